Background: an optimization exercise with open tools, aiming at small area, a short achievable clock period and few clock cycles per item. Do not read the settings as production practice. Only simulation tests tie the RTL to the original design; equivalence was not proved. Runs are listed by start time; runs that overlapped did not see each other's results, and the first one shown may already differ from the original design. The series may have gaps, and a smaller design here may also do less where the tests do not look. The flow treats the clock pin as an ideal source, which a real chip does not have. No activity file was given, so power comes from the tool's default toggle rates.

File: flow/run.sh
#!/bin/bash
# synth_recipe.tcl (not shown) runs the flow's synth.tcl, then flattens the netlist and writes it again
# the make line also repeats each setting of config.mk as NAME=value (left out here)
make -C /OpenROAD-flow-scripts/flow DESIGN_CONFIG=/design/flow/config.mk WORK_HOME=/design/flow/orfs CLKGATE_MAP_FILE= SYNTH_SCRIPT=/design/flow/synth_recipe.tcl finish
File: flow/config.mk
export PLATFORM = sky130hd
export DESIGN_NAME = rt_lpm
export DESIGN_NICKNAME = rt_lpm
export VERILOG_FILES = /design/flow/design.v
export SDC_FILE = /design/flow/constraint.sdc
export NUM_CORES = 4
export LEC_CHECK = 0
export CAP_MARGIN = 20
export CORE_MARGIN = 2
export CORE_UTILIZATION = 40
export SLEW_MARGIN = 20
File: flow/constraint.sdc
create_clock -name core_clock -period 35.0 [get_ports {clk}]
set_input_delay 7.0000 -clock core_clock [delete_from_list [all_inputs] [get_ports {clk}]]
set_output_delay 7.0000 -clock core_clock [all_outputs]
set_load 0.01 [all_outputs]
File: flow/design.v
module rt_lpm #(
    parameter ROUTE_CAP = 16,
    parameter NUM_IF    = 8
) (
    input  wire        clk,
    input  wire        rst,
    input  wire        in_valid,
    output wire        in_ready,
    input  wire [7:0]  in_opc,
    input  wire [7:0]  in_sel,
    input  wire [31:0] in_w0,
    input  wire [31:0] in_w1,
    input  wire [31:0] in_w2,
    output reg         out_valid,
    output reg  [7:0]  out_status,
    output reg  [31:0] out_w0,
    output reg  [31:0] out_w1,
    output reg  [31:0] out_w2,
    output reg         faulted
);
    localparam IFW = (NUM_IF > 1) ? $clog2(NUM_IF) : 1;
    localparam CW  = $clog2(ROUTE_CAP + 1);
    localparam [7:0] OPC_NOP    = 8'h00;
    localparam [7:0] OPC_RESET  = 8'h01;
    localparam [7:0] OPC_ADD    = 8'h50;
    localparam [7:0] OPC_LOOKUP = 8'h52;
    localparam [7:0] ST_OK         = 8'h00;
    localparam [7:0] ST_ILLEGAL    = 8'h01;
    localparam [7:0] ST_MALFORMED  = 8'h02;
    localparam [7:0] ST_BAD_IF     = 8'h03;
    localparam [7:0] ST_BAD_ARG    = 8'h04;
    function [31:0] len_mask;
        input [5:0] len;
        begin
            if (len == 6'd0)
                len_mask = 32'h0;
            else
                len_mask = ~(32'hffffffff >> len);
        end
    endfunction
    assign in_ready = !faulted;
    wire fire = in_valid && in_ready;
    reg            c_v;
    reg [7:0]      c_opc;
    reg [IFW-1:0]  c_ifx;        
    reg [1:0]      c_sel_hi;     
    reg [31:0]     c_w0;
    reg [31:0]     c_w1;
    reg [5:0]      c_len;        
    reg            c_nhv;        
    reg [6:0]      c_resv;       
    always @(posedge clk) begin
        if (rst)
            c_v <= 1'b0;
        else
            c_v <= fire;
        c_opc    <= in_opc;
        c_ifx    <= in_sel[IFW-1:0];
        c_sel_hi <= {|in_sel[7:5], |in_sel[4:IFW]};
        c_w0     <= in_w0;
        c_w1     <= in_w1;
        c_len    <= in_w2[5:0];
        c_nhv    <= in_w2[8];
        c_resv   <= {|in_w2[7:6],   |in_w2[12:9],  |in_w2[16:13],
                     |in_w2[20:17], |in_w2[24:21], |in_w2[28:25],
                     |in_w2[31:29]};
    end
    wire sel_nz  = (|c_sel_hi) || (|c_ifx);
    wire sel_bad = |c_sel_hi;              
    wire resv    = |c_resv;
    reg  [7:0] status;
    always @(*) begin
        case (c_opc)
            OPC_NOP, OPC_RESET, OPC_LOOKUP:
                status = sel_nz ? ST_MALFORMED : ST_OK;
            OPC_ADD:
                if (resv)
                    status = ST_MALFORMED;
                else if (sel_bad)
                    status = ST_BAD_IF;
                else if (c_len > 6'd32)
                    status = ST_BAD_ARG;
                else
                    status = ST_OK;
            default:
                status = ST_ILLEGAL;
        endcase
    end
    wire act       = c_v && !faulted;
    wire st_ok     = (status == ST_OK);
    wire do_reset  = act && st_ok && (c_opc == OPC_RESET);
    wire do_add    = act && st_ok && (c_opc == OPC_ADD);
    wire lk_ok     = st_ok && (c_opc == OPC_LOOKUP);
    reg [CW-1:0]   count;
    reg [5:0]      t_len [0:ROUTE_CAP-1];
    reg [31:0]     t_pfx [0:ROUTE_CAP-1];    
    reg            t_nhv [0:ROUTE_CAP-1];
    reg [31:0]     t_nh  [0:ROUTE_CAP-1];    
    reg [IFW-1:0]  t_ifx [0:ROUTE_CAP-1];
    reg [ROUTE_CAP-1:0] match;
    reg [ROUTE_CAP-1:0] same;
    integer i, b;
    always @(*) begin
        for (i = 0; i < ROUTE_CAP; i = i + 1) begin
            match[i] = (i < count) &&
                       (((c_w0 ^ t_pfx[i]) & len_mask(t_len[i])) == 32'd0);
            same[i]  = match[i] && (t_len[i] == c_len);
        end
    end
    wire same_found = |same;
    wire full       = (count == ROUTE_CAP);
    wire overflow   = do_add && !same_found && full;
    reg [ROUTE_CAP-1:0] wr;
    always @(*) begin
        for (i = 0; i < ROUTE_CAP; i = i + 1)
            wr[i] = do_add && (same[i] || (!same_found && count == i));
    end
    wire [31:0] add_key = c_w0 & len_mask(c_len);
    wire [31:0] add_nh  = c_nhv ? c_w1 : 32'd0;
    always @(posedge clk) begin
        for (i = 0; i < ROUTE_CAP; i = i + 1) begin
            if (wr[i]) begin
                t_len[i] <= c_len;
                t_pfx[i] <= add_key;
                t_nhv[i] <= c_nhv;
                t_nh[i]  <= add_nh;
                t_ifx[i] <= c_ifx;
            end
        end
    end
    always @(posedge clk) begin
        if (rst || do_reset)
            count <= {CW{1'b0}};
        else if (do_add && !same_found && !full)
            count <= count + 1'b1;
    end
    reg [ROUTE_CAP-1:0] cand;
    reg [ROUTE_CAP-1:0] with_bit;
    reg [5:0]           lk_len;
    always @(*) begin
        cand = match;
        for (b = 5; b >= 0; b = b - 1) begin
            for (i = 0; i < ROUTE_CAP; i = i + 1)
                with_bit[i] = cand[i] && t_len[i][b];
            lk_len[b] = |with_bit;
            if (lk_len[b])
                cand = with_bit;
        end
    end
    wire                 lk_hit = lk_ok && (|match);
    wire [ROUTE_CAP-1:0] pick   = lk_ok ? cand : {ROUTE_CAP{1'b0}};
    wire [5:0]           lk_lg  = lk_ok ? lk_len : 6'd0;
    reg            lk_nhv;
    reg [31:0]     lk_nh;
    reg [IFW-1:0]  lk_ifx;
    always @(*) begin
        lk_nhv = 1'b0;
        lk_nh  = 32'd0;
        lk_ifx = {IFW{1'b0}};
        for (i = 0; i < ROUTE_CAP; i = i + 1) begin
            lk_nhv = lk_nhv | (pick[i] & t_nhv[i]);
            lk_nh  = lk_nh  | ({32{pick[i]}} & t_nh[i]);
            lk_ifx = lk_ifx | ({IFW{pick[i]}} & t_ifx[i]);
        end
    end
    always @(posedge clk) begin
        if (rst) begin
            faulted   <= 1'b0;
            out_valid <= 1'b0;
        end else begin
            out_valid <= act && !overflow;
            if (act && overflow)
                faulted <= 1'b1;
        end
        out_status <= status;
        out_w0     <= {8'd0, {(8-IFW){1'b0}}, lk_ifx, 2'b00, lk_lg,
                       6'd0, lk_nhv, lk_hit};
        out_w1     <= lk_nh;
        out_w2     <= c_w0 & len_mask(lk_lg);
    end
endmodule
==> out/metrics.cfg, run 1 <==
[outcome]
status = no timing/DRC/antenna violations

[clock_network]
insertion_delay_ns = 0.83
cts_root_buffer = clkbuf_16
clkTransAtPathRegs_ns = 0.06
cts.sinks = 1361
htree_levels = 4
cts_tree = built
cts_inserted_buffers = 149
clock_path_buffers = 3
ctsHoldBuffers = 0
post-cts-setup-buffer-count = 0
cts-resized-gates = 0

[floorplanning]
start_util_pct = 40.2
ios = 222
die_w_um = 402
dieArea_um2 = 162000
rows = 146
coreArea_um2 = 158000
die-height_um = 402

[power]
p_per_area_nw_per_um2 = 48.9
p_int_w = 0.00275
switching_share_pct = 23.2
power_switching_w = 0.000830
p_comb_share_pct = 4.7
peakVddDrop_mv = 0.0505
seqPwrFrac_pct = 49.6
p_clk_share_pct = 45.7
leakage_nw = 23.9

[yosys]
synth_most_common_cell = edfxtp_1
yosys_register_bits = 1361
synth_cell_types = 102
yosys.area.top_type = edfxtp_1
synth_area_leaders = edfxtp_1 56%, dfxtp_1 5.6%, xor2_1 4.6%
netlist_area_um2 = 63500
synthTopCellsByCount = 1184 x edfxtp_1, 334 x nand3_1, 334 x xor2_1
yosysWarnings = 6
syn_avg_cell_area_um2 = 12.4
synth.top_cell.area_share_pct = 56.0
async_flop_share_pct = 0
ys.flop_type = edfxtp_1
synth_edf_count = 1184
ys_seq_area_share_pct = 61.6
syn_inst = 5124

[global_route]
grt_pass1_vias = 46000
antenna_found_initial = 20
grt_max_degree = 65
grt_pass1_wl_um = 362000
grt-ovfl-total = 0
grt_use_total_pct = 31.7

[sta]
rsz0062_at_grt = no
setup_viol = 0
maxSlewHeadroom_pct = 12.6
worstMarginPinSlew_ns = 1.30
fin_ws_ns = 25.35
period_needed_ns = 9.65
setup-tns-final_ns = 0
min_period_over_period_pct = 27.6
clock-skew-final_ns = 0.0632
fmax_mhz = 104
drv_slew = 0
finalHoldViolCount = 0

[routing]
wl_per_cell_um = 35.5
drc_errors = 0
drt-initial-drc-count = 7573
drtPass1Iterations = 8
vias = 48600
post_drt_via_cell_ratio = 6.57
ant_nets = 0
routed_wl_um = 263000

[placed_design]
numPortBuffers = 195
dp_hpwl_um = 158000
place_ws_ns = 25.73
place.gp.congestion = 1.05

[setup_path]
cp-start-kind = flip-flop
required_ns = 35.74
critPathArrivalTime_ns = 10.39
critPathCaptureType = flip-flop
path_max_fanout = 53
crit_type = reg -> reg

[layout]
drive_above_1_share_pct = 11.2
final_nets = 5315
synthToLayoutAreaGrowth_pct = 15.3
nFillCells = 14000

[worst_hold_path]
hp-class = reg -> reg

[job]
drv_cap = 0

per-layer routing:
layer  track usage, %  up-vias  wire [µm]
met5                0        -        208
met4             19.9       18      18800
met3             7.50      901      30100
met2             48.0     3722     115000
met1             41.0    24200      98300
li1                 -    19800          -
through the flow:
stage               hold WS, ns  instance area, µm²  cells  utilization [%]  total power, W
floorplan                 0.433               63600   5149                -         0.00188
global placement          0.486               67800   7108             42.9         0.00197
detailed placement        0.484               68000   7116             43.0         0.00198
CTS                       0.493               73200   7393             46.3         0.00359
global route              0.516               73200   7395             46.3         0.00366
finish                    0.485               73200   7399             46.3         0.00358
logic make-up (layout without fill, tap and decap cells):
group / Yosys count / in the layout / share of synthesized area, %
flip-flops: 1361 / 1361 / 61.6
buffers and inverters: 537 / 711 / 3.77
AND/OR/NAND/NOR: 1393 / 1393 / 12.5
AO/OA/AOI/OAI: 1215 / 1215 / 13.7
adder cells (fa/ha/maj): 6 / 6 / 0.106
XOR/XNOR: 609 / 609 / 8.40
multiplexers: 2 / 2 / 0.0335
other: 1 / 30 / 0.00590
layout make-up:
type	instances	area (µm²)	share of cell area, %
sequential	1361	39100	53.4
clock inverter	62	795	1.08
tap	2072	2590	3.54
inverter	86	323	0.441
antenna	4	10.0	0.0137
timing repair buffer	348	3250	4.44
clock buffer	215	4350	5.93
multi-input combinational	3251	22800	31.1
registers in the layout, summed over array words and instances (netlist names), 2 cells and up:
name,flops
c_opc,8
out_w1,32
c_ifx,3
t_nh,512
out_w2,32
c_sel_hi,2
c_resv,7
out_w0,11
c_w1,32
c_len,6
t_ifx,48
out_status,3
c_w0,32
count,5
t_pfx,512
t_len,96
t_nhv,16
placed cells by master, fill, tap and decap left out, types with 25 or more instances in the layout:
cell type / n
edfxtp_1: 1184
a221oi_2: 30
o211ai_1: 46
o211a_1: 26
dfxtp_1: 146
o21a_1: 57
inv_1: 84
o2111ai_1: 26
or3_1: 29
or2_2: 32
nand3_1: 333
or4_1: 25
xnor2_1: 275
xor2_1: 334
dfxtp_2: 29
nor4_1: 61
a221oi_1: 125
o21ai_0: 169
conb_1: 26
clkdlybuf4s50_1: 195
nand4_1: 76
a211oi_1: 56
o22ai_1: 187
clkbuf_8: 28
nor3_1: 66
buf_4: 142
and2_1: 62
clkbuf_16: 153
nand2_1: 120
a21oi_1: 192
and3_1: 162
nor3b_1: 153
a31oi_1: 32
nor2_1: 148
clkbuf_1: 33
power by group through the flow:
stage / clock [W] / combinational (W) / sequential, W
after floorplan: 0 / 0.0000757 / 0.00181
after global placement: 0 / 0.000160 / 0.00181
after detailed placement: 0 / 0.000164 / 0.00181
after CTS: 0.00165 / 0.000164 / 0.00178
after global routing: 0.00171 / 0.000172 / 0.00178
final: 0.00164 / 0.000169 / 0.00178
path summary, 6_finish.rpt:
path,start,endpoint,slack (ns),cells after the start
worst max-delay path,t_len[7][0],out_w1[9],25.35,22
worst min-delay path,c_v,out_valid,0.49,2
worst max register to register,t_len[7][0],out_w1[9],25.35,22
worst min register to register,c_v,out_valid,0.49,2
critical path, stage by stage (launching register included):
cell	delay (ns)
edfxtp_1	1.10
a211oi_1	0.27
nor3b_1	0.55
or4_1	0.23
and4bb_2	0.34
and2_1	0.21
a2111oi_0	0.69
nand4_1	0.27
a2111oi_4	0.40
buf_4	0.53
o21ai_0	0.30
o32ai_1	0.18
or4_1	0.18
a211o_1	0.10
buf_4	0.35
inv_2	0.13
o221ai_1	0.61
o311ai_1	0.24
nor4_4	1.00
and2_4	0.44
or2_2	0.90
a221oi_1	0.27
nand4_1	0.18
Testbench counts, summed over its fixed seeds: cycles 24,016, items 24,000.
==> inputs of run 2 (changes only) <==
--- a/flow/design.v
+++ b/flow/design.v
@@ -39,5 +39,30 @@
         end
     endfunction
-    assign in_ready = !faulted;
+    function pfx_match;
+        input [31:0] x;
+        input [5:0]  len;
+        reg   [3:0]  bz;        
+        reg   [2:0]  nb;        
+        reg   [7:0]  pb;        
+        integer g;
+        begin
+            for (g = 0; g < 4; g = g + 1)
+                bz[g] = (x[31-8*g -: 8] == 8'd0);
+            nb = len[5:3];
+            pfx_match = 1'b1;
+            for (g = 0; g < 4; g = g + 1)
+                if (g < nb && !bz[g])
+                    pfx_match = 1'b0;
+            case (len[4:3])
+                2'd0: pb = x[31:24];
+                2'd1: pb = x[23:16];
+                2'd2: pb = x[15:8];
+                default: pb = x[7:0];
+            endcase
+            if (!len[5] && ((pb & ~(8'hff >> len[2:0])) != 8'd0))
+                pfx_match = 1'b0;
+        end
+    endfunction
+    assign in_ready = !faulted && !fault_pend;
     wire fire = in_valid && in_ready;
     reg            c_v;
@@ -87,5 +112,6 @@
         endcase
     end
-    wire act       = c_v && !faulted;
+    reg  fault_pend;      
+    wire act       = c_v && !faulted && !fault_pend;
     wire st_ok     = (status == ST_OK);
     wire do_reset  = act && st_ok && (c_opc == OPC_RESET);
@@ -103,6 +129,5 @@
     always @(*) begin
         for (i = 0; i < ROUTE_CAP; i = i + 1) begin
-            match[i] = (i < count) &&
-                       (((c_w0 ^ t_pfx[i]) & len_mask(t_len[i])) == 32'd0);
+            match[i] = (i < count) && pfx_match(c_w0 ^ t_pfx[i], t_len[i]);
             same[i]  = match[i] && (t_len[i] == c_len);
         end
@@ -116,5 +141,4 @@
             wr[i] = do_add && (same[i] || (!same_found && count == i));
     end
-    wire [31:0] add_key = c_w0 & len_mask(c_len);
     wire [31:0] add_nh  = c_nhv ? c_w1 : 32'd0;
     always @(posedge clk) begin
@@ -122,5 +146,5 @@
             if (wr[i]) begin
                 t_len[i] <= c_len;
-                t_pfx[i] <= add_key;
+                t_pfx[i] <= c_w0;
                 t_nhv[i] <= c_nhv;
                 t_nh[i]  <= add_nh;
@@ -135,9 +159,26 @@
             count <= count + 1'b1;
     end
+    reg                 s_v;
+    reg [2:0]           s_status;
+    reg [ROUTE_CAP-1:0] s_match;     
+    reg [31:0]          s_dst;
+    always @(posedge clk) begin
+        if (rst) begin
+            s_v        <= 1'b0;
+            fault_pend <= 1'b0;
+        end else begin
+            s_v <= act && !overflow;
+            if (act && overflow)
+                fault_pend <= 1'b1;
+        end
+        s_status <= status[2:0];
+        s_match  <= lk_ok ? match : {ROUTE_CAP{1'b0}};
+        s_dst    <= c_w0;
+    end
     reg [ROUTE_CAP-1:0] cand;
     reg [ROUTE_CAP-1:0] with_bit;
     reg [5:0]           lk_len;
     always @(*) begin
-        cand = match;
+        cand = s_match;
         for (b = 5; b >= 0; b = b - 1) begin
             for (i = 0; i < ROUTE_CAP; i = i + 1)
@@ -148,7 +189,5 @@
         end
     end
-    wire                 lk_hit = lk_ok && (|match);
-    wire [ROUTE_CAP-1:0] pick   = lk_ok ? cand : {ROUTE_CAP{1'b0}};
-    wire [5:0]           lk_lg  = lk_ok ? lk_len : 6'd0;
+    wire lk_hit = |s_match;
     reg            lk_nhv;
     reg [31:0]     lk_nh;
@@ -159,7 +198,7 @@
         lk_ifx = {IFW{1'b0}};
         for (i = 0; i < ROUTE_CAP; i = i + 1) begin
-            lk_nhv = lk_nhv | (pick[i] & t_nhv[i]);
-            lk_nh  = lk_nh  | ({32{pick[i]}} & t_nh[i]);
-            lk_ifx = lk_ifx | ({IFW{pick[i]}} & t_ifx[i]);
+            lk_nhv = lk_nhv | (cand[i] & t_nhv[i]);
+            lk_nh  = lk_nh  | ({32{cand[i]}} & t_nh[i]);
+            lk_ifx = lk_ifx | ({IFW{cand[i]}} & t_ifx[i]);
         end
     end
@@ -169,13 +208,13 @@
             out_valid <= 1'b0;
         end else begin
-            out_valid <= act && !overflow;
-            if (act && overflow)
+            out_valid <= s_v && !faulted;
+            if (fault_pend)
                 faulted <= 1'b1;
         end
-        out_status <= status;
-        out_w0     <= {8'd0, {(8-IFW){1'b0}}, lk_ifx, 2'b00, lk_lg,
+        out_status <= {5'd0, s_status};
+        out_w0     <= {8'd0, {(8-IFW){1'b0}}, lk_ifx, 2'b00, lk_len,
                        6'd0, lk_nhv, lk_hit};
         out_w1     <= lk_nh;
-        out_w2     <= c_w0 & len_mask(lk_lg);
+        out_w2     <= s_dst & len_mask(lk_len);
     end
 endmodule
--- a/flow/config.mk
+++ b/flow/config.mk
@@ -8,4 +8,5 @@
 export CAP_MARGIN = 20
 export CORE_MARGIN = 2
-export CORE_UTILIZATION = 40
+export CORE_UTILIZATION = 60
+export PLACE_DENSITY = 0.7
 export SLEW_MARGIN = 20
==> run 2 against run 1 <==
Compared with the run above: critical path depth increased by 6; sequential power increased by 3%; combinational power decreased by 27%; sequential share of layout area increased by 4.3 points; highest routed layer unchanged; global-route usage increased by 6.5 points; largest cell class unchanged; largest power group unchanged; synthesized cell count decreased by 8.5%; core utilization increased by 22 points; worst hold slack got worse by 0.16 ns; design area decreased by 4.9%.
==> out/metrics.cfg, run 2 <==
[outcome]
status = no timing/DRC/antenna violations

[global_route]
grt_pass1_wl_um = 292000
grt-ovfl-total = 0
grt_pass1_vias = 42400
antenna_found_initial = 7
grt_use_total_pct = 38.2
grt_max_degree = 62

[setup_path]
path_max_fanout = 48
r2r_start = t_len[7][5]
slowest_delay_ns = 0.66
crit_end = out_w1[6]
r2r_slack_ns = 25.34
critPathCaptureType = flip-flop
r2r-end = out_w1[6]
crit_type = reg -> reg
cpMaxStageDelayCell = and4_4
rr_worst_depth = 28
critPathArrivalTime_ns = 10.28
startpoint = t_len[7][5]
cp-start-kind = flip-flop
required_ns = 35.62

[floorplanning]
coreArea_um2 = 102000
rows = 117
die_w_um = 324
start_util_pct = 60.5
die-height_um = 324
dieArea_um2 = 105000
ios = 222

[routing]
routed_wl_um = 204000
ant_nets = 0
wl_per_cell_um = 32.4
drtPass1Iterations = 10
drc_errors = 0
post_drt_via_cell_ratio = 7.04
vias = 44400
drt-initial-drc-count = 7429

[clock_network]
cts-resized-gates = 0
clock_path_buffers = 3
ctsHoldBuffers = 0
cts_tree = built
cts.sinks = 1414
cts_inserted_buffers = 145
insertion_delay_ns = 0.79
clkTransAtPathRegs_ns = 0.06
post-cts-setup-buffer-count = 0
htree_levels = 4
cts_root_buffer = clkbuf_16

[sta]
min_period_over_period_pct = 27.6
rsz0062_at_grt = no
setup-tns-final_ns = 0
worstMarginPinSlew_ns = 1.22
clock-skew-final_ns = 0.0324
finalHoldViolCount = 0
fin_hold_ws_ns = 0.327
setup_viol = 0
period_needed_ns = 9.66
drv_slew = 0
maxSlewHeadroom_pct = 17.8
fmax_mhz = 104

[layout]
final_common_cell = edfxtp_1
top_regs = t_nh (512), t_pfx (512), t_len (96)
layout_common_cells = 1184 x edfxtp_1, 456 x a22oi_1, 345 x xor2_1, 295 x nand2_1, 268 x xnor2_1
nFillCells = 7184
synthToLayoutAreaGrowth_pct = 13.1
drive_above_1_share_pct = 9.04
final_cell_area_um2 = 69700
final_nets = 4932
stdcell_count = 6303

[power]
peakVddDrop_mv = 0.0516
leakage_nw = 22.6
p_per_area_nw_per_um2 = 50.1

[placed_design]
dpl-instance-area_um2 = 65000
dp_hpwl_um = 121000
place.gp.congestion = 0.991
placedCellCount = 6035
numPortBuffers = 195

[worst_hold_path]
hp-class = reg -> reg

[yosys]
synth.top_cell.area_share_pct = 57.7
synth_area_leaders = edfxtp_1 58%, dfxtp_1 7.5%, a22oi_1 5.6%
ys_seq_area_share_pct = 65.2
yosys_register_bits = 1414
yosysWarnings = 6
ys.flop_type = edfxtp_1
netlist_area_um2 = 61600
syn_inst = 4688
synth_edf_count = 1184
synthTopCellsByCount = 1184 x edfxtp_1, 456 x a22oi_1, 345 x xor2_1
synth_cell_types = 89
async_flop_share_pct = 0
synth_most_common_cell = edfxtp_1
yosys.area.top_type = edfxtp_1
syn_avg_cell_area_um2 = 13.1

[job]
drv_cap = 0

run 2: changes by cell type in the layout (fill, tap and decap cells not counted), moves of 67 or more:
cell,change
a221oi_1,-67
a22oi_1,+441
and3_1,-153
nand2_1,+175
nand3_1,-269
nor3b_1,-146
o22ai_1,-148
run 2: cell families after synthesis:
kind of cell | synth area share, %
compound gates | 14.3
xor+xnor | 8.72
fa+ha+maj | 0.0610
buf+inv | 2.80
flops | 65.2
mux | 0.614
other cells | 0.00609
simple gates | 8.33
run 2: worst max-delay path, delay by kind of cell (launching register included):
family | cells | cell delay [ns]
buffers and inverters | 8 | 2.91
flip-flops | 1 | 0.57
AO/OA/AOI/OAI | 11 | 3.14
AND/OR/NAND/NOR | 9 | 2.82
run 2: through the flow:
| stage | power, W | worst slack (ns) | util, % |
|---|---|---|---|
| floorplan | 0.00194 | 26.17 | - |
| global placement | 0.00199 | 25.75 | 63.9 |
| detailed placement | 0.00199 | 25.46 | 63.9 |
| CTS | 0.00349 | 25.40 | 68.5 |
| global route | 0.00357 | 24.94 | 68.5 |
| finish | 0.00349 | 25.34 | 68.5 |
run 2: cell type report:
class	instances	area [µm²]	area share, %
diodes	1	2.50	0.00359
clock buffers	191	3930	5.63
clock inverters	76	723	1.04
inverters	57	214	0.307
multi-input cells	2895	20100	28.9
flip-flops and latches	1414	40200	57.7
well taps	1368	1710	2.46
repair buffers	301	2750	3.94
run 2: where the power goes:
part	internal [W]	leakage (nW)	switching (W)
Sequential	0.00183	12.6	0.00000870
Clock	0.000869	2.27	0.000660
Combinational	0.0000410	7.72	0.0000821
Total	0.00274	22.6	0.000751
run 2: worst min-delay path by stage:
stage | from | to | slack [ns] | cells after the start
3_3_place_gp | s_status[0] | out_status[0] | 0.31 | 0
5_1_grt | s_status[0] | out_status[0] | 0.33 | 0
2_1_floorplan | s_status[0] | out_status[0] | 0.31 | 0
4_1_cts | s_status[2] | out_status[2] | 0.33 | 0
6_report | s_status[2] | out_status[2] | 0.33 | 0
3_5_place_dp | s_status[0] | out_status[0] | 0.31 | 0
run 2: per-layer routing:
metal / share of wire [%] / routed length, µm / global-route usage, % / up-vias
li1: - / - / - / 18400
met1: 38 / 77800 / 54.2 / 21600
met2: 42 / 86800 / 55.2 / 3717
met3: 14 / 29600 / 10.5 / 670
met4: 4.9 / 10000 / 16.9 / 9
met5: 0.086 / 175 / 0.906 / -
Testbench counts for the RTL of run 2, summed over its fixed seeds: cycles 24,024, items 24,000.
==> inputs of run 3 (changes only) <==
--- a/flow/design.v
+++ b/flow/design.v
@@ -67,5 +67,5 @@
     wire fire = in_valid && in_ready;
     reg            c_v;
-    reg [7:0]      c_opc;
+    reg            c_nop, c_reset, c_add, c_lookup;    
     reg [IFW-1:0]  c_ifx;        
     reg [1:0]      c_sel_hi;     
@@ -80,5 +80,8 @@
         else
             c_v <= fire;
-        c_opc    <= in_opc;
+        c_nop    <= (in_opc == OPC_NOP);
+        c_reset  <= (in_opc == OPC_RESET);
+        c_add    <= (in_opc == OPC_ADD);
+        c_lookup <= (in_opc == OPC_LOOKUP);
         c_ifx    <= in_sel[IFW-1:0];
         c_sel_hi <= {|in_sel[7:5], |in_sel[4:IFW]};
@@ -96,26 +99,24 @@
     reg  [7:0] status;
     always @(*) begin
-        case (c_opc)
-            OPC_NOP, OPC_RESET, OPC_LOOKUP:
-                status = sel_nz ? ST_MALFORMED : ST_OK;
-            OPC_ADD:
-                if (resv)
-                    status = ST_MALFORMED;
-                else if (sel_bad)
-                    status = ST_BAD_IF;
-                else if (c_len > 6'd32)
-                    status = ST_BAD_ARG;
-                else
-                    status = ST_OK;
-            default:
-                status = ST_ILLEGAL;
-        endcase
+        if (c_nop || c_reset || c_lookup)
+            status = sel_nz ? ST_MALFORMED : ST_OK;
+        else if (c_add) begin
+            if (resv)
+                status = ST_MALFORMED;
+            else if (sel_bad)
+                status = ST_BAD_IF;
+            else if (c_len > 6'd32)
+                status = ST_BAD_ARG;
+            else
+                status = ST_OK;
+        end else
+            status = ST_ILLEGAL;
     end
     reg  fault_pend;      
     wire act       = c_v && !faulted && !fault_pend;
     wire st_ok     = (status == ST_OK);
-    wire do_reset  = act && st_ok && (c_opc == OPC_RESET);
-    wire do_add    = act && st_ok && (c_opc == OPC_ADD);
-    wire lk_ok     = st_ok && (c_opc == OPC_LOOKUP);
+    wire do_reset  = act && st_ok && c_reset;
+    wire do_add    = act && st_ok && c_add;
+    wire lk_ok     = st_ok && c_lookup;
     reg [CW-1:0]   count;
     reg [5:0]      t_len [0:ROUTE_CAP-1];
@@ -159,7 +160,22 @@
             count <= count + 1'b1;
     end
+    reg [ROUTE_CAP-1:0] cand1;
+    reg [ROUTE_CAP-1:0] with_bit1;
+    reg [5:4]           lk_len1;
+    always @(*) begin
+        cand1 = lk_ok ? match : {ROUTE_CAP{1'b0}};
+        for (b = 5; b >= 4; b = b - 1) begin
+            for (i = 0; i < ROUTE_CAP; i = i + 1)
+                with_bit1[i] = cand1[i] && t_len[i][b];
+            lk_len1[b] = |with_bit1;
+            if (lk_len1[b])
+                cand1 = with_bit1;
+        end
+    end
     reg                 s_v;
     reg [2:0]           s_status;
-    reg [ROUTE_CAP-1:0] s_match;     
+    reg                 s_hit;
+    reg [ROUTE_CAP-1:0] s_cand;      
+    reg [5:4]           s_len;
     reg [31:0]          s_dst;
     always @(posedge clk) begin
@@ -173,5 +189,7 @@
         end
         s_status <= status[2:0];
-        s_match  <= lk_ok ? match : {ROUTE_CAP{1'b0}};
+        s_hit    <= lk_ok && (|match);
+        s_cand   <= cand1;
+        s_len    <= lk_len1;
         s_dst    <= c_w0;
     end
@@ -180,6 +198,7 @@
     reg [5:0]           lk_len;
     always @(*) begin
-        cand = s_match;
-        for (b = 5; b >= 0; b = b - 1) begin
+        cand = s_cand;
+        lk_len[5:4] = s_len;
+        for (b = 3; b >= 0; b = b - 1) begin
             for (i = 0; i < ROUTE_CAP; i = i + 1)
                 with_bit[i] = cand[i] && t_len[i][b];
@@ -189,5 +208,5 @@
         end
     end
-    wire lk_hit = |s_match;
+    wire lk_hit = s_hit;
     reg            lk_nhv;
     reg [31:0]     lk_nh;
==> run 3 against run 2 <==
Compared with the run above: sequential share of layout area grew 2.3 points; sequential cell count down 1; core utilization rose by 0.67 points; global-route usage is 3.7 points lower; wire length fell by 15%; design area decreased by 3.9%; worst setup slack improved by 0.79 ns; synthesized cell count down 11%; critical path depth decreased by 26; sequential power about the same; register-to-register slack improved by 1.8 ns; non-clock buffer count up 1; largest cell class unchanged.
==> out/metrics.cfg, run 3 <==
[outcome]
status = no timing/DRC/antenna violations

[setup_path]
path_max_fanout = 4
crit_type = reg -> out
rr_worst_depth = 18
critPathArrivalTime_ns = 1.87
critPathCaptureType = output pin
cp-start-kind = flip-flop
required_ns = 28.00

[power]
peakVddDrop_mv = 0.0482
leakage_nw = 21.6
p_per_area_nw_per_um2 = 52.5

[floorplanning]
coreArea_um2 = 96900
dieArea_um2 = 100000
die-height_um = 317
rows = 114
die_w_um = 317
start_util_pct = 60.6
ios = 222

[yosys]
synth_area_leaders = edfxtp_1 61%, dfxtp_1 7.8%, xor2_1 5.2%
netlist_area_um2 = 58700
synth_cell_types = 91
synth_most_common_cell = edfxtp_1
ys_seq_area_share_pct = 68.3
yosys_register_bits = 1413
syn_avg_cell_area_um2 = 14.0
yosys.area.top_type = edfxtp_1
synth.top_cell.area_share_pct = 60.5
yosysWarnings = 6
synthTopCellsByCount = 1184 x edfxtp_1, 346 x xor2_1, 267 x xnor2_1
async_flop_share_pct = 0
syn_inst = 4184
ys.flop_type = edfxtp_1
synth_edf_count = 1184

[sta]
fmax_mhz = 113
rsz0062_at_grt = no
period_needed_ns = 8.87
setup-tns-final_ns = 0
finalHoldViolCount = 0
maxSlewHeadroom_pct = 23.4
min_period_over_period_pct = 25.3
clock-skew-final_ns = 0.0323
drv_slew = 0
setup_viol = 0
worstMarginPinSlew_ns = 1.15

[placed_design]
place.gp.congestion = 1.04
numPortBuffers = 195
dp_hpwl_um = 108000

[layout]
top_regs = t_nh (512), t_pfx (512), t_len (96)
drive_above_1_share_pct = 10.3
layout_common_cells = 1184 x edfxtp_1, 346 x xor2_1, 267 x xnor2_1, 200 x nor2_1, 195 x clkdlybuf4s50_1
final_util_pct = 69.1
final_common_cell = edfxtp_1
final_nets = 4467
synthToLayoutAreaGrowth_pct = 14.0

[clock_network]
cts_inserted_buffers = 144
clock_path_buffers = 3
clkTransAtPathRegs_ns = 0.06
insertion_delay_ns = 0.78
cts_tree = built
cts.sinks = 1413
cts_root_buffer = clkbuf_16
cts-resized-gates = 0
post-cts-setup-buffer-count = 0
ctsHoldBuffers = 0
htree_levels = 4

[routing]
vias = 38200
drtPass1Iterations = 11
wl_per_cell_um = 30.1
drt-initial-drc-count = 5131
routed_wl_um = 173000
post_drt_via_cell_ratio = 6.64
drc_errors = 0
ant_nets = 0

[global_route]
grt_max_degree = 64
grt_pass1_vias = 36600
grt-ovfl-total = 0
antenna_found_initial = 3
grt_use_total_pct = 34.5
grt_pass1_wl_um = 248000

[worst_hold_path]
hold_depth = 0
hp-class = reg -> reg

[job]
drv_cap = 0

[run 3: logic make-up (layout without fill, tap and decap cells)]
| kind of cell | Yosys count | after routing | share of synthesized area (%) |
|---|---|---|---|
| XOR/XNOR | 613 | 613 | 9.14 |
| multiplexers | 24 | 24 | 0.607 |
| flip-flops | 1413 | 1413 | 68.3 |
| AND/OR/NAND/NOR | 832 | 832 | 7.26 |
| adder cells (fa/ha/maj) | 3 | 3 | 0.0639 |
| AO/OA/AOI/OAI | 923 | 923 | 11.8 |
| buffers and inverters | 375 | 638 | 2.83 |
| other | 1 | 29 | 0.00638 |
[run 3: worst paths after layout]
check                    from            end  slack (ns)
setup reg to reg  t_len[1][3]      out_w1[5]       27.15
hold / removal    s_status[1]  out_status[1]        0.34
setup / recovery      faulted       in_ready       26.13
hold reg to reg   s_status[1]  out_status[1]        0.34
[run 3: final cells by class]
cell class,count,area (µm²)
Clock inverter,63,749
Multi-Input combinational cell,2421,17300
Sequential cell,1413,40200
Tap cell,1276,1600
Clock buffer,206,4100
Timing Repair Buffer,302,2810
Fill cell,6647,29900
Inverter,67,251
Antenna cell,3,7.51
[run 3: per-layer routing]
metal  GRT usage [%]  vias to the layer above  wire, µm
met3            8.16                      415     19200
li1                -                    16400         -
met5               0                        -        13
met1            48.3                    19000     69100
met2            52.7                     2451     78300
met4            13.6                        2      6700
[run 3: worst max-delay path, stage by stage, from the launching register on]
cell and delay [ns]:
dfxtp_1 0.34, nor2_1 0.17, clkdlybuf4s50_1 0.58
[run 3: metrics by stage]
step                      power [W]  worst slack, ns  instance area (µm²)  cells  hold WS, ns
after global placement      0.00199            26.59                62000   5475        0.317
after detailed placement    0.00199            26.58                62100   5476        0.315
after global routing        0.00360            26.07                67000   5748        0.342
after CTS                   0.00353            26.09                66900   5745        0.338
final                       0.00352            26.13                67000   5751        0.338
after floorplan             0.00194            26.95                58800   4209        0.310
[run 3: report_power, final]
part           switching (W)  internal, W
clock               0.000657     0.000901
sequential         0.0000137      0.00183
combinational      0.0000745    0.0000425
Testbench counts for the RTL of run 3, summed over its fixed seeds: cycles 24,024, items 24,000.
==> inputs of run 4 (changes only) <==
==> flow/flow/run.sh (new file) <==
#!/bin/bash
set -euo pipefail
export BUFFER_PORTS_ARGS="-buffer_cell sky130_fd_sc_hd__buf_1"
bash standard.sh finish > standard_flow.log 2>&1
==> flow/standard.sh (new file) <==
#!/bin/bash
# synth_recipe.tcl (not shown) runs the flow's synth.tcl, then flattens the netlist and writes it again
# the make line also repeats each setting of config.mk as NAME=value (left out here)
make -C /OpenROAD-flow-scripts/flow DESIGN_CONFIG=/design/flow/config.mk WORK_HOME=/design/flow/orfs CLKGATE_MAP_FILE= SYNTH_SCRIPT=/design/flow/synth_recipe.tcl "${@:-finish}"
removed: flow/run.sh
==> run 4 against run 3 <==
Compared with the run above: die area unchanged; largest power group unchanged; still clean on timing, DRC and antenna; sequential cell count is the same; synthesized area unchanged; first-iteration DRC count rose by 4.8%; synthesized cell count did not move; final cell count hardly changed.
==> out/metrics.cfg, run 4 <==
[outcome]
status = no timing/DRC/antenna violations

[sta]
drv_slew = 0
worstMarginPinSlew_ns = 1.15
rsz0062_at_grt = no
fin_ws_ns = 26.56
maxSlewHeadroom_pct = 23.0
clock-skew-final_ns = 0.0353
setup_viol = 0
finalHoldViolCount = 0
min_period_over_period_pct = 24.1
period_needed_ns = 8.44
fmax_mhz = 118
setup-tns-final_ns = 0

[power]
seqPwrFrac_pct = 52.8
p_comb_share_pct = 3.0
switching_share_pct = 21.0
peakVddDrop_mv = 0.0498
p_clk_share_pct = 44.2
power_switching_w = 0.000733
leakage_nw = 21.0
p_per_area_nw_per_um2 = 53.2
p_int_w = 0.00276

[layout]
final_nets = 4466
final_common_cell = edfxtp_1
top_regs = t_nh (512), t_pfx (512), t_len (96)
synthToLayoutAreaGrowth_pct = 11.7
drive_above_1_share_pct = 10.1
layout_common_cells = 1184 x edfxtp_1, 346 x xor2_1, 267 x xnor2_1, 200 x nor2_1, 195 x buf_1
final_cell_area_um2 = 65600

[setup_path]
critPathCaptureType = output pin
cp-start-kind = flip-flop
crit_type = reg -> out
required_ns = 28.00
path_max_fanout = 4
critPathArrivalTime_ns = 1.44

[routing]
vias = 38000
drt-initial-drc-count = 5377
post_drt_via_cell_ratio = 6.61
routed_wl_um = 172000
ant_nets = 0
wl_per_cell_um = 29.9
drc_errors = 0
drtPass1Iterations = 9
met3_length_um = 17800
route.top_layer_used = met4
wl_met2_um = 77400
wl_met1_um = 69500

[clock_network]
htree_levels = 4
insertion_delay_ns = 0.77
cts_root_buffer = clkbuf_16
cts_tree = built
ctsHoldBuffers = 0
cts.sinks = 1413
post-cts-setup-buffer-count = 0
clkTransAtPathRegs_ns = 0.06
cts-resized-gates = 0
clock_path_buffers = 3
cts_inserted_buffers = 143

[placed_design]
place_ws_ns = 26.99
numPortBuffers = 195
place.gp.congestion = 1.05
dpl-instance-area_um2 = 60800
dp_hpwl_um = 107000

[global_route]
grt_use_total_pct = 34.0
grt_pass1_wl_um = 245000
grt_pass1_vias = 35800
grt_max_degree = 63
grt-ovfl-total = 0
antenna_found_initial = 5

[yosys]
syn_inst = 4184
synth-xor-area-share_pct = 9.14
synth_most_common_cell = edfxtp_1
ys.flop_type = edfxtp_1
netlist_area_um2 = 58700
syn_avg_cell_area_um2 = 14.0
ys_seq_area_share_pct = 68.3
synth.top_cell.area_share_pct = 60.5
synth_cell_types = 91
synth_adder_area_share_pct = 0.0639
yosysWarnings = 6
synth_edf_count = 1184
yosys_register_bits = 1413
synthTopCellsByCount = 1184 x edfxtp_1, 346 x xor2_1, 267 x xnor2_1
synthSimpleGateAreaFrac_pct = 7.26
synth_area_leaders = edfxtp_1 61%, dfxtp_1 7.8%, xor2_1 5.2%
synth_mux_area_share_pct = 0.607
yosys.area.top_type = edfxtp_1
synth_comb_area_leader = compound AO/OA/AOI/OAI gates
async_flop_share_pct = 0
synth_compound_area_share_pct = 11.8

[floorplanning]
start_util_pct = 60.6
dieArea_um2 = 100000
die-height_um = 317
die_w_um = 317
rows = 114
coreArea_um2 = 96900
ios = 222

[job]
drv_cap = 0

[worst_hold_path]
hp-class = reg -> reg

==> run 4: final cells by class <==
class,count,area (µm²)
clock buffers,211,4170
diodes,2,5.00
well taps,1276,1600
repair buffers,302,1530
inverters,67,251
multi-input cells,2421,17300
flip-flops and latches,1413,40200
fillers,6806,31200
clock inverters,56,606
==> run 4: logic make-up after synthesis <==
group / after synthesis
xor gates and xnor gates: 613
buffers and inverters: 375
other: 1
AOI/OAI and AO/OA: 923
and+or+nand+nor: 832
adders and majority gates: 3
DFF: 1413
muxes: 24
==> run 4: final timing paths <==
check / from / to / depth (start not counted) / slack [ns]
max: faulted / in_ready / 2 / 26.56
min: s_status[2] / out_status[2] / 0 / 0.33
max reg2reg: c_w0[9] / t_nh[0][4] / 16 / 27.37
min reg2reg: s_status[2] / out_status[2] / 0 / 0.33
==> run 4: layer usage <==
layer  vias to the layer above  GRT usage (%)
li1                      16400              -
met1                     18900           48.9
met2                      2309           51.4
met3                       388           6.53
met4                         0           14.3
met5                         -              0
==> run 4: power groups by stage <==
stage          clock, W  sequential, W  combinational [W]
2_1_floorplan         0        0.00187          0.0000679
3_3_place_gp          0        0.00188           0.000102
3_5_place_dp          0        0.00188           0.000104
4_1_cts         0.00155        0.00184           0.000104
5_1_grt         0.00162        0.00184           0.000114
6_report        0.00154        0.00184           0.000106
==> run 4: critical path: stages (launching register included) <==
cell and delay, ns:
dfxtp_1 0.34, nor2_1 0.18, buf_1 0.17
==> run 4: metrics by stage <==
| step | total power (W) | utilization, % | hold WS (ns) | std cells |
|---|---|---|---|---|
| after global routing | 0.00357 | 67.7 | 0.332 | 5746 |
| after CTS | 0.00350 | 67.7 | 0.328 | 5746 |
| after global placement | 0.00198 | 62.8 | 0.311 | 5478 |
| final | 0.00349 | 67.7 | 0.329 | 5748 |
| after floorplan | 0.00194 | - | 0.310 | 4209 |
| after detailed placement | 0.00198 | 62.8 | 0.314 | 5479 |
==> inputs of run 5 (changes only) <==
--- a/flow/design.v
+++ b/flow/design.v
@@ -64,6 +64,7 @@
         end
     endfunction
-    assign in_ready = !faulted && !fault_pend;
-    wire fire = in_valid && in_ready;
+    reg  rdy;
+    assign in_ready = rdy;
+    wire fire = in_valid && rdy;
     reg            c_v;
     reg            c_nop, c_reset, c_add, c_lookup;    
@@ -188,4 +189,5 @@
                 fault_pend <= 1'b1;
         end
+        rdy <= rst || !(faulted || fault_pend || (act && overflow));
         s_status <= status[2:0];
         s_hit    <= lk_ok && (|match);
--- a/flow/config.mk
+++ b/flow/config.mk
@@ -9,4 +9,7 @@
 export CORE_MARGIN = 2
 export CORE_UTILIZATION = 60
+export CTS_BUF_LIST = sky130_fd_sc_hd__clkbuf_16
+export CTS_CLUSTER_DIAMETER = 100
+export CTS_CLUSTER_SIZE = 20
 export PLACE_DENSITY = 0.7
 export SLEW_MARGIN = 20
==> run 5 against run 4 <==
Compared with the run above: sequential cell count grew 1; final cell count increased by 7.3%; power fell by 16%; non-clock buffer count increased by 9; critical path depth is 1 lower; largest cell class unchanged; still clean; worst setup slack improved by 0.19 ns; clock power decreased by 35%; die area is 3.2% higher; core utilization fell by 2.5 points; via count grew 7.7%; sequential share of layout area up 0.32 points.
==> out/metrics.cfg, run 5 <==
[outcome]
status = no timing/DRC/antenna violations

[clock_network]
cts_root_buffer = clkbuf_16
ctsHoldBuffers = 0
cts_inserted_buffers = 82
clkTransAtPathRegs_ns = 0.08
htree_levels = 3
post-cts-setup-buffer-count = 0
clock_path_buffers = 3
cts_tree = built
insertion_delay_ns = 0.72
cts.sinks = 1414
cts-resized-gates = 0

[sta]
clock-skew-final_ns = 0.0428
maxSlewHeadroom_pct = 25.2
fin_hold_ws_ns = 0.336
period_needed_ns = 8.24
drv_slew = 0
finalHoldViolCount = 0
setup_viol = 0
fin_ws_ns = 26.76
fmax_mhz = 121
rsz0062_at_grt = no
min_period_over_period_pct = 23.6
setup-tns-final_ns = 0
worstMarginPinSlew_ns = 1.12

[global_route]
antenna_found_initial = 6
grt_pass1_vias = 38000
grt_max_degree = 65
grt_pass1_wl_um = 264000
grt_use_total_pct = 35.4
grt-ovfl-total = 0

[power]
switching_share_pct = 21.8
p_per_area_nw_per_um2 = 45.1
leakage_nw = 21.6
p_clk_share_pct = 33.8
peakVddDrop_mv = 0.0504
p_total_w = 0.00294
seqPwrFrac_pct = 62.5
p_comb_share_pct = 3.7
p_int_w = 0.00230
power_switching_w = 0.000643

[placed_design]
dpl-instance-area_um2 = 62800
place_ws_ns = 27.08
numPortBuffers = 195
dp_hpwl_um = 116000
place.gp.congestion = 1.07

[setup_path]
crit_family = flip-flops
critPathArrivalTime_ns = 1.24
critPathCaptureType = output pin
cpMaxStageDelayCell = dfxtp_1
required_ns = 28.00
path_max_fanout = 3
path_buf_inv = 1
slowest_delay_ns = 0.36
crit_type = reg -> out
cp-start-kind = flip-flop
path_cells = buf_1

[worst_hold_path]
hp-class = reg -> reg

[layout]
final_common_cell = edfxtp_1
final_cell_area_um2 = 65300
num_antenna_cells = 0
layout_common_cells = 1184 x edfxtp_1, 539 x nand2_1, 411 x nor2_1, 316 x xnor2_1, 300 x xor2_1
top_regs = t_nh (512), t_pfx (512), t_len (96)
final_nets = 4919
drive_above_1_share_pct = 7.54
synthToLayoutAreaGrowth_pct = 7.63

[yosys]
syn_avg_cell_area_um2 = 12.9
synth_area_leaders = edfxtp_1 59%, dfxtp_1 7.6%, xnor2_1 4.6%
synth_edf_count = 1184
syn_inst = 4696
yosysWarnings = 6
async_flop_share_pct = 0
synthTopCellsByCount = 1184 x edfxtp_1, 539 x nand2_1, 412 x nor2_1
synth.top_cell.area_share_pct = 58.6
synth_cell_types = 100
synth_most_common_cell = edfxtp_1
yosys.area.top_type = edfxtp_1
ys.flop_type = edfxtp_1
yosys_register_bits = 1414
netlist_area_um2 = 60700
ys_seq_area_share_pct = 66.2

[floorplanning]
ios = 222
coreArea_um2 = 100000
start_util_pct = 60.6
die-height_um = 322
die_w_um = 322
dieArea_um2 = 104000
rows = 116

[routing]
post_drt_via_cell_ratio = 6.63
drc_errors = 0
drtPass1Iterations = 8
wl_per_cell_um = 30.0
routed_wl_um = 185000
drt-initial-drc-count = 5954
ant_nets = 0
vias = 40900

[job]
drv_cap = 0

## run 5: final timing paths
| check | start | endpoint | slack [ns] | depth (start not counted) |
|---|---|---|---|---|
| min reg2reg | s_hit | out_w0[0] | 0.34 | 0 |
| max reg2reg | t_len[0][3] | out_w1[21] | 27.59 | 18 |
| max | faulted | faulted | 26.76 | 1 |
| min | s_hit | out_w0[0] | 0.34 | 0 |
## run 5: cell families (layout without fill, tap and decap cells)
logic type	count (synthesis)	in the layout	synth area share, %
AOI/OAI and AO/OA	782	782	9.68
and+or+nand+nor	1444	1444	11.0
buffers and inverters	385	534	2.94
other	1	26	0.00618
DFF	1414	1414	66.2
adders and majority gates	4	4	0.0784
xor gates and xnor gates	616	616	8.89
muxes	50	50	1.20
## run 5: per-layer routing
metal | part of all wire, % | track usage, % | vias up
li1 | - | - | 17500
met1 | 39 | 50.1 | 20200
met2 | 45 | 54.1 | 2768
met3 | 12 | 6.70 | 459
met4 | 4.9 | 15.0 | 6
met5 | 0.019 | 0 | -
## run 5: area by class of cell
class | instances | area, µm²
clock inverter | 70 | 400
tap | 1298 | 1620
timing repair buffer | 311 | 1620
sequential | 1414 | 40200
clock buffer | 83 | 2080
inverter | 70 | 265
fill | 7473 | 34900
multi-input combinational | 2922 | 19100
## run 5: power by group through the flow
| stage | clock, W | sequential, W | combinational (W) |
|---|---|---|---|
| final | 0.000994 | 0.00184 | 0.000110 |
| after global routing | 0.00106 | 0.00184 | 0.000117 |
| after CTS | 0.00100 | 0.00184 | 0.000108 |
| after detailed placement | 0 | 0.00188 | 0.000108 |
| after global placement | 0 | 0.00188 | 0.000107 |
| after floorplan | 0 | 0.00187 | 0.0000696 |
## run 5: through the flow
step | utilization (%) | std cells
after floorplan | - | 4721
after global placement | 62.7 | 6013
after detailed placement | 62.7 | 6015
after CTS | 65.2 | 6168
after global routing | 65.2 | 6168
final | 65.2 | 6168
Testbench counts for the RTL of run 5, summed over its fixed seeds: cycles 24,024, items 24,000.
==> inputs of run 6 (changes only) <==
--- a/flow/config.mk
+++ b/flow/config.mk
@@ -8,8 +8,8 @@
 export CAP_MARGIN = 20
 export CORE_MARGIN = 2
-export CORE_UTILIZATION = 60
+export CORE_UTILIZATION = 70
 export CTS_BUF_LIST = sky130_fd_sc_hd__clkbuf_16
 export CTS_CLUSTER_DIAMETER = 100
 export CTS_CLUSTER_SIZE = 20
-export PLACE_DENSITY = 0.7
+export PLACE_DENSITY = 0.8
 export SLEW_MARGIN = 20
==> run 6 against run 5 <==
Compared with the run above: still clean; worst setup slack got worse by 0.021 ns; register-to-register slack improved by 0.06 ns; design area decreased by 0.41%; maximum frequency decreased by 0.25%; worst hold slack improved by 0.0026 ns; sequential power about the same; die area decreased by 14%; non-clock buffer count decreased by 4; critical path depth unchanged; clock skew decreased by 0.0031 ns; largest cell class unchanged; highest routed layer unchanged.
==> out/metrics.cfg, run 6 <==
[outcome]
status = no timing/DRC/antenna violations

[power]
peakVddDrop_mv = 0.0507
p_per_area_nw_per_um2 = 45.2
leakage_nw = 21.6

[setup_path]
r2r-end = out_w0[16]
cpMaxStageDelayCell = dfxtp_1
path_max_fanout = 3
rr_worst_depth = 20
cp-start-kind = flip-flop
critPathArrivalTime_ns = 1.27
r2r_slack_ns = 27.65
crit_type = reg -> out
required_ns = 28.00
path_cells = buf_1
crit_family = flip-flops
critPathCaptureType = output pin
slowest_delay_ns = 0.37
r2r_start = t_len[6][3]
path_buf_inv = 1

[yosys]
yosys_register_bits = 1414
syn_inst = 4696
synth_most_common_cell = edfxtp_1
synth_cell_types = 100
syn_avg_cell_area_um2 = 12.9
synth.top_cell.area_share_pct = 58.6
synth_adder_area_share_pct = 0.0784
synth_compound_area_share_pct = 9.68
synthTopCellsByCount = 1184 x edfxtp_1, 539 x nand2_1, 412 x nor2_1
ys_seq_area_share_pct = 66.2
synth_edf_count = 1184
synthSimpleGateAreaFrac_pct = 11.0
netlist_area_um2 = 60700
yosysWarnings = 6
synth_area_leaders = edfxtp_1 59%, dfxtp_1 7.6%, xnor2_1 4.6%
yosys.area.top_type = edfxtp_1
async_flop_share_pct = 0
synth_mux_area_share_pct = 1.20
synth-xor-area-share_pct = 8.89
synth_comb_area_leader = simple AND/OR/NAND/NOR gates
ys.flop_type = edfxtp_1

[routing]
wl_met2_um = 84100
drtPass1Iterations = 7
routed_wl_um = 190000
vias = 42000
met3_length_um = 27300
wl_per_cell_um = 31.6
ant_nets = 0
post_drt_via_cell_ratio = 6.99
drt-initial-drc-count = 7303
route.top_layer_used = met5
wl_met1_um = 67400
drc_errors = 0

[global_route]
grt-ovfl-total = 0
grt_max_degree = 65
grt_pass1_wl_um = 273000
antenna_found_initial = 8
grt_pass1_vias = 40200
grt_use_total_pct = 42.3

[sta]
worstMarginPinSlew_ns = 1.21
drv_slew = 0
setup_viol = 0
fmax_mhz = 121
fin_hold_ws_ns = 0.339
maxSlewHeadroom_pct = 19.6
period_needed_ns = 8.27
clock-skew-final_ns = 0.0397
min_period_over_period_pct = 23.6
rsz0062_at_grt = no
setup-tns-final_ns = 0
finalHoldViolCount = 0

[placed_design]
dp_hpwl_um = 119000
numPortBuffers = 195
place.gp.congestion = 1.10

[layout]
nFillCells = 5278
drive_above_1_share_pct = 7.42
num_antenna_cells = 0
final_common_cell = edfxtp_1
final_nets = 4914
synthToLayoutAreaGrowth_pct = 7.19
layout_common_cells = 1184 x edfxtp_1, 539 x nand2_1, 410 x nor2_1, 316 x xnor2_1, 300 x xor2_1
top_regs = t_nh (512), t_pfx (512), t_len (96)

[floorplanning]
die-height_um = 298
start_util_pct = 70.9
rows = 107
coreArea_um2 = 85500
ios = 222
dieArea_um2 = 89000
die_w_um = 298

[clock_network]
cts.sinks = 1414
cts_root_buffer = clkbuf_16
htree_levels = 3
clkTransAtPathRegs_ns = 0.08
post-cts-setup-buffer-count = 0
cts_tree = built
insertion_delay_ns = 0.70
ctsHoldBuffers = 0
clock_path_buffers = 3
cts-resized-gates = 0
cts_inserted_buffers = 81

[job]
drv_cap = 0

[worst_hold_path]
hold_depth = 0
holdCritStartpoint = s_status[2]
hold_end = out_status[2]
hp-class = reg -> reg

-- run 6: through the flow --
step,cells,util [%],instance area [µm²],total power [W],setup slack (ns)
detailed placement,5856,73.1,62600,0.00199,27.07
global placement,5856,73.1,62600,0.00198,27.09
floorplan,4721,-,60800,0.00194,25.63
finish,6007,76.0,65000,0.00294,26.73
global route,6007,76.0,65000,0.00300,26.68
CTS,6006,76.0,65000,0.00293,26.73
-- run 6: worst max path at each step --
stage	start	end	slack, ns	cells after the start
detailed placement	in_opc[5]	c_reset	27.07	4
global route	faulted	faulted	26.68	1
global placement	in_opc[5]	c_reset	27.09	4
finish	faulted	faulted	26.73	1
CTS	faulted	faulted	26.73	1
floorplan	c_w0[4]	t_ifx[7][0]	25.63	13
-- run 6: cell families (layout without fill, tap and decap cells) --
logic type	count (synthesis)	after routing
and+or+nand+nor	1444	1444
DFF	1414	1414
AOI/OAI and AO/OA	782	782
xor gates and xnor gates	616	616
buffers and inverters	385	527
muxes	50	50
adders and majority gates	4	4
other	1	26
-- run 6: area by class of cell --
| type | instances | area, µm² | share of cell area [%] |
|---|---|---|---|
| sequential | 1414 | 40200 | 61.8 |
| inverter | 70 | 265 | 0.408 |
| tap | 1144 | 1430 | 2.20 |
| clock inverter | 68 | 375 | 0.577 |
| multi-input combinational | 2922 | 19100 | 29.4 |
| clock buffer | 82 | 2050 | 3.16 |
| timing repair buffer | 307 | 1590 | 2.45 |
-- run 6: report_power, final --
part / total [W] / leakage (nW) / switching, W / internal [W]
Clock: 0.000984 / 1.39 / 0.000549 / 0.000435
Combinational: 0.000110 / 7.58 / 0.0000752 / 0.0000350
Sequential: 0.00184 / 12.6 / 0.0000159 / 0.00183
Total: 0.00294 / 21.6 / 0.000640 / 0.00230
-- run 6: layer usage --
layer / vias to the layer above / global-route usage, %
li1: 17500 / -
met1: 20400 / 58.2
met2: 3473 / 63.8
met3: 635 / 10.8
met4: 6 / 20.4
met5: - / 0
==> inputs of run 7 (changes only) <==
==> flow/flow/run.sh (replaced) <==
#!/bin/bash
set -euo pipefail
export BUFFER_PORTS_ARGS="-buffer_cell sky130_fd_sc_hd__buf_1"
export PRE_CTS_TCL="$(pwd)/flow/size_outputs.tcl"
bash standard.sh finish > standard_flow.log 2>&1
==> flow/flow/size_outputs.tcl (new file) <==
# Hook run before CTS: make the output ports faster to drive. Each output
# port's buffer becomes a buf_2 and the flip-flop that feeds it (if any) the
# _2 strength of the same flip-flop type. Only drive strengths change.
set block [ord::get_db_block]
set nbuf 0
set nff 0
foreach bterm [$block getBTerms] {
  if {[$bterm getIoType] != "OUTPUT"} { continue }
  set net [$bterm getNet]
  if {$net == "NULL"} { continue }
  foreach iterm [$net getITerms] {
    if {![$iterm isOutputSignal]} { continue }
    set buf [$iterm getInst]
    set bmaster [[$buf getMaster] getName]
    if {[string match "sky130_fd_sc_hd__buf_*" $bmaster] && $bmaster != "sky130_fd_sc_hd__buf_2"} {
      replace_cell [$buf getName] sky130_fd_sc_hd__buf_2
      incr nbuf
    }
    foreach it2 [$buf getITerms] {
      if {![$it2 isInputSignal]} { continue }
      set n2 [$it2 getNet]
      if {$n2 == "NULL"} { continue }
      foreach it3 [$n2 getITerms] {
        if {![$it3 isOutputSignal]} { continue }
        set drv [$it3 getInst]
        set dm [[$drv getMaster] getName]
        if {[regexp {^(sky130_fd_sc_hd__dfxtp)_1$} $dm -> base]} {
          replace_cell [$drv getName] ${base}_2
          incr nff
        }
      }
    }
  }
}
puts "size_outputs: $nbuf port buffers, $nff flip-flops resized"
--- a/flow/config.mk
+++ b/flow/config.mk
@@ -8,8 +8,8 @@
 export CAP_MARGIN = 20
 export CORE_MARGIN = 2
-export CORE_UTILIZATION = 70
+export CORE_UTILIZATION = 60
 export CTS_BUF_LIST = sky130_fd_sc_hd__clkbuf_16
 export CTS_CLUSTER_DIAMETER = 100
 export CTS_CLUSTER_SIZE = 20
-export PLACE_DENSITY = 0.8
+export PLACE_DENSITY = 0.7
 export SLEW_MARGIN = 20
==> run 7 against run 6 <==
Compared with the run above: non-clock buffer count grew 4; clock power grew 1%; sequential cell count is the same; final cell count grew 2.7%; die area grew 16%; sequential power is essentially flat; synthesized cell count is the same; worst hold slack lost 0.0043 ns.
==> out/metrics.cfg, run 7 <==
[outcome]
status = no timing/DRC/antenna violations

[layout]
final_common_cell = edfxtp_1
final_nets = 4919
drive_above_1_share_pct = 10.9
num_antenna_cells = 0
layout_common_cells = 1184 x edfxtp_1, 539 x nand2_1, 411 x nor2_1, 316 x xnor2_1, 300 x xor2_1
top_regs = t_nh (512), t_pfx (512), t_len (96)
final_util_pct = 65.4
multi_input_area_um2 = 19100
final-seq-area_um2 = 40300
final_cell_area_um2 = 65500
synthToLayoutAreaGrowth_pct = 7.96
nFillCells = 7457

[floorplanning]
start_util_pct = 60.6
die-height_um = 322
die_w_um = 322
rows = 116
ios = 222
dieArea_um2 = 104000
coreArea_um2 = 100000

[yosys]
synth_area_leaders = edfxtp_1 59%, dfxtp_1 7.6%, xnor2_1 4.6%
syn_inst = 4696
yosysWarnings = 6
netlist_area_um2 = 60700
async_flop_share_pct = 0
yosys_register_bits = 1414
ys_seq_area_share_pct = 66.2
synth_most_common_cell = edfxtp_1
synth.top_cell.area_share_pct = 58.6
synth_cell_types = 100
synth_edf_count = 1184
synthTopCellsByCount = 1184 x edfxtp_1, 539 x nand2_1, 412 x nor2_1
ys.flop_type = edfxtp_1
yosys.area.top_type = edfxtp_1
syn_avg_cell_area_um2 = 12.9

[global_route]
grt_max_degree = 65
grt-ovfl-total = 0
grt_pass1_vias = 38000
grt_pass1_wl_um = 264000
grt_use_total_pct = 35.4
antenna_found_initial = 6

[sta]
period_needed_ns = 8.17
maxSlewHeadroom_pct = 22.8
finalHoldViolCount = 0
fmax_mhz = 122
min_period_over_period_pct = 23.4
worstMarginPinSlew_ns = 1.16
setup-tns-final_ns = 0
drv_slew = 0
setup_viol = 0
clock-skew-final_ns = 0.0410
rsz0062_at_grt = no

[power]
p_per_area_nw_per_um2 = 45.0
p_comb_share_pct = 3.7
peakVddDrop_mv = 0.0504
p_clk_share_pct = 33.8
switching_share_pct = 21.8
leakage_nw = 22.0
seqPwrFrac_pct = 62.5
power_switching_w = 0.000643
p_int_w = 0.00230

[setup_path]
rr_worst_depth = 18
crit_type = reg -> out
path_cells = buf_2
r2r_start = t_len[0][3]
path_max_fanout = 3
path_buf_inv = 1
startpoint = faulted
critPathArrivalTime_ns = 1.17
crit_family = flip-flops
cp_num_cells = 1
cpMaxStageDelayCell = dfxtp_2
critPathCaptureType = output pin
required_ns = 28.00
cp-start-kind = flip-flop
slowest_delay_ns = 0.34

[clock_network]
ctsHoldBuffers = 0
cts-resized-gates = 0
clkTransAtPathRegs_ns = 0.08
cts_inserted_buffers = 82
cts.sinks = 1414
insertion_delay_ns = 0.72
post-cts-setup-buffer-count = 0
cts_tree = built

[worst_hold_path]
hold_depth = 0
hp-class = reg -> reg
holdCritStartpoint = s_hit

[placed_design]
place.gp.congestion = 1.07
numPortBuffers = 195
dp_hpwl_um = 116000
dpl-instance-area_um2 = 62800

[routing]
wl_per_cell_um = 30.0
drtPass1Iterations = 8
drt-initial-drc-count = 6008
post_drt_via_cell_ratio = 6.65
vias = 41000
drc_errors = 0
routed_wl_um = 185000
ant_nets = 0

[job]
drv_cap = 0

[run 7: cell counts after synthesis]
Identical to the previous run, type by type.
[run 7: power by group through the flow]
stage                     Clock [W]  Sequential [W]  Combinational (W)
final                      0.000994         0.00184           0.000110
after global routing        0.00106         0.00184           0.000117
after CTS                   0.00100         0.00184           0.000108
after detailed placement          0         0.00188           0.000108
after global placement            0         0.00188           0.000107
after floorplan                   0         0.00187          0.0000696
[run 7: path summary, 6_finish.rpt]
path | endpoint | slack [ns]
worst min register to register | out_w0[0] | 0.33
worst max register to register | out_w1[21] | 27.56
worst max-delay path | faulted | 26.83
worst min-delay path | out_w0[0] | 0.33
[run 7: cells by family (layout without fill, tap and decap cells)]
logic type	count (synthesis)	in the layout	synth area share, %
compound gates	782	782	9.68
xor+xnor	616	616	8.89
fa+ha+maj	4	4	0.0784
buf+inv	385	534	2.94
flops	1414	1414	66.2
mux	50	50	1.20
other cells	1	26	0.00618
simple gates	1444	1444	11.0
[run 7: stage by stage]
stage               power, W  setup slack (ns)  hold slack [ns]  instances
global placement     0.00199             27.08            0.312       6013
global route         0.00302             26.79            0.336       6168
detailed placement   0.00199             27.08            0.320       6015
finish               0.00294             26.83            0.335       6168
CTS                  0.00295             26.79            0.334       6168
floorplan            0.00194             25.63            0.310       4721
[run 7: area by class of cell]
type	instances	share of cell area, %
clock buffers	83	3.17
clock inverters	70	0.611
inverters	70	0.405
multi-input cells	2922	29.2
flip-flops and latches	1414	61.5
well taps	1298	2.48
repair buffers	311	2.62
[run 7: routing by layer]
metal | global-route usage (%) | vias to the layer above | share of wire [%]
met1 | 50.1 | 20300 | 39
met5 | 0 | - | 0.021
li1 | - | 17500 | -
met4 | 15.0 | 6 | 5.0
met3 | 6.70 | 453 | 12
met2 | 54.1 | 2797 | 45
==> inputs of run 8 (changes only) <==
--- a/flow/design.v
+++ b/flow/design.v
@@ -42,24 +42,21 @@
         input [31:0] x;
         input [5:0]  len;
-        reg   [3:0]  bz;        
-        reg   [2:0]  nb;        
-        reg   [7:0]  pb;        
+        reg   [7:0]  nz;        
+        reg   [3:0]  pn;        
         integer g;
         begin
-            for (g = 0; g < 4; g = g + 1)
-                bz[g] = (x[31-8*g -: 8] == 8'd0);
-            nb = len[5:3];
+            for (g = 0; g < 8; g = g + 1)
+                nz[g] = (x[31-4*g -: 4] == 4'd0);
             pfx_match = 1'b1;
-            for (g = 0; g < 4; g = g + 1)
-                if (g < nb && !bz[g])
+            for (g = 0; g < 8; g = g + 1)
+                if (g < len[5:2] && !nz[g])
                     pfx_match = 1'b0;
-            case (len[4:3])
-                2'd0: pb = x[31:24];
-                2'd1: pb = x[23:16];
-                2'd2: pb = x[15:8];
-                default: pb = x[7:0];
+            pn = x[31 - 4*len[4:2] -: 4];
+            case (len[1:0])
+                2'd1: if (pn[3])      pfx_match = 1'b0;
+                2'd2: if (|pn[3:2])   pfx_match = 1'b0;
+                2'd3: if (|pn[3:1])   pfx_match = 1'b0;
+                default: ;
             endcase
-            if (!len[5] && ((pb & ~(8'hff >> len[2:0])) != 8'd0))
-                pfx_match = 1'b0;
         end
     endfunction
==> run 8 against run 7 <==
Compared with the run above: worst hold slack lost 0.0063 ns; register-to-register slack got worse by 0.29 ns; wire length grew 4.7%; global-route usage rose by 1.4 points; maximum frequency fell by 1.3%; power is 0.63% lower; synthesized cell count up 0.28%; first-iteration DRC count shrank 0.15%; sequential power about the same; sequential cell count unchanged; clock skew increased by 0.0012 ns; critical endpoint is now out_w1[4]; largest power group unchanged; highest routed layer unchanged.
==> out/metrics.cfg, run 8 <==
[setup_path]
cp_num_cells = 1
r2r_start = t_len[9][2]
crit_family = flip-flops
path_buf_inv = 1
crit_end = out_w1[4]
path_cells = buf_2
cpMaxStageDelayCell = dfxtp_2
path_max_fanout = 1
critPathCaptureType = output pin
required_ns = 28.00
r2r-end = t_nh[12][2]
rr_worst_depth = 15
startpoint = out_w1[4]
r2r_slack_ns = 27.27
critPathArrivalTime_ns = 1.28
cp-start-kind = flip-flop
crit_type = reg -> out
slowest_delay_ns = 0.40

[yosys]
yosysWarnings = 6
syn_inst = 4709
netlist_area_um2 = 61600
synth_most_common_cell = edfxtp_1
synth_cell_types = 93
synth_area_leaders = edfxtp_1 58%, dfxtp_1 7.5%, xor2_1 5.7%
yosys_register_bits = 1414
syn_avg_cell_area_um2 = 13.1
ys.flop_type = edfxtp_1
ys_seq_area_share_pct = 65.2
yosys.area.top_type = edfxtp_1
synth_edf_count = 1184
synthTopCellsByCount = 1184 x edfxtp_1, 443 x nor2_1, 402 x xor2_1
synth.top_cell.area_share_pct = 57.8
async_flop_share_pct = 0

[routing]
drt-initial-drc-count = 5999
vias = 42100
ant_nets = 0
drtPass1Iterations = 6
routed_wl_um = 194000
post_drt_via_cell_ratio = 6.73
wl_per_cell_um = 31.0
drc_errors = 0

[layout]
final_nets = 4962
final-seq-area_um2 = 40300
synthToLayoutAreaGrowth_pct = 8.15
drive_above_1_share_pct = 11.2
final_util_pct = 65.4
nFillCells = 7520
final_common_cell = edfxtp_1
top_regs = t_nh (512), t_pfx (512), t_len (96)
multi_input_area_um2 = 19800
final_cell_area_um2 = 66600
layout_common_cells = 1184 x edfxtp_1, 438 x nor2_1, 402 x xor2_1, 354 x nand3_1, 225 x xnor2_1

[global_route]
antenna_found_initial = 7
grt_pass1_wl_um = 276000
grt_pass1_vias = 39800
grt-ovfl-total = 0
grt_use_total_pct = 36.8
grt_max_degree = 63

[placed_design]
numPortBuffers = 195
place.gp.congestion = 1.04
dpl-instance-area_um2 = 64000
dp_hpwl_um = 120000

[floorplanning]
die-height_um = 324
coreArea_um2 = 102000
start_util_pct = 60.5
die_w_um = 324
dieArea_um2 = 105000
rows = 117
ios = 222

[clock_network]
cts-resized-gates = 0
post-cts-setup-buffer-count = 0
clkTransAtPathRegs_ns = 0.09
cts_tree = built
cts.sinks = 1414
insertion_delay_ns = 0.72
ctsHoldBuffers = 0
cts_inserted_buffers = 81

[outcome]
status = no timing/DRC/antenna violations

[power]
p_clk_share_pct = 33.4
power_switching_w = 0.000639
peakVddDrop_mv = 0.0487
p_int_w = 0.00229
p_per_area_nw_per_um2 = 44.0
leakage_nw = 23.1
seqPwrFrac_pct = 62.9
p_total_w = 0.00293
switching_share_pct = 21.8
p_comb_share_pct = 3.6

[worst_hold_path]
hp-class = reg -> reg

[job]
drv_cap = 0

[sta]
clock-skew-final_ns = 0.0421
worstMarginPinSlew_ns = 1.08
setup-tns-final_ns = 0
rsz0062_at_grt = no
fmax_mhz = 121
min_period_over_period_pct = 23.7
setup_viol = 0
period_needed_ns = 8.28
maxSlewHeadroom_pct = 28.2
finalHoldViolCount = 0
drv_slew = 0

-- run 8: changes by cell type after synthesis, moves of 31 or more --
cell,change
nand2_1,-378
nand3_1,+316
xor2_1,+102
xnor2_1,-91
a2111oi_0,+73
inv_1,+53
clkbuf_1,+48
o21ai_0,-42
o2bb2ai_1,-36
ha_1,+32
nor2_1,+31
-- run 8: area by class of cell --
| cell class | instances | share of cell area [%] |
|---|---|---|
| inverters | 129 | 0.731 |
| flip-flops and latches | 1414 | 60.5 |
| repair buffers | 320 | 2.78 |
| well taps | 1368 | 2.57 |
| clock buffers | 81 | 3.04 |
| diodes | 2 | 0.00752 |
| multi-input cells | 2866 | 29.8 |
| clock inverters | 70 | 0.509 |
-- run 8: cells by family after synthesis --
kind of cell | Yosys count | share of synthesized area [%]
compound gates | 725 | 9.06
xor+xnor | 628 | 8.95
fa+ha+maj | 35 | 0.711
buf+inv | 454 | 3.26
flops | 1414 | 65.2
mux | 75 | 1.81
other cells | 1 | 0.00609
simple gates | 1377 | 11.0
-- run 8: how the worst min path moves through the flow --
stage	start	endpoint	slack, ns	cells past startpoint
CTS	s_hit	out_w0[0]	0.33	0
global route	s_status[0]	out_status[0]	0.34	0
finish	s_status[2]	out_status[2]	0.33	0
global placement	s_status[2]	out_status[2]	0.31	0
detailed placement	s_hit	out_w0[0]	0.31	0
floorplan	s_status[0]	out_status[0]	0.31	0
-- run 8: through the flow --
step                      hold slack [ns]  instances  setup WS (ns)
after floorplan                     0.310       4734          25.39
after global placement              0.314       6092          27.06
after detailed placement            0.312       6096          27.02
after CTS                           0.329       6247          26.69
after global routing                0.336       6248          26.69
final                               0.328       6250          26.72
-- run 8: metal layers --
layer / up-vias / global-route usage, % / wire length (µm)
li1: 17800 / - / -
met1: 20800 / 52.1 / 75600
met2: 2982 / 54.9 / 84800
met3: 525 / 8.46 / 24300
met4: 6 / 16.0 / 9350
met5: - / 0 / 38
-- run 8: power groups by stage --
stage	Combinational, W	Sequential [W]	Clock [W]
detailed placement	0.000104	0.00188	0
floorplan	0.0000679	0.00187	0
global route	0.000115	0.00184	0.00104
finish	0.000107	0.00184	0.000978
CTS	0.000105	0.00184	0.000985
global placement	0.000103	0.00188	0
Testbench counts for the RTL of run 8, summed over its fixed seeds: cycles 24,024, items 24,000.
==> inputs of run 9 (changes only) <==
--- a/flow/design.v
+++ b/flow/design.v
@@ -42,21 +42,24 @@
         input [31:0] x;
         input [5:0]  len;
-        reg   [7:0]  nz;        
-        reg   [3:0]  pn;        
+        reg   [3:0]  bz;        
+        reg   [2:0]  nb;        
+        reg   [7:0]  pb;        
         integer g;
         begin
-            for (g = 0; g < 8; g = g + 1)
-                nz[g] = (x[31-4*g -: 4] == 4'd0);
+            for (g = 0; g < 4; g = g + 1)
+                bz[g] = (x[31-8*g -: 8] == 8'd0);
+            nb = len[5:3];
             pfx_match = 1'b1;
-            for (g = 0; g < 8; g = g + 1)
-                if (g < len[5:2] && !nz[g])
+            for (g = 0; g < 4; g = g + 1)
+                if (g < nb && !bz[g])
                     pfx_match = 1'b0;
-            pn = x[31 - 4*len[4:2] -: 4];
-            case (len[1:0])
-                2'd1: if (pn[3])      pfx_match = 1'b0;
-                2'd2: if (|pn[3:2])   pfx_match = 1'b0;
-                2'd3: if (|pn[3:1])   pfx_match = 1'b0;
-                default: ;
+            case (len[4:3])
+                2'd0: pb = x[31:24];
+                2'd1: pb = x[23:16];
+                2'd2: pb = x[15:8];
+                default: pb = x[7:0];
             endcase
+            if (!len[5] && ((pb & ~(8'hff >> len[2:0])) != 8'd0))
+                pfx_match = 1'b0;
         end
     endfunction
--- a/flow/config.mk
+++ b/flow/config.mk
@@ -10,6 +10,6 @@
 export CORE_UTILIZATION = 60
 export CTS_BUF_LIST = sky130_fd_sc_hd__clkbuf_16
-export CTS_CLUSTER_DIAMETER = 100
-export CTS_CLUSTER_SIZE = 20
+export CTS_CLUSTER_DIAMETER = 120
+export CTS_CLUSTER_SIZE = 25
 export PLACE_DENSITY = 0.7
 export SLEW_MARGIN = 20
==> run 9 against run 8 <==
Compared with the run above: still clean; critical path depth unchanged; die area shrank 1.4%; count of clock-buffer cells in the layout fell by 12; synthesized area decreased by 1.4%; global-route usage down 1.5 points; wire length decreased by 4.6%; sequential cell count unchanged; first-iteration DRC count grew 4.5%; core utilization shrank 0.53 points; critical endpoint is now faulted; largest power group unchanged.
==> out/metrics.cfg, run 9 <==
[yosys]
yosys.area.top_type = edfxtp_1
synth.top_cell.area_share_pct = 58.6
synthTopCellsByCount = 1184 x edfxtp_1, 539 x nand2_1, 412 x nor2_1
yosys_register_bits = 1414
netlist_area_um2 = 60700
ys.flop_type = edfxtp_1
syn_avg_cell_area_um2 = 12.9
synth_most_common_cell = edfxtp_1
synth_edf_count = 1184
ys_seq_area_share_pct = 66.2
synth_area_leaders = edfxtp_1 59%, dfxtp_1 7.6%, xnor2_1 4.6%
async_flop_share_pct = 0
syn_inst = 4696
yosysWarnings = 6
synth_cell_types = 100

[clock_network]
cts.sinks = 1414
cts-resized-gates = 0
insertion_delay_ns = 0.70
cts_tree = built
cts_inserted_buffers = 66
post-cts-setup-buffer-count = 0
clkTransAtPathRegs_ns = 0.10
ctsHoldBuffers = 0

[layout]
synthToLayoutAreaGrowth_pct = 7.14
final_nets = 4903
final_util_pct = 64.9
drive_above_1_share_pct = 10.5
layout_common_cells = 1184 x edfxtp_1, 539 x nand2_1, 411 x nor2_1, 316 x xnor2_1, 300 x xor2_1
final_common_cell = edfxtp_1
nFillCells = 7486
final-seq-area_um2 = 40300
top_regs = t_nh (512), t_pfx (512), t_len (96)
multi_input_area_um2 = 19100

[global_route]
antenna_found_initial = 6
grt_use_total_pct = 35.3
grt_max_degree = 65
grt_pass1_wl_um = 263000
grt_pass1_vias = 38000
grt-ovfl-total = 0

[sta]
setup_viol = 0
clock-skew-final_ns = 0.0344
finalHoldViolCount = 0
maxSlewHeadroom_pct = 19.9
drv_slew = 0
period_needed_ns = 8.18
rsz0062_at_grt = no
setup-tns-final_ns = 0
worstMarginPinSlew_ns = 1.19
fin_ws_ns = 26.82
fmax_mhz = 122
min_period_over_period_pct = 23.4

[worst_hold_path]
hp-class = reg -> reg
hold_end = out_w0[0]
holdCritStartpoint = s_hit
hold_depth = 0

[routing]
drc_errors = 0
wl_met1_um = 71600
route.top_layer_used = met5
met3_length_um = 21500
vias = 41000
wl_met2_um = 82300
wl_per_cell_um = 30.2
ant_nets = 0
drt-initial-drc-count = 6271
post_drt_via_cell_ratio = 6.68
routed_wl_um = 185000
drtPass1Iterations = 6

[setup_path]
critPathArrivalTime_ns = 1.18
r2r_slack_ns = 27.60
path_cells = buf_2
r2r-end = out_w1[21]
cp-start-kind = flip-flop
cpMaxStageDelayCell = dfxtp_2
r2r_start = t_len[0][3]
critPathCaptureType = output pin
slowest_delay_ns = 0.35
crit_type = reg -> out
path_max_fanout = 3
crit_family = flip-flops
rr_worst_depth = 18
path_buf_inv = 1
cp_num_cells = 1
required_ns = 28.00

[placed_design]
numPortBuffers = 195
place_ws_ns = 27.08
place.gp.congestion = 1.07
dp_hpwl_um = 116000

[floorplanning]
ios = 222
die_w_um = 322
coreArea_um2 = 100000
start_util_pct = 60.6
die-height_um = 322
rows = 116
dieArea_um2 = 104000

[outcome]
status = no timing/DRC/antenna violations

[power]
leakage_nw = 21.7
peakVddDrop_mv = 0.0473
p_per_area_nw_per_um2 = 43.6

[job]
drv_cap = 0

==> run 9: cell types whose count changed after synthesis, moves of 29 or more <==
cell,change
a2111oi_0,-73
a221oi_1,+29
clkbuf_1,-48
ha_1,-32
inv_1,-53
nand2_1,+378
nand3_1,-316
nor2_1,-31
o21ai_0,+42
o2bb2ai_1,+36
xnor2_1,+91
xor2_1,-102
==> run 9: logic make-up after synthesis <==
| kind of cell | share of synthesized area [%] |
|---|---|
| buffers and inverters | 2.94 |
| XOR/XNOR | 8.89 |
| adder cells (fa/ha/maj) | 0.0784 |
| multiplexers | 1.20 |
| flip-flops | 66.2 |
| other | 0.00618 |
| AO/OA/AOI/OAI | 9.68 |
| AND/OR/NAND/NOR | 11.0 |
==> run 9: stage by stage <==
stage / cells / power (W) / area [µm²] / hold WS (ns)
3_5_place_dp: 6015 / 0.00199 / 62800 / 0.320
5_1_grt: 6137 / 0.00291 / 65000 / 0.341
4_1_cts: 6137 / 0.00285 / 65000 / 0.336
6_report: 6138 / 0.00284 / 65000 / 0.334
2_1_floorplan: 4721 / 0.00194 / 60800 / 0.310
3_3_place_gp: 6013 / 0.00199 / 62800 / 0.312
==> run 9: how the worst max path moves through the flow <==
stage,start,to
4_1_cts,faulted,faulted
5_1_grt,faulted,faulted
3_3_place_gp,in_opc[5],c_reset
2_1_floorplan,c_w0[4],t_ifx[7][0]
3_5_place_dp,in_opc[5],c_reset
6_report,faulted,faulted
==> run 9: power by group <==
| group | internal (W) | switching (W) | total (W) | leakage (nW) |
|---|---|---|---|---|
| registers | 0.00183 | 0.0000148 | 0.00184 | 12.6 |
| clock network | 0.000366 | 0.000520 | 0.000886 | 1.14 |
| logic | 0.0000350 | 0.0000750 | 0.000110 | 7.94 |
==> run 9: final cells by class <==
class,instances,share of cell area [%]
tap,1298,2.50
clock buffer,69,2.66
timing repair buffer,311,2.64
inverter,70,0.408
antenna,1,0.00385
multi-input combinational,2922,29.4
clock inverter,53,0.397
sequential,1414,62.0
==> run 9: per-layer routing <==
| metal | up-vias | track usage, % |
|---|---|---|
| met5 | - | 0 |
| li1 | 17500 | - |
| met3 | 474 | 6.42 |
| met2 | 2839 | 53.5 |
| met4 | 4 | 16.0 |
| met1 | 20200 | 50.2 |
Testbench counts for the RTL of run 9, summed over its fixed seeds: cycles 24,024, items 24,000.
==> inputs of run 10 (changes only) <==
==> flow/config.mk (replaced) <==
export PLATFORM = sky130hd
export DESIGN_NAME = rt_lpm
export DESIGN_NICKNAME = rt_lpm
export VERILOG_FILES = /design/flow/design.v
export SDC_FILE = /design/flow/constraint.sdc
export NUM_CORES = 4
export LEC_CHECK = 0
export CAP_MARGIN = 10
export CORE_MARGIN = 2
export CORE_UTILIZATION = 60
export CTS_BUF_LIST = sky130_fd_sc_hd__clkbuf_16
export CTS_CLUSTER_DIAMETER = 100
export CTS_CLUSTER_SIZE = 20
export PLACE_DENSITY = 0.7
export SLEW_MARGIN = 10
==> run 10 against run 9 <==
Compared with the run above: maximum frequency is essentially flat; sequential cell count is the same; count of clock-buffer cells in the layout grew 14; still clean; wire length grew 0.21%; sequential share of layout area shrank 0.45 points; combinational power is essentially flat; first-iteration DRC count shrank 5.7%; sequential power is essentially flat.
==> out/metrics.cfg, run 10 <==
[yosys]
yosysWarnings = 6
syn_avg_cell_area_um2 = 12.9
ys.flop_type = edfxtp_1
synth_most_common_cell = edfxtp_1
syn_inst = 4696
synth.top_cell.area_share_pct = 58.6
synthTopCellsByCount = 1184 x edfxtp_1, 539 x nand2_1, 412 x nor2_1
ys_seq_area_share_pct = 66.2
yosys_register_bits = 1414
netlist_area_um2 = 60700
yosys.area.top_type = edfxtp_1
synth_edf_count = 1184
synth_area_leaders = edfxtp_1 59%, dfxtp_1 7.6%, xnor2_1 4.6%
synth_cell_types = 100
async_flop_share_pct = 0

[global_route]
antenna_found_initial = 5
grt_pass1_wl_um = 265000
grt_use_total_pct = 35.5
grt_pass1_vias = 38200
grt_max_degree = 65
grt-ovfl-total = 0

[setup_path]
path_max_fanout = 3
path_cells = buf_2
critPathArrivalTime_ns = 1.18
cp-start-kind = flip-flop
critPathCaptureType = output pin
required_ns = 28.00
slowest_delay_ns = 0.34
crit_family = flip-flops
crit_type = reg -> out
cpMaxStageDelayCell = dfxtp_2
r2r_slack_ns = 27.66
path_buf_inv = 1

[worst_hold_path]
hp-class = reg -> reg

[outcome]
status = no timing/DRC/antenna violations

[floorplanning]
start_util_pct = 60.6
die_w_um = 322
ios = 222
dieArea_um2 = 104000
rows = 116
coreArea_um2 = 100000
die-height_um = 322

[layout]
multi_input_area_um2 = 19100
nFillCells = 7471
drive_above_1_share_pct = 10.8
top_regs = t_nh (512), t_pfx (512), t_len (96)
final_nets = 4917
layout_common_cells = 1184 x edfxtp_1, 539 x nand2_1, 411 x nor2_1, 316 x xnor2_1, 300 x xor2_1
final_cell_area_um2 = 65500
final-seq-area_um2 = 40300
final_common_cell = edfxtp_1
synthToLayoutAreaGrowth_pct = 7.93

[sta]
setup-tns-final_ns = 0
setup_viol = 0
period_needed_ns = 8.18
fmax_mhz = 122
rsz0062_at_grt = no
fin_hold_ws_ns = 0.336
maxSlewHeadroom_pct = 12.7
clock-skew-final_ns = 0.0410
fin_ws_ns = 26.82
finalHoldViolCount = 0
min_period_over_period_pct = 23.4
drv_slew = 0
worstMarginPinSlew_ns = 1.31

[placed_design]
place_ws_ns = 27.09
dpl-instance-area_um2 = 62800
place.gp.congestion = 1.07
dp_hpwl_um = 116000
numPortBuffers = 195

[clock_network]
cts.sinks = 1414
cts-resized-gates = 0
insertion_delay_ns = 0.72
cts_inserted_buffers = 82
ctsHoldBuffers = 0
cts_tree = built
post-cts-setup-buffer-count = 0
clkTransAtPathRegs_ns = 0.08

[power]
leakage_nw = 22.0
p_per_area_nw_per_um2 = 45.1
peakVddDrop_mv = 0.0483

[routing]
ant_nets = 0
post_drt_via_cell_ratio = 6.63
drt-initial-drc-count = 5911
vias = 40900
drc_errors = 0
drtPass1Iterations = 6
wl_per_cell_um = 30.1
routed_wl_um = 185000

[job]
drv_cap = 0

==> run 10: cell types whose count changed in the layout (fill, tap and decap cells not counted), sizes merged <==
cell	previous run	this run
clkinv	5	7
buf	311	309
bufinv	0	1
clkbuf	69	83
inv	118	131
==> run 10: area by class of cell <==
type	instances	area share, %
well taps	1298	2.48
flip-flops and latches	1414	61.6
diodes	1	0.00382
inverters	70	0.405
clock buffers	83	3.17
multi-input cells	2922	29.2
repair buffers	309	2.58
clock inverters	69	0.629
==> run 10: cell families (layout without fill, tap and decap cells) <==
| logic type | count (synthesis) | after routing | share of synthesized area, % |
|---|---|---|---|
| compound gates | 782 | 782 | 9.68 |
| xor+xnor | 616 | 616 | 8.89 |
| fa+ha+maj | 4 | 4 | 0.0784 |
| buf+inv | 385 | 531 | 2.94 |
| flops | 1414 | 1414 | 66.2 |
| mux | 50 | 50 | 1.20 |
| other cells | 1 | 27 | 0.00618 |
| simple gates | 1444 | 1444 | 11.0 |
==> run 10: where the power goes <==
| group | internal (W) | total [W] | switching (W) |
|---|---|---|---|
| combinational | 0.0000350 | 0.000110 | 0.0000752 |
| clock | 0.000448 | 0.00100 | 0.000553 |
| sequential | 0.00183 | 0.00184 | 0.0000146 |
| total | 0.00231 | 0.00295 | 0.000643 |
==> run 10: final timing paths <==
path,startpoint,to,cells after the start
hold reg to reg,s_status[2],out_status[2],0
hold / removal,s_status[2],out_status[2],0
setup reg to reg,c_w0[30],t_nh[11][12],16
setup / recovery,faulted,faulted,1
==> run 10: per-layer routing <==
| metal | track usage [%] | vias up | wire [µm] |
|---|---|---|---|
| li1 | - | 17500 | - |
| met1 | 49.9 | 20200 | 72300 |
| met2 | 54.1 | 2748 | 82800 |
| met3 | 7.07 | 484 | 21400 |
| met4 | 15.3 | 4 | 9020 |
| met5 | 0 | - | 24 |
==> run 10: through the flow <==
stage	util (%)	total power, W	std cells
6_report	65.4	0.00295	6166
5_1_grt	65.4	0.00303	6165
4_1_cts	65.4	0.00296	6165
3_5_place_dp	62.7	0.00199	6013
3_3_place_gp	62.7	0.00199	6013
2_1_floorplan	-	0.00194	4721
==> inputs of run 11 (changes only) <==
==> flow/config.mk (replaced) <==
export PLATFORM = sky130hd
export DESIGN_NAME = rt_lpm
export DESIGN_NICKNAME = rt_lpm
export VERILOG_FILES = /design/flow/design.v
export SDC_FILE = /design/flow/constraint.sdc
export NUM_CORES = 4
export LEC_CHECK = 0
export CAP_MARGIN = 20
export CORE_MARGIN = 2
export CORE_UTILIZATION = 60
export CTS_BUF_LIST = sky130_fd_sc_hd__clkbuf_16
export CTS_CLUSTER_DIAMETER = 120
export CTS_CLUSTER_SIZE = 25
export PLACE_DENSITY = 0.8
export SLEW_MARGIN = 20
==> run 11 against run 10 <==
Compared with the run above: still clean on timing, DRC and antenna; worst setup slack gained 0.036 ns; worst hold slack about the same; design area decreased by 0.79%; largest power group unchanged.
==> out/metrics.cfg, run 11 <==
[global_route]
grt_use_total_pct = 34.5
grt_pass1_wl_um = 261000
grt_pass1_vias = 39700
antenna_found_initial = 1
grt-ovfl-total = 0
grt_max_degree = 66

[clock_network]
cts-resized-gates = 0
cts_tree = built
ctsHoldBuffers = 0
post-cts-setup-buffer-count = 0
cts_inserted_buffers = 67
cts.sinks = 1414
insertion_delay_ns = 0.70
clkTransAtPathRegs_ns = 0.09

[yosys]
synth-xor-area-share_pct = 8.89
synth_adder_area_share_pct = 0.0784
synthTopCellsByCount = 1184 x edfxtp_1, 539 x nand2_1, 412 x nor2_1
synthSimpleGateAreaFrac_pct = 11.0
async_flop_share_pct = 0
ys.flop_type = edfxtp_1
synth_mux_area_share_pct = 1.20
yosys_register_bits = 1414
synth_edf_count = 1184
yosys.area.top_type = edfxtp_1
syn_avg_cell_area_um2 = 12.9
syn_inst = 4696
synth.top_cell.area_share_pct = 58.6
ys_seq_area_share_pct = 66.2
synth_most_common_cell = edfxtp_1
synth_cell_types = 100
synth_compound_area_share_pct = 9.68
synth_area_leaders = edfxtp_1 59%, dfxtp_1 7.6%, xnor2_1 4.6%
yosysWarnings = 6
netlist_area_um2 = 60700
synth_comb_area_leader = simple AND/OR/NAND/NOR gates

[layout]
final_nets = 4895
nFillCells = 7122
layout_common_cells = 1184 x edfxtp_1, 539 x nand2_1, 411 x nor2_1, 316 x xnor2_1, 300 x xor2_1
final_util_pct = 64.9
final_common_cell = edfxtp_1
top_regs = t_nh (512), t_pfx (512), t_len (96)
synthToLayoutAreaGrowth_pct = 7.08
drive_above_1_share_pct = 10.4
final_cell_area_um2 = 65000

[placed_design]
dp_hpwl_um = 111000
place.gp.congestion = 1.06
numPortBuffers = 195
dpl-instance-area_um2 = 62700
place_ws_ns = 27.08

[sta]
worstMarginPinSlew_ns = 1.18
rsz0062_at_grt = no
drv_slew = 0
period_needed_ns = 8.14
min_period_over_period_pct = 23.3
setup-tns-final_ns = 0
fin_ws_ns = 26.86
setup_viol = 0
clock-skew-final_ns = 0.0471
fmax_mhz = 123
finalHoldViolCount = 0
maxSlewHeadroom_pct = 20.8

[setup_path]
rr_worst_depth = 18
startpoint = out_w1[3]
critPathArrivalTime_ns = 1.14
path_buf_inv = 1
path_max_fanout = 1
cp-start-kind = flip-flop
r2r-end = out_w1[9]
cpMaxStageDelayCell = dfxtp_2
required_ns = 28.00
cp_num_cells = 1
crit_end = out_w1[3]
path_cells = buf_2
r2r_slack_ns = 27.26
crit_type = reg -> out
crit_family = flip-flops
slowest_delay_ns = 0.33
critPathCaptureType = output pin
r2r_start = t_len[10][3]

[power]
power_switching_w = 0.000610
p_clk_share_pct = 31.3
p_int_w = 0.00223
seqPwrFrac_pct = 64.8
p_comb_share_pct = 3.9
peakVddDrop_mv = 0.0704
switching_share_pct = 21.5
leakage_nw = 21.7
p_per_area_nw_per_um2 = 43.7

[floorplanning]
start_util_pct = 60.6
ios = 222
rows = 116
die_w_um = 322
die-height_um = 322
coreArea_um2 = 100000
dieArea_um2 = 104000

[routing]
routed_wl_um = 181000
vias = 41300
post_drt_via_cell_ratio = 6.74
drtPass1Iterations = 6
drt-initial-drc-count = 6711
ant_nets = 0
wl_per_cell_um = 29.6
drc_errors = 0

[job]
drv_cap = 0

[outcome]
status = no timing/DRC/antenna violations

[worst_hold_path]
hold_depth = 0
hp-class = reg -> reg

## run 11: cell types whose count changed in the layout (fill, tap and decap cells not counted)
cell and delta:
buf_4 -8, clkinv_16 -1, clkinv_4 -1, inv_1 -12, inv_6 -1, bufinv_16 -1
clkbuf_16 -14, dfxtp_1 +1, buf_16 +1, inv_16 -2, dfxtp_2 -1, clkinv_8 +2
## run 11: metal layers
layer / share of wire (%) / GRT usage [%]
met1: 36 / 47.2
met2: 45 / 53.2
met3: 13 / 6.46
met4: 6.0 / 17.7
met5: 0 / 0
## run 11: cell type report
type	instances	area (µm²)	area share, %
flip-flops and latches	1414	40300	62.0
clock buffers	69	1730	2.66
multi-input cells	2922	19100	29.4
well taps	1298	1620	2.50
diodes	1	2.50	0.00385
clock inverters	53	282	0.433
inverters	70	265	0.408
repair buffers	302	1660	2.55
## run 11: power groups by stage
stage	registers, W	clock network [W]	logic [W]
after floorplan	0.00187	0	0.0000696
after global placement	0.00188	0	0.000104
after detailed placement	0.00188	0	0.000106
after CTS	0.00184	0.000893	0.000107
after global routing	0.00184	0.000946	0.000116
final	0.00184	0.000889	0.000109
## run 11: logic make-up (layout without fill, tap and decap cells)
logic type      count (synthesis)  after routing
fa+ha+maj                       4              4
buf+inv                       385            494
mux                            50             50
xor+xnor                      616            616
simple gates                 1444           1444
flops                        1414           1414
compound gates                782            782
other cells                     1             27
## run 11: stage by stage
| stage | hold WS (ns) | std cells | total power (W) |
|---|---|---|---|
| after CTS | 0.341 | 6127 | 0.00284 |
| after global routing | 0.347 | 6128 | 0.00290 |
| after global placement | 0.312 | 6005 | 0.00198 |
| after floorplan | 0.310 | 4721 | 0.00194 |
| after detailed placement | 0.321 | 6005 | 0.00199 |
| final | 0.336 | 6129 | 0.00284 |
## run 11: worst min path at each step
stage                      startpoint            end
final                           s_hit      out_w0[0]
after global routing            s_hit      out_w0[0]
after CTS                       s_hit      out_w0[0]
after detailed placement        s_hit      out_w0[0]
after global placement          s_hit      out_w0[0]
after floorplan           s_status[0]  out_status[0]
==> inputs of run 12 (changes only) <==
--- a/flow/config.mk
+++ b/flow/config.mk
@@ -12,4 +12,5 @@
 export CTS_CLUSTER_DIAMETER = 120
 export CTS_CLUSTER_SIZE = 25
-export PLACE_DENSITY = 0.8
+export GPL_ROUTABILITY_DRIVEN = 0
+export PLACE_DENSITY = 0.7
 export SLEW_MARGIN = 20
==> run 12 against run 11 <==
Compared with the run above: still clean on timing, DRC and antenna; via count down 0.55%; count of clock-buffer cells in the layout shrank 3; design area about the same; combinational power grew 4%; clock skew is 0.012 ns lower; clock power fell by 0.4%; register-to-register slack better by 0.30 ns; sequential cell count unchanged; largest power group unchanged; highest routed layer is now met5.
==> out/metrics.cfg, run 12 <==
[outcome]
status = no timing/DRC/antenna violations

[power]
peakVddDrop_mv = 0.0390
p_total_w = 0.00284
p_int_w = 0.00222
leakage_nw = 21.7
switching_share_pct = 21.8
p_clk_share_pct = 31.2
p_per_area_nw_per_um2 = 43.7
power_switching_w = 0.000619
p_comb_share_pct = 4.0
seqPwrFrac_pct = 64.8

[yosys]
syn_avg_cell_area_um2 = 12.9
synthTopCellsByCount = 1184 x edfxtp_1, 539 x nand2_1, 412 x nor2_1
yosys_register_bits = 1414
yosys.area.top_type = edfxtp_1
async_flop_share_pct = 0
synth_edf_count = 1184
syn_inst = 4696
synth_area_leaders = edfxtp_1 59%, dfxtp_1 7.6%, xnor2_1 4.6%
synth.top_cell.area_share_pct = 58.6
netlist_area_um2 = 60700
synth_most_common_cell = edfxtp_1
synth_cell_types = 100
ys.flop_type = edfxtp_1
yosysWarnings = 6
ys_seq_area_share_pct = 66.2

[floorplanning]
ios = 222
coreArea_um2 = 100000
dieArea_um2 = 104000
die-height_um = 322
start_util_pct = 60.6
die_w_um = 322
rows = 116

[setup_path]
r2r_slack_ns = 27.56
crit_end = faulted
crit_type = reg -> out
path_buf_inv = 1
cp-start-kind = flip-flop
cp_num_cells = 1
path_max_fanout = 3
cpMaxStageDelayCell = dfxtp_2
critPathCaptureType = output pin
startpoint = faulted
r2r-end = t_nh[11][12]
slowest_delay_ns = 0.35
path_cells = buf_2
rr_worst_depth = 16
crit_family = flip-flops
critPathArrivalTime_ns = 1.17
required_ns = 28.00
r2r_start = c_w0[29]

[sta]
clock-skew-final_ns = 0.0347
fmax_mhz = 122
maxSlewHeadroom_pct = 18.5
fin_hold_ws_ns = 0.331
finalHoldViolCount = 0
drv_slew = 0
setup_viol = 0
setup-tns-final_ns = 0
min_period_over_period_pct = 23.3
rsz0062_at_grt = no
period_needed_ns = 8.17
worstMarginPinSlew_ns = 1.22

[routing]
ant_nets = 0
vias = 41100
routed_wl_um = 183000
drt-initial-drc-count = 6200
post_drt_via_cell_ratio = 6.69
wl_per_cell_um = 29.9
drtPass1Iterations = 9
drc_errors = 0

[clock_network]
cts_inserted_buffers = 66
cts_tree = built
clkTransAtPathRegs_ns = 0.09
post-cts-setup-buffer-count = 0
cts-resized-gates = 0
cts.sinks = 1414
insertion_delay_ns = 0.70
ctsHoldBuffers = 0

[layout]
multi_input_area_um2 = 19100
final-seq-area_um2 = 40300
final_nets = 4903
top_regs = t_nh (512), t_pfx (512), t_len (96)
drive_above_1_share_pct = 10.5
nFillCells = 7463
final_common_cell = edfxtp_1
layout_common_cells = 1184 x edfxtp_1, 539 x nand2_1, 411 x nor2_1, 316 x xnor2_1, 300 x xor2_1
synthToLayoutAreaGrowth_pct = 7.09

[global_route]
grt_pass1_wl_um = 262000
antenna_found_initial = 3
grt_use_total_pct = 35.1
grt_max_degree = 61
grt-ovfl-total = 0
grt_pass1_vias = 37800

[worst_hold_path]
hp-class = reg -> reg

[placed_design]
dp_hpwl_um = 114000
numPortBuffers = 195

[job]
drv_cap = 0

run 12: cell types whose count changed in the layout (fill, tap and decap cells not counted), moves of 2 or more:
cell / delta
diode_2: +2
inv_16: +2
clkbuf_16: -3
buf_4: +10
clkinv_8: -3
inv_6: +2
run 12: worst min-delay path by stage:
| stage | end | start | cells after the start | slack (ns) |
|---|---|---|---|---|
| finish | out_status[2] | s_status[2] | 0 | 0.33 |
| global route | out_status[2] | s_status[2] | 0 | 0.34 |
| CTS | out_status[2] | s_status[2] | 0 | 0.33 |
| detailed placement | out_status[2] | s_status[2] | 0 | 0.31 |
| global placement | out_w0[0] | s_hit | 0 | 0.31 |
| floorplan | out_status[0] | s_status[0] | 0 | 0.31 |
run 12: metrics by stage:
step                      utilization (%)  cells  area [µm²]  setup slack (ns)
final                                64.9   6137       65000             26.83
after global routing                 64.9   6134       65000             26.78
after CTS                            64.9   6134       65000             26.80
after detailed placement             62.7   6015       62800             27.08
after global placement               62.7   6015       62800             27.09
after floorplan                         -   4721       60800             25.63
run 12: per-layer routing:
layer,track usage [%],share of wire [%]
met2,52.6,44
met1,49.6,39
met3,7.53,12
met5,0,0.0049
met4,15.7,5.2
run 12: cell type report:
class | instances | share of cell area (%)
inverter | 70 | 0.408
multi-input combinational | 2922 | 29.4
sequential | 1414 | 62.0
clock inverter | 53 | 0.462
antenna | 3 | 0.0116
timing repair buffer | 311 | 2.62
tap | 1298 | 2.50
clock buffer | 66 | 2.54
run 12: cell families (layout without fill, tap and decap cells):
group                    after synthesis  count (layout)  share of synthesized area, %
buffers and inverters                385             500                          2.94
multiplexers                          50              50                          1.20
AND/OR/NAND/NOR                     1444            1444                          11.0
AO/OA/AOI/OAI                        782             782                          9.68
adder cells (fa/ha/maj)                4               4                        0.0784
other                                  1              29                       0.00618
flip-flops                          1414            1414                          66.2
XOR/XNOR                             616             616                          8.89
run 12: power groups by stage:
stage | logic [W] | clock network [W] | registers (W)
after global placement | 0.000109 | 0 | 0.00188
after floorplan | 0.0000696 | 0 | 0.00187
after detailed placement | 0.000110 | 0 | 0.00188
final | 0.000113 | 0.000885 | 0.00184
after CTS | 0.000111 | 0.000891 | 0.00184
after global routing | 0.000120 | 0.000946 | 0.00184
run 12: worst reg2reg max path: stages (launching register included):
cell	delay [ns]
dfxtp_2	0.83
buf_4	0.49
xor2_1	0.33
nor3_1	0.10
a211oi_1	0.27
a311oi_1	0.08
o21ai_0	0.22
nor4b_1	0.10
o21ai_0	0.72
or4_1	0.34
nand4_1	0.11
and4b_1	0.28
nand4_1	0.08
or4_1	0.64
nor4b_1	0.92
a31o_4	0.74
buf_4	0.76

==> static timing again, ports no longer ideal <==
How much do the figures lean on ideal ports? The routed layouts below were timed once more, with nothing changed but the port constraints. Step 1: set_driving_cell puts a clkbuf_16 on clk and a buf_2 on each other input, an assumption about the parent block. Step 2 times the ports against the registers' clock, not the clock port: input delays grow and output delays shrink by t, the midpoint of the rising clock arrivals with the driver on. Three values: no drivers, after step 1, after step 2; two values: the first two.
run | t (ns) | setup slack, ns | worst setup path after step 2 | worst register clock-pin slew, ns | worst slew at a driven data input, ns
run 1 | 0.879 | 25.351 / 25.351 / 25.351 | register to register | 0.07 / 0.07 | 0.10
run 2 | 0.847 | 25.341 / 25.341 / 25.341 | register to register | 0.07 / 0.07 | 0.06
run 3 | 0.837 | 26.131 / 26.062 / 26.579 | input to register | 0.07 / 0.07 | 0.06
run 4 | 0.824 | 26.561 / 26.491 / 26.970 | input to register | 0.06 / 0.06 | 0.05
run 5 | 0.770 | 26.755 / 26.684 / 27.054 | input to register | 0.09 / 0.09 | 0.04
run 6 | 0.754 | 26.734 / 26.663 / 27.014 | input to register | 0.09 / 0.09 | 0.04
run 7 | 0.772 | 26.826 / 26.754 / 27.054 | input to register | 0.09 / 0.09 | 0.04
run 8 | 0.782 | 26.716 / 26.637 / 27.010 | input to register | 0.09 / 0.09 | 0.05
run 9 | 0.755 | 26.818 / 26.743 / 27.051 | input to register | 0.11 / 0.11 | 0.04
run 10 | 0.770 | 26.822 / 26.751 / 27.062 | input to register | 0.10 / 0.10 | 0.04
run 11 | 0.750 | 26.858 / 26.785 / 27.026 | input to register | 0.11 / 0.11 | 0.04
run 12 | 0.756 | 26.834 / 26.765 / 27.055 | input to register | 0.12 / 0.12 | 0.04
After both steps setup and hold are still met in every run listed.
